From an optimization exercise on the open Yosys and OpenROAD flow, aimed at small area, a short achievable clock period and few clock cycles per item; shortcuts taken in it are not production practice. In this exercise RTL edits were held to simulation tests only and were not proved equivalent to the original. Runs are listed by start time; runs that overlapped did not see each other's results, and the first one shown may already differ from the original design. The series may have gaps, and a smaller design here may also do less where the tests do not look. Power and IR drop assume default switching activity.

**run.sh**
```bash
#!/bin/bash
# synth_recipe.tcl (not shown) runs the flow's synth.tcl, then flattens the netlist and writes it again
# the make line also repeats each setting of config.mk as NAME=value (left out here)
make -C /OpenROAD-flow-scripts/flow DESIGN_CONFIG=/design/flow/config.mk WORK_HOME=/design/flow/orfs CLKGATE_MAP_FILE= SYNTH_SCRIPT=/design/flow/synth_recipe.tcl finish
```
**config.mk**
```make
export PLATFORM = sky130hd
export DESIGN_NAME = filter_core
export DESIGN_NICKNAME = filter_core
export VERILOG_FILES = /design/flow/design.v
export SDC_FILE = /design/flow/constraint.sdc
export NUM_CORES = 4
export LEC_CHECK = 0
export CAP_MARGIN = 20
export CORE_MARGIN = 2
export CORE_UTILIZATION = 40
export SLEW_MARGIN = 20
```
**design.v**
```verilog
module filter_core #(
    parameter NMAX = 32
) (
    input  wire        clk,
    input  wire        rst_n,
    input  wire        cmd_valid,
    output wire        cmd_ready,
    input  wire [23:0] cmd_data,
    output wire        rsp_valid,
    input  wire        rsp_ready,
    output wire [31:0] rsp_data,
    output wire        fault_o
);
    localparam MM = 2;               
    localparam MW = 1;               
    localparam NG = 32 / MM;         
    localparam GW = 5 - MW;          
    localparam SK = 3;               
    localparam SN = 4;               
    localparam KST = ((8 + SK - 1) / SK) * SK;   
    localparam [1:0] M_CONFIG = 2'd0, M_RUN = 2'd1, M_FAULT = 2'd2;
    localparam [7:0] OP_RESET = 8'h01, OP_RDREG = 8'h02, OP_RDW  = 8'h03,
                     OP_RDK   = 8'h04, OP_WSET  = 8'h05, OP_SETN = 8'h10,
                     OP_SETLIM= 8'h11, OP_SETDTH= 8'h12, OP_WPUSH= 8'h13,
                     OP_KPUSH = 8'h14, OP_INIT  = 8'h15, OP_LIM  = 8'h21,
                     OP_MED   = 8'h22, OP_AVG   = 8'h23, OP_SAVG = 8'h24,
                     OP_MAVG  = 8'h25, OP_SMAVG = 8'h26, OP_CSAVG= 8'h27,
                     OP_WSAVG = 8'h28, OP_DITH  = 8'h29;
    localparam [3:0] E_NONE  = 4'h0, E_ILL   = 4'h1, E_MODE  = 4'h2,
                     E_LOCKED= 4'h3, E_IDX   = 4'h4, E_CAP   = 4'h5,
                     E_NLEN  = 4'h6, E_WFILL = 4'h7, E_KLEN  = 4'h8,
                     E_KSUM  = 4'h9, E_DTH   = 4'hA, E_NTRIM = 4'hB,
                     E_NOWGT = 4'hC;
    localparam [2:0] S_IDLE = 3'd0, S_EXEC = 3'd1, S_DIVK = 3'd2,
                     S_DIVN = 3'd3, S_RESP = 3'd4, S_RST = 3'd5;
    reg [1:0]  mode;
    reg [12:1] err;
    reg [3:0]  fcode;
    reg [23:0] fcmd;
    reg [7:0]  n_r;
    reg [7:0]  limit_r;
    reg [15:0] dth;
    reg [5:0]  wcnt;
    reg [5:0]  kcnt;
    reg        kok;
    reg        dv;
    reg [23:0] acc;
    reg [15:0] kacc;
    reg [7:0]  minr;
    reg [7:0]  maxr;
    reg [7:0]  q1;
    reg [7:0]  res;
    reg [7:0]  dacc;
    reg [7:0]  dcand;
    reg [15:0] dcnt;
    reg [7:0]  wp [0:31];    
    reg [7:0]  kp [0:31];    
    reg [12:0] tsum;         
    reg [12:0] ksum;         
    reg [2:0]  state;
    reg        idle_q;       
    reg        rspv_q;       
    reg        fault_q;      
    reg        fastq;        
    reg [23:0] cmd_r;
    reg [31:0] rsp_r;
    assign cmd_ready = idle_q;
    assign rsp_valid = rspv_q;
    assign rsp_data  = rsp_r;
    assign fault_o   = fault_q;
    wire xfer = idle_q && cmd_valid;
    wire [31:0] vm  = ~(32'hFFFF_FFFF >> wcnt);
    wire [31:0] vm1 = {vm[30:0], 1'b0};
    wire init_ok  = (n_r >= 8'd2) && (n_r <= 8'd32) && ({2'b0, wcnt} == n_r) &&
                    (dth != 16'd0);
    wire init_okw = init_ok && ({2'b0, kcnt} == n_r) && (ksum != 13'd0);
    wire dsat     = ({1'b0, dcnt} + 17'd1 >= {1'b0, dth});
    wire dth_le1  = (dth <= 16'd1);
    function [7:0] limf(input [7:0] nw, input [7:0] old, input [7:0] lim);
        reg [7:0] d;
        begin
            d = (nw >= old) ? (nw - old) : (old - nw);
            limf = (d > lim) ? old : nw;
        end
    endfunction
    wire [7:0] iop = cmd_data[23:16];
    wire [7:0] ib  = cmd_data[15:8];
    wire [7:0] ia  = cmd_data[7:0];
    wire ib0 = (ib == 8'd0);
    wire ia0 = (ia == 8'd0);
    wire m_cfg = (mode == M_CONFIG);
    wire m_run = (mode == M_RUN);
    reg [23:0] rdreg_val;
    always @(*) begin
        case (ib[4:0])
            5'h00: rdreg_val = 24'd32;
            5'h01: rdreg_val = {22'd0, mode};
            5'h02: rdreg_val = {8'd0, 3'd0, err, 1'b0};
            5'h03: rdreg_val = {20'd0, fcode};
            5'h04: rdreg_val = fcmd;
            5'h05: rdreg_val = {16'd0, n_r};
            5'h06: rdreg_val = {16'd0, limit_r};
            5'h07: rdreg_val = {8'd0, dth};
            5'h08: rdreg_val = {18'd0, wcnt};
            5'h09: rdreg_val = {18'd0, kcnt};
            5'h0A: rdreg_val = {22'd0, dv, kok};
            5'h0B: rdreg_val = acc;
            5'h0C: rdreg_val = {8'd0, kacc};
            5'h0D: rdreg_val = {16'd0, minr};
            5'h0E: rdreg_val = {16'd0, maxr};
            5'h0F: rdreg_val = {16'd0, q1};
            5'h10: rdreg_val = {16'd0, res};
            5'h11: rdreg_val = {16'd0, dacc};
            5'h12: rdreg_val = {16'd0, dcand};
            5'h13: rdreg_val = {8'd0, dcnt};
            default: rdreg_val = 24'd0;
        endcase
    end
    wire f_reset  = (iop == OP_RESET)  && ia0 && ib0;
    wire f_rdreg  = (iop == OP_RDREG)  && ia0 && (ib <= 8'h13);
    wire f_setn   = (iop == OP_SETN)   && ib0 && m_cfg;
    wire f_setlim = (iop == OP_SETLIM) && ib0 && m_cfg;
    wire f_setdth = (iop == OP_SETDTH) && m_cfg;
    wire f_wpush  = (iop == OP_WPUSH)  && ib0 && m_cfg && !wcnt[5];
    wire f_kpush  = (iop == OP_KPUSH)  && ib0 && m_cfg && !kcnt[5];
    wire f_init   = (iop == OP_INIT)   && ib0 && (ia[7:1] == 7'd0) && m_cfg &&
                    (ia[0] ? init_okw : init_ok);
    wire f_lim    = (iop == OP_LIM)    && m_run;
    wire f_dith   = (iop == OP_DITH)   && ib0 && m_run;
    wire fast_ok  = f_reset | f_rdreg | f_setn | f_setlim | f_setdth | f_wpush |
                    f_kpush | f_init | f_lim | f_dith;
    wire [7:0] i_lim  = limf(ia, ib, limit_r);
    wire       i_deq  = (ia == dcand);
    wire [7:0] i_dith = (!dv || (i_deq ? dsat : dth_le1)) ? ia : dacc;
    wire [23:0] fast_data =
          ({24{f_rdreg}}                       & rdreg_val)
        | ({24{f_setn | f_setlim | f_setdth}}  & {8'd0, ib, ia})
        | ({24{f_wpush}}                       & {18'd0, wcnt + 6'd1})
        | ({24{f_kpush}}                       & {18'd0, kcnt + 6'd1})
        | ({24{f_init}}                        & {16'd0, n_r})
        | ({24{f_lim}}                         & {16'd0, i_lim})
        | ({24{f_dith}}                        & {16'd0, i_dith});
    wire [7:0] op = cmd_r[23:16];
    wire [7:0] fb = cmd_r[15:8];
    wire [7:0] fa = cmd_r[7:0];
    reg legal;
    always @(*) begin
        case (op)
            OP_RESET, OP_MED, OP_AVG, OP_MAVG:
                legal = (fb == 8'd0) && (fa == 8'd0);
            OP_SETN, OP_SETLIM, OP_WPUSH, OP_KPUSH, OP_SAVG, OP_SMAVG,
            OP_CSAVG, OP_WSAVG, OP_DITH:
                legal = (fb == 8'd0);
            OP_RDREG, OP_RDW, OP_RDK:
                legal = (fa == 8'd0);
            OP_WSET, OP_LIM, OP_SETDTH:
                legal = 1'b1;
            OP_INIT:
                legal = (fb == 8'd0) && (fa[7:1] == 7'd0);
            default:
                legal = 1'b0;
        endcase
    end
    wire is_read  = (op == OP_RESET) || (op == OP_RDREG) || (op == OP_RDW) || (op == OP_RDK);
    wire cfg_only = (op >= OP_SETN) && (op <= OP_INIT);
    wire run_only = (op >= OP_LIM) && (op <= OP_DITH);
    reg [3:0] dec_fault;
    always @(*) begin
        dec_fault = E_NONE;
        if (!legal)
            dec_fault = E_ILL;
        else if (mode == M_FAULT && !is_read)
            dec_fault = E_LOCKED;
        else if ((mode == M_RUN && cfg_only) || (mode == M_CONFIG && run_only))
            dec_fault = E_MODE;
        else begin
            case (op)
                OP_RDREG: if (fb > 8'h13) dec_fault = E_IDX;
                OP_RDW, OP_WSET: if (fb >= {2'b0, wcnt}) dec_fault = E_IDX;
                OP_RDK: if (fb >= {2'b0, kcnt}) dec_fault = E_IDX;
                OP_WPUSH: if (wcnt[5]) dec_fault = E_CAP;
                OP_KPUSH: if (kcnt[5]) dec_fault = E_CAP;
                OP_INIT: begin
                    if (n_r < 8'd2 || n_r > 8'd32)      dec_fault = E_NLEN;
                    else if ({2'b0, wcnt} != n_r)       dec_fault = E_WFILL;
                    else if (dth == 16'd0)              dec_fault = E_DTH;
                    else if (fa[0] && {2'b0, kcnt} != n_r) dec_fault = E_KLEN;
                    else if (fa[0] && ksum == 13'd0)    dec_fault = E_KSUM;
                end
                OP_MAVG, OP_SMAVG: if (n_r < 8'd3) dec_fault = E_NTRIM;
                OP_WSAVG: if (!kok) dec_fault = E_NOWGT;
                default: ;
            endcase
        end
    end
    wire in_exec = (state == S_EXEC);
    wire ok_exec = in_exec && (dec_fault == E_NONE);
    wire use_b = in_exec && (op == OP_WSET || op == OP_RDW);
    wire [4:0] ridx = 5'd0 - wcnt[4:0] + (use_b ? fb[4:0] : 5'd0);
    wire [7:0] wrd = wp[ridx];
    reg  [7:0] w0_r;         
    reg        bg_restart;
    reg [3:0]  rstep;
    reg [31:0] cmin, cmax, cmed;
    reg [4:0]  kk;
    reg [7:0]  min1, max1, medv;
    wire       rdone = rstep[3];
    wire       rfirst = (rstep == 4'd0);
    wire [2:0] bsel = 3'd7 - rstep[2:0];
    reg [31:0] bits;
    integer j;
    always @(*) begin
        for (j = 0; j < 32; j = j + 1)
            bits[j] = wp[j][bsel];
    end
    wire [31:0] cmin_e = rfirst ? vm1 : cmin;
    wire [31:0] cmax_e = rfirst ? vm1 : cmax;
    wire [31:0] cmed_e = rfirst ? vm  : cmed;
    wire [4:0]  wm1    = wcnt[4:0] - 5'd1;
    wire [4:0]  kk_e   = rfirst ? {1'b0, wm1[4:1]} : kk;
    wire        any0   = |(cmin_e & ~bits);
    wire        any1   = |(cmax_e & bits);
    wire [31:0] zmask  = cmed_e & ~bits;
    reg  [5:0]  zc;
    always @(*) begin
        zc = 6'd0;
        for (j = 0; j < 32; j = j + 1)
            zc = zc + {5'd0, zmask[j]};
    end
    wire        mlo    = ({1'b0, kk_e} < zc);
    localparam [1:0] B_START = 2'd0, B_RUN = 2'd1, B_FLUSH = 2'd2, B_DONE = 2'd3;
    reg [1:0]    mst;
    reg [GW-1:0] gi;
    reg [20:0]   pacc;
    reg [15:0]   prodr [0:MM-1];
    wire         mdone = (mst == B_DONE);
    wire [5:0]    gs6    = (6'd32 - {1'b0, wcnt}) >> MW;
    wire [GW-1:0] gstart = gs6[GW-1:0];
    wire          use_k  = in_exec && (op == OP_RDK) && mdone;
    wire [4:0]    kslot  = 5'd0 - kcnt[4:0] + fb[4:0];
    wire [GW-1:0] g_eff  = (mst == B_START) ? gstart :
                           (use_k ? kslot[4:MW] : gi);
    reg [7:0]  pin [0:MM-1];
    reg [7:0]  kin [0:MM-1];
    reg [MM-1:0] pval;
    integer m;
    always @(*) begin
        for (m = 0; m < MM; m = m + 1) begin
            kin[m]  = kp[{g_eff, m[MW-1:0]}];
            if ({g_eff, m[MW-1:0]} == 5'd31) begin
                pin[m]  = 8'd0;
                pval[m] = 1'b0;
            end else begin
                pin[m]  = wp[{g_eff, m[MW-1:0]} + 5'd1];
                pval[m] = vm[{g_eff, m[MW-1:0]}];
            end
        end
    end
    reg [16+MW-1:0] psum;
    always @(*) begin
        psum = 0;
        for (m = 0; m < MM; m = m + 1)
            psum = psum + prodr[m];
    end
    wire [7:0] rdk_val = kin[kslot[MW-1:0]];
    wire is_slide = (op == OP_SAVG) || (op == OP_SMAVG) || (op == OP_CSAVG) ||
                    (op == OP_WSAVG);
    wire is_trim  = (op == OP_MAVG) || (op == OP_SMAVG);
    wire [7:0] wlast = wp[31];
    wire [7:0] c_lim = limf(fa, wlast, limit_r);
    wire [7:0] slide_v = (op == OP_CSAVG) ? c_lim : fa;
    wire [12:0] t_slide = tsum - {5'd0, w0_r} + {5'd0, slide_v};
    wire [12:0] t_new   = is_slide ? t_slide : tsum;
    wire [7:0] tv  = (op == OP_SMAVG) ? fa : w0_r;
    wire [7:0] mn  = (tv < min1) ? tv : min1;
    wire [7:0] mx  = (tv > max1) ? tv : max1;
    wire [7:0] nm2 = n_r - 8'd2;
    wire [13:0] x_avg  = {1'b0, t_new} + {7'd0, n_r[7:1]};
    wire [13:0] x_trim = {1'b0, t_new} - {6'd0, mn} - {6'd0, mx} + {7'd0, nm2[7:1]};
    wire [15:0] prod_l = fa * kp[31];
    wire [20:0] ws     = pacc + {5'd0, prod_l};
    wire [21:0] x_ws   = {1'b0, ws} + {7'd0, kacc[15:1]};
    reg  [13:0] dk_r;        
    reg  [5:0]  dn_r;        
    reg  [5:0]  dn_d;        
    reg  [7:0]  dl;          
    reg  [KST-1:0] dlk;      
    reg  [3:0]  dsteps;      
    reg [13:0] k_r;
    reg [KST-1:0] k_l;
    reg [14:0] k_s;
    integer s;
    always @(*) begin
        k_r = dk_r;
        k_l = dlk;
        for (s = 0; s < SK; s = s + 1) begin
            k_s = {k_r, k_l[KST-1]};
            if (k_s >= {2'b0, kacc[12:0]}) begin
                k_s = k_s - {2'b0, kacc[12:0]};
                k_l = {k_l[KST-2:0], 1'b1};
            end else
                k_l = {k_l[KST-2:0], 1'b0};
            k_r = k_s[13:0];
        end
    end
    reg [5:0] n_rr;
    reg [7:0] n_l;
    reg [6:0] n_s;
    always @(*) begin
        n_rr = dn_r;
        n_l  = dl;
        for (s = 0; s < SN; s = s + 1) begin
            n_s = {n_rr, n_l[7]};
            if (n_s >= {1'b0, dn_d}) begin
                n_s = n_s - {1'b0, dn_d};
                n_l = {n_l[6:0], 1'b1};
            end else
                n_l = {n_l[6:0], 1'b0};
            n_rr = n_s[5:0];
        end
    end
    wire [8:0] x_q = {1'b0, k_l[7:0]} + {2'b0, n_r[7:1]};
    wire wait_r = is_trim || (op == OP_MED);
    wire stall  = ok_exec && ((wait_r && !rdone) ||
                              ((op == OP_WSAVG || op == OP_RDK) && !mdone));
    wire go     = ok_exec && !stall;
    wire do_shift_w = go && (op == OP_WPUSH || is_slide);
    wire do_wset    = go && (op == OP_WSET);
    wire do_kpush   = go && (op == OP_KPUSH);
    wire do_reset   = go && (op == OP_RESET);
    wire [7:0] shift_in = (op == OP_WPUSH) ? fa : slide_v;
    wire [4:0] wset_slot = ridx;
    wire dith_eq = (fa == dcand);
    always @(posedge clk) begin
        if (!rst_n) begin
            state   <= S_RST;
            idle_q  <= 1'b0;
            rspv_q  <= 1'b0;
            fault_q <= 1'b0;
            fastq   <= 1'b0;
            mode    <= M_CONFIG;
            err     <= 12'd0;
            fcode   <= 4'd0;
            fcmd    <= 24'd0;
            n_r     <= 8'd0;
            limit_r <= 8'd10;
            dth     <= 16'd10;
            wcnt    <= 6'd0;
            kcnt    <= 6'd0;
            kok     <= 1'b0;
            dv      <= 1'b0;
            acc     <= 24'd0;
            kacc    <= 16'd0;
            minr    <= 8'd0;
            maxr    <= 8'd0;
            q1      <= 8'd0;
            res     <= 8'd0;
            dacc    <= 8'd0;
            dcand   <= 8'd0;
            dcnt    <= 16'd0;
            tsum    <= 13'd0;
            ksum    <= 13'd0;
            rsp_r   <= 32'd0;
            bg_restart <= 1'b1;
        end else begin
            bg_restart <= do_shift_w || do_wset || do_kpush || do_reset;
            case (state)
            S_IDLE: begin
                cmd_r <= cmd_data;
                if (cmd_valid) begin
                    idle_q <= 1'b0;
                    state  <= S_EXEC;
                    fastq  <= fast_ok;
                    if (fast_ok) begin
                        rspv_q <= 1'b1;
                        rsp_r  <= {8'd0, fast_data};
                        if (f_reset) fault_q <= 1'b0;
                    end
                end
            end
            S_EXEC: begin
                if (dec_fault != E_NONE) begin
                    err[dec_fault] <= 1'b1;
                    if (mode != M_FAULT) begin
                        fcode <= dec_fault;
                        fcmd  <= cmd_r;
                        mode  <= M_FAULT;
                    end
                    fault_q <= 1'b1;
                    rsp_r   <= {4'd0, dec_fault, 24'd0};
                    rspv_q  <= 1'b1;
                    state   <= S_RESP;
                end else if (!stall) begin
                    if (fastq) begin
                        if (rsp_ready) begin
                            rspv_q <= 1'b0;
                            idle_q <= 1'b1;
                            state  <= S_IDLE;
                        end else
                            state  <= S_RESP;
                    end
                    case (op)
                    OP_RESET: begin
                        mode    <= M_CONFIG;
                        err     <= 12'd0;
                        fcode   <= 4'd0;
                        fcmd    <= 24'd0;
                        n_r     <= 8'd0;
                        limit_r <= 8'd10;
                        dth     <= 16'd10;
                        wcnt    <= 6'd0;
                        kcnt    <= 6'd0;
                        kok     <= 1'b0;
                        dv      <= 1'b0;
                        acc     <= 24'd0;
                        kacc    <= 16'd0;
                        minr    <= 8'd0;
                        maxr    <= 8'd0;
                        q1      <= 8'd0;
                        res     <= 8'd0;
                        dacc    <= 8'd0;
                        dcand   <= 8'd0;
                        dcnt    <= 16'd0;
                        tsum    <= 13'd0;
                        ksum    <= 13'd0;
                        fault_q <= 1'b0;
                    end
                    OP_RDW: begin
                        rsp_r  <= {24'd0, wrd};
                        rspv_q <= 1'b1;
                        state  <= S_RESP;
                    end
                    OP_RDK: begin
                        rsp_r  <= {24'd0, rdk_val};
                        rspv_q <= 1'b1;
                        state  <= S_RESP;
                    end
                    OP_WSET: begin
                        tsum   <= tsum - {5'd0, wrd} + {5'd0, fa};
                        rsp_r  <= {24'd0, fa};
                        rspv_q <= 1'b1;
                        state  <= S_RESP;
                    end
                    OP_SETN:   n_r     <= fa;
                    OP_SETLIM: limit_r <= fa;
                    OP_SETDTH: dth     <= {fb, fa};
                    OP_WPUSH: begin
                        wcnt <= wcnt + 6'd1;
                        tsum <= tsum + {5'd0, fa};
                    end
                    OP_KPUSH: begin
                        kcnt <= kcnt + 6'd1;
                        ksum <= ksum + {5'd0, fa};
                    end
                    OP_INIT: begin
                        kacc <= fa[0] ? {3'd0, ksum} : 16'd0;
                        kok  <= fa[0];
                        dv   <= 1'b0;
                        mode <= M_RUN;
                    end
                    OP_LIM:
                        res <= rsp_r[7:0];
                    OP_DITH: begin
                        dv    <= 1'b1;
                        dcand <= fa;
                        dcnt  <= (dv && dith_eq) ? (dsat ? dth : dcnt + 16'd1) : 16'd1;
                        dacc  <= rsp_r[7:0];
                        res   <= rsp_r[7:0];
                    end
                    OP_MED: begin
                        res    <= medv;
                        rsp_r  <= {24'd0, medv};
                        rspv_q <= 1'b1;
                        state  <= S_RESP;
                    end
                    OP_WSAVG: begin
                        tsum   <= t_new;
                        acc    <= {3'd0, ws};
                        dk_r   <= x_ws[21:KST];
                        dlk    <= x_ws[KST-1:0];
                        dsteps <= KST;
                        state  <= S_DIVK;
                    end
                    OP_AVG, OP_SAVG, OP_CSAVG, OP_MAVG, OP_SMAVG: begin
                        tsum <= t_new;
                        acc  <= {11'd0, t_new};
                        dsteps <= 4'd8;
                        state  <= S_DIVN;
                        if (is_trim) begin
                            minr <= mn;
                            maxr <= mx;
                            dn_r <= x_trim[13:8];
                            dl   <= x_trim[7:0];
                            dn_d <= nm2[5:0];
                        end else begin
                            dn_r <= x_avg[13:8];
                            dl   <= x_avg[7:0];
                            dn_d <= n_r[5:0];
                        end
                    end
                    endcase
                end
            end
            S_DIVK: begin
                dk_r   <= k_r;
                dlk    <= k_l;
                dsteps <= dsteps - SK;
                if (dsteps <= SK) begin
                    q1     <= k_l[7:0];
                    dn_r   <= {5'd0, x_q[8]};
                    dl     <= x_q[7:0];
                    dn_d   <= n_r[5:0];
                    dsteps <= 4'd8;
                    state  <= S_DIVN;
                end
            end
            S_DIVN: begin
                dn_r   <= n_rr;
                dl     <= n_l;
                dsteps <= dsteps - SN;
                if (dsteps <= SN) begin
                    res    <= n_l;
                    rsp_r  <= {24'd0, n_l};
                    rspv_q <= 1'b1;
                    state  <= S_RESP;
                end
            end
            S_RESP: begin
                if (rsp_ready) begin
                    rspv_q <= 1'b0;
                    idle_q <= 1'b1;
                    state  <= S_IDLE;
                end
            end
            default: begin       
                idle_q <= 1'b1;
                state  <= S_IDLE;
            end
            endcase
        end
    end
    integer i;
    always @(posedge clk) begin
        if (rst_n) begin
            if (do_shift_w) begin
                for (i = 0; i < 31; i = i + 1)
                    wp[i] <= wp[i+1];
                wp[31] <= shift_in;
            end else if (do_wset)
                wp[wset_slot] <= fa;
            if (do_kpush) begin
                for (i = 0; i < 31; i = i + 1)
                    kp[i] <= kp[i+1];
                kp[31] <= fa;
            end
        end
    end
    always @(posedge clk)
        w0_r <= wrd;
    always @(posedge clk) begin
        if (!rst_n || bg_restart) begin
            rstep <= 4'd0;
            mst   <= B_START;
        end else begin
            if (!rdone) begin
                rstep <= rstep + 4'd1;
                kk    <= mlo ? kk_e : kk_e - zc[4:0];
                cmin  <= any0 ? (cmin_e & ~bits) : cmin_e;
                cmax  <= any1 ? (cmax_e & bits)  : cmax_e;
                cmed  <= mlo ? zmask : (cmed_e & bits);
                min1  <= {min1[6:0], ~any0};
                max1  <= {max1[6:0], any1};
                medv  <= {medv[6:0], ~mlo};
            end
            case (mst)
            B_START: begin
                pacc <= 21'd0;
                gi   <= gstart + 1'b1;
                mst  <= (gstart == NG - 1) ? B_FLUSH : B_RUN;
            end
            B_RUN: begin
                pacc <= pacc + {{(5-MW){1'b0}}, psum};
                gi   <= gi + 1'b1;
                if (gi == NG - 1) mst <= B_FLUSH;
            end
            B_FLUSH: begin
                pacc <= pacc + {{(5-MW){1'b0}}, psum};
                mst  <= B_DONE;
            end
            default: ;
            endcase
        end
    end
    always @(posedge clk) begin
        for (m = 0; m < MM; m = m + 1)
            prodr[m] <= pval[m] ? pin[m] * kin[m] : 16'd0;
    end
endmodule
```
**constraint.sdc**
```tcl
create_clock -name core_clock -period 12.0 [get_ports {clk}]
set_input_delay 2.4000 -clock core_clock [delete_from_list [all_inputs] [get_ports {clk}]]
set_output_delay 2.4000 -clock core_clock [all_outputs]
set_load 0.01 [all_outputs]
```
==> results of run 1 <==
path summary, 6_finish.rpt:
path / end / startpoint / depth (start not counted)
worst max-delay path: dn_r[4]$_DFFE_PP_ / cmd_r[1]$_DFFE_PP_ / 43
worst min-delay path: kp[28][1]$_DFFE_PP_ / kp[29][1]$_DFFE_PP_ / 0
worst max register to register: dn_r[4]$_DFFE_PP_ / cmd_r[1]$_DFFE_PP_ / 43
worst min register to register: kp[28][1]$_DFFE_PP_ / kp[29][1]$_DFFE_PP_ / 0
layout by cell type, fill, tap and decap left out, types with 57 or more instances in the layout:
cell	count
nor3_1	141
xnor2_1	182
o21ai_0	416
a21o_1	85
mux2_2	257
mux2i_1	128
inv_1	518
clkdlybuf4s50_1	57
nor2_1	525
nand2_1	560
and2_1	92
fa_1	212
xor2_1	97
dfxtp_1	290
edfxtp_1	733
a22oi_1	133
and3_1	60
buf_4	195
clkbuf_16	123
a21oi_1	440
ha_1	415
or2_2	75
a31oi_1	60
nand3_1	222
mux4_2	199
nand4_1	96
power groups by stage:
stage | Clock (mW) | Sequential (mW) | Combinational, mW
global placement | 0 | 3.97 | 3.88
detailed placement | 0 | 3.97 | 3.96
CTS | 3.81 | 3.90 | 4.00
global route | 3.94 | 3.90 | 4.53
floorplan | 0 | 3.95 | 2.94
finish | 3.78 | 3.90 | 4.03
worst reg2reg max path: cells and delay by family (launching register included):
| family | cells | cell delay (ps) |
|---|---|---|
| xor+xnor | 2 | 250 |
| mux | 2 | 420 |
| flops | 1 | 940 |
| simple gates | 8 | 1060 |
| buf+inv | 6 | 1320 |
| fa+ha+maj | 7 | 2810 |
| compound gates | 18 | 3480 |
sequential cells by signal, summed over array words and instances, names as in the netlist, 9 cells and up:
name and cells:
acc 21, cmax 32, cmd_r 24, cmed 32
cmin 32, dcnt 16, dk_r 14, dlk 9
dth 16, err 12, fcmd 24, kacc 13
kp 256, ksum 13, pacc 21, prodr 32
rsp_r 28, tsum 13, wp 256
routing by layer:
| layer | share of wire, % | track usage, % | routed length [um] | vias up |
|---|---|---|---|---|
| met1 | 39 | 39.9 | 112000 | 30900 |
| met4 | 7.2 | 18.4 | 20800 | 12 |
| met3 | 11 | 6.56 | 31600 | 926 |
| li1 | - | - | - | 26800 |
| met5 | 0.030 | 0 | 87 | - |
| met2 | 43 | 44.5 | 123000 | 4067 |
stage by stage:
| stage | utilization (%) | hold slack, ps | worst slack, ps | instances | total power [mW] |
|---|---|---|---|---|---|
| final | 44.5 | 382 | 1470 | 9806 | 11.7 |
| after floorplan | - | 406 | 2600 | 7268 | 6.88 |
| after global placement | 42.3 | 423 | 1850 | 9574 | 7.85 |
| after CTS | 44.4 | 391 | 1750 | 9798 | 11.7 |
| after detailed placement | 42.3 | 433 | 1820 | 9575 | 7.93 |
| after global routing | 44.5 | 408 | 862 | 9802 | 12.4 |
final cells by class:
type | instances | area [um2] | share of cell area [%]
clock inverter | 66 | 693 | 0.852
antenna | 7 | 17.5 | 0.0215
sequential | 1027 | 27900 | 34.3
tap | 2464 | 3080 | 3.79
multi-input combinational | 5307 | 42300 | 52.0
clock buffer | 157 | 3290 | 4.04
inverter | 524 | 1980 | 2.43
timing repair buffer | 254 | 2060 | 2.53
kinds of logic (layout without fill, tap and decap cells):
| kind of cell | Yosys count | count (layout) | synth area share (%) |
|---|---|---|---|
| other cells | 1 | 11 | 0.00510 |
| buf+inv | 934 | 1001 | 4.94 |
| simple gates | 2089 | 2089 | 13.9 |
| flops | 1027 | 1027 | 37.9 |
| fa+ha+maj | 637 | 637 | 13.0 |
| xor+xnor | 285 | 285 | 3.40 |
| mux | 584 | 584 | 11.8 |
| compound gates | 1708 | 1708 | 15.1 |
==> metrics.yaml, run 1 <==
wirelength_mm: 287
antenna_left: 0
switching_share_pct: 34.5
internal-power_mw: 7.67
synth.distinct_cells: 109
p_switching_mw: 4.04
syn_inst: 7265
cts_buffers: 119
io_pins: 63
ys_seq_elements: 1027
synth_top_area_share_pct: 29.9
cts_max_path_buffers: 3
vias: 62600
yosys-top-cells-count: "733 x edfxtp_1, 562 x nand2_1, 534 x nor2_1"
cp_slowest_cell: "edfxtp_1"
synth.avg_cell_area_um2: 10.1
max_freq_mhz: 95.0
drcViolationCount: 0
cp-end-kind: "register"
period_share_pct: 87.8
cts_tree: "done"
synth_warnings: 5
status: "timing/DRC/antenna clean"
io_buffers: 58
ys_top_cells_by_area: "edfxtp_1 30%, dfxtp_1 8.0%, ha_1 7.1%"
viasPerCell: 6.39
track_usage_pct: 30.0
gp_congestion: 1.04
netlist_area_um2: 73600
yosysTopAreaCell: "edfxtp_1"
cts_root_buf: "clkbuf_16"
rsz0062_at_grt: "no"
fillers: 17300
synth-main-ff-cell: "edfxtp_1"
final_max_slew_viol_count: 0
hold_class: "register to register"
area_growth_pct: 10.6
arrival_ps: 11060
rows: 157
finalSetupTns_ps: 0
dpl-instance-area_um2: 77300
max_cap_violations: 0
insertion_delay_ps: 800
die_area_um2: 187000
grt_pass1_vias: 59900
drtIter0Drc: 8873
num-nets-final: 7894
crit_fanout: 16
async_flop_share_pct: 0
drt-pass1-iter-count: 10
finalSetupViolCount: 0
regToRegSetupSlack_ps: 1470
coreArea_um2: 183000
die_y_um: 433
post_cts_buffers: 0
ys_seq_area_share_pct: 37.9
period_minus_slack_ps: 10530
skew_ps: 91.2
wl_per_cell_um: 29.3
initial_core_util_pct: 40.2
path_class: "register to register"
clock-sinks: 1027
clkTransAtPathRegs_ps: 70
overflow: 0
slowest_delay_ps: 940
synth-edff-count: 733
dpl.hpwl_mm: 212
share_clk_of_total_power_pct: 32.3
grt_max_degree: 76
fp.dieW_um: 433
hold_buffers: 0
share_comb_of_total_power_pct: 34.4
grt_first_pass_wirelength_mm: 416
path_delay_family: "compound AO/OA/AOI/OAI gates"
cts_resized: 0
fin_area_um2: 81300
ir_drop_mv: 0.193
layout-drive-gt1-share_pct: 14.1
pwr-share-seq_pct: 33.3
antenna_found_initial: 14
cp_data_required_time_ps: 12530
h-tree-depth: 3
worst_pin_slew_ps: 1280
path_buf_inv: 6
synth.most_common_cell: "edfxtp_1"
startpoint_type: "register"
finalHoldViolCount: 0
power_density_nw_per_um2: 144
cellLeakagePower_nw: 30.3
timing.max_slew.rel_slack_pct: 13.6
Testbench counts, summed over its fixed seeds: cycles 26,018, commands 5,286.
==> run 2, diff against run 1 <==
==> design.v (replaced) <==
module filter_core #(
    parameter NMAX = 32
) (
    input  wire        clk,
    input  wire        rst_n,
    input  wire        cmd_valid,
    output wire        cmd_ready,
    input  wire [23:0] cmd_data,
    output wire        rsp_valid,
    input  wire        rsp_ready,
    output wire [31:0] rsp_data,
    output wire        fault_o
);
    localparam MM = 4;               
    localparam MW = $clog2(MM);
    localparam NG = 32 / MM;         
    localparam GW = 5 - MW;          
    localparam SK = 2;               
    localparam KST = 8;              
    localparam [1:0] M_CONFIG = 2'd0, M_RUN = 2'd1, M_FAULT = 2'd2;
    localparam [7:0] OP_RESET = 8'h01, OP_RDREG = 8'h02, OP_RDW  = 8'h03,
                     OP_RDK   = 8'h04, OP_WSET  = 8'h05, OP_SETN = 8'h10,
                     OP_SETLIM= 8'h11, OP_SETDTH= 8'h12, OP_WPUSH= 8'h13,
                     OP_KPUSH = 8'h14, OP_INIT  = 8'h15, OP_LIM  = 8'h21,
                     OP_MED   = 8'h22, OP_AVG   = 8'h23, OP_SAVG = 8'h24,
                     OP_MAVG  = 8'h25, OP_SMAVG = 8'h26, OP_CSAVG= 8'h27,
                     OP_WSAVG = 8'h28, OP_DITH  = 8'h29;
    localparam [3:0] E_NONE  = 4'h0, E_ILL   = 4'h1, E_MODE  = 4'h2,
                     E_LOCKED= 4'h3, E_IDX   = 4'h4, E_CAP   = 4'h5,
                     E_NLEN  = 4'h6, E_WFILL = 4'h7, E_KLEN  = 4'h8,
                     E_KSUM  = 4'h9, E_DTH   = 4'hA, E_NTRIM = 4'hB,
                     E_NOWGT = 4'hC;
    localparam [2:0] S_IDLE = 3'd0, S_EXEC = 3'd1, S_DIVK = 3'd2,
                     S_DIVN = 3'd3, S_RESP = 3'd4, S_RST = 3'd5, S_FIN = 3'd6;
    reg [1:0]  mode;
    reg [12:1] err;
    reg [3:0]  fcode;
    reg [23:0] fcmd;
    reg [7:0]  n_r;
    reg [7:0]  limit_r;
    reg [15:0] dth;
    reg [5:0]  wcnt;
    reg [5:0]  kcnt;
    reg        kok;
    reg        dv;
    reg [20:0] acc;          
    reg [7:0]  minr;
    reg [7:0]  maxr;
    reg [7:0]  q1;
    reg [7:0]  res;
    reg [7:0]  dacc;
    reg [7:0]  dcand;
    reg [15:0] dcnt;
    reg [7:0]  wp [0:31];    
    reg [7:0]  kp [0:31];    
    reg [12:0] tsum;         
    reg [12:0] ksum;         
    reg [2:0]  state;
    reg        idle_q;       
    reg        rspv_q;       
    reg        fault_q;      
    reg        fastq;        
    reg [23:0] cmd_r;
    reg [31:0] rsp_r;
    reg [3:0]  flt_q;        
    reg o_reset, o_rdw, o_rdk, o_wset, o_setn, o_setlim, o_setdth, o_wpush,
        o_kpush, o_init, o_lim, o_dith, o_med, o_avg, o_savg, o_mavg,
        o_smavg, o_csavg, o_wsavg;
    assign cmd_ready = idle_q;
    assign rsp_valid = rspv_q;
    assign rsp_data  = rsp_r;
    assign fault_o   = fault_q;
    reg  [31:0] vm;          
    wire [31:0] vm1 = {vm[30:0], 1'b0};
    wire n_ok     = (n_r >= 8'd2) && (n_r <= 8'd32);
    wire w_fill   = ({2'b0, wcnt} == n_r);
    wire k_fill   = ({2'b0, kcnt} == n_r);
    wire init_ok  = n_ok && w_fill && (dth != 16'd0);
    wire init_okw = init_ok && k_fill && (ksum != 13'd0);
    wire dsat     = ({1'b0, dcnt} + 17'd1 >= {1'b0, dth});
    wire dth_le1  = (dth <= 16'd1);
    function [24:0] ksadd(input [23:0] a, input [23:0] b, input ci);
        reg [23:0] p, gg, pp;
        integer i, d;
        begin
            p  = a ^ b;
            gg = a & b;
            gg[0] = gg[0] | (p[0] & ci);
            pp = p;
            for (d = 1; d < 24; d = d * 2)
                for (i = 23; i >= d; i = i - 1) begin
                    gg[i] = gg[i] | (pp[i] & gg[i-d]);
                    pp[i] = pp[i] & pp[i-d];
                end
            ksadd = {gg[23], p ^ {gg[22:0], ci}};
        end
    endfunction
    function [47:0] csa(input [23:0] a, input [23:0] b, input [23:0] c);
        begin
            csa = {((a & b) | (a & c) | (b & c)) << 1, a ^ b ^ c};
        end
    endfunction
    function [47:0] mulcs(input [7:0] a, input [7:0] b);
        reg [23:0] r0, r1, r2, r3, r4, r5, r6, r7;
        reg [47:0] x1, x2, x3, x4, x5, x6;
        begin
            r0 = {16'd0, a & {8{b[0]}}};
            r1 = {15'd0, a & {8{b[1]}}, 1'b0};
            r2 = {14'd0, a & {8{b[2]}}, 2'b0};
            r3 = {13'd0, a & {8{b[3]}}, 3'b0};
            r4 = {12'd0, a & {8{b[4]}}, 4'b0};
            r5 = {11'd0, a & {8{b[5]}}, 5'b0};
            r6 = {10'd0, a & {8{b[6]}}, 6'b0};
            r7 = {9'd0,  a & {8{b[7]}}, 7'b0};
            x1 = csa(r0, r1, r2);
            x2 = csa(r3, r4, r5);
            x3 = csa(x1[23:0], x1[47:24], x2[23:0]);
            x4 = csa(x2[47:24], r6, r7);
            x5 = csa(x3[23:0], x3[47:24], x4[23:0]);
            x6 = csa(x5[23:0], x5[47:24], x4[47:24]);
            mulcs = x6;
        end
    endfunction
    function [7:0] limf(input [7:0] nw, input [7:0] old, input [7:0] lim);
        reg [47:0] c1, c2;
        reg [24:0] d1, d2;
        begin
            c1 = csa({16'd0, nw}, {14'h3FFF, 2'b11, ~old}, {14'h3FFF, 2'b11, ~lim});
            c2 = csa({16'd0, old}, {14'h3FFF, 2'b11, ~nw}, {14'h3FFF, 2'b11, ~lim});
            d1 = ksadd({14'd0, c1[9:0]}, {14'd0, c1[33:24]}, 1'b1);
            d2 = ksadd({14'd0, c2[9:0]}, {14'd0, c2[33:24]}, 1'b1);
            limf = (!d1[9] || !d2[9]) ? old : nw;
        end
    endfunction
    wire [7:0] iop = cmd_data[23:16];
    wire [7:0] ib  = cmd_data[15:8];
    wire [7:0] ia  = cmd_data[7:0];
    wire ib0 = (ib == 8'd0);
    wire ia0 = (ia == 8'd0);
    reg legal;
    always @(*) begin
        case (iop)
            OP_RESET, OP_MED, OP_AVG, OP_MAVG:
                legal = ib0 && ia0;
            OP_SETN, OP_SETLIM, OP_WPUSH, OP_KPUSH, OP_SAVG, OP_SMAVG,
            OP_CSAVG, OP_WSAVG, OP_DITH:
                legal = ib0;
            OP_RDREG, OP_RDW, OP_RDK:
                legal = ia0;
            OP_WSET, OP_LIM, OP_SETDTH:
                legal = 1'b1;
            OP_INIT:
                legal = ib0 && (ia[7:1] == 7'd0);
            default:
                legal = 1'b0;
        endcase
    end
    wire is_read  = (iop == OP_RESET) || (iop == OP_RDREG) || (iop == OP_RDW) || (iop == OP_RDK);
    wire cfg_only = (iop >= OP_SETN) && (iop <= OP_INIT);
    wire run_only = (iop >= OP_LIM) && (iop <= OP_DITH);
    reg [3:0] dec_fault;
    always @(*) begin
        dec_fault = E_NONE;
        if (!legal)
            dec_fault = E_ILL;
        else if (mode == M_FAULT && !is_read)
            dec_fault = E_LOCKED;
        else if ((mode == M_RUN && cfg_only) || (mode == M_CONFIG && run_only))
            dec_fault = E_MODE;
        else begin
            case (iop)
                OP_RDREG: if (ib > 8'h13) dec_fault = E_IDX;
                OP_RDW, OP_WSET: if (ib >= {2'b0, wcnt}) dec_fault = E_IDX;
                OP_RDK: if (ib >= {2'b0, kcnt}) dec_fault = E_IDX;
                OP_WPUSH: if (wcnt[5]) dec_fault = E_CAP;
                OP_KPUSH: if (kcnt[5]) dec_fault = E_CAP;
                OP_INIT: begin
                    if (!n_ok)                   dec_fault = E_NLEN;
                    else if (!w_fill)            dec_fault = E_WFILL;
                    else if (dth == 16'd0)       dec_fault = E_DTH;
                    else if (ia[0] && !k_fill)   dec_fault = E_KLEN;
                    else if (ia[0] && ksum == 13'd0) dec_fault = E_KSUM;
                end
                OP_MAVG, OP_SMAVG: if (n_r < 8'd3) dec_fault = E_NTRIM;
                OP_WSAVG: if (!kok) dec_fault = E_NOWGT;
                default: ;
            endcase
        end
    end
    wire f_reset  = (iop == OP_RESET);
    wire f_rdreg  = (iop == OP_RDREG);
    wire f_cfgw   = (iop == OP_SETN) || (iop == OP_SETLIM) || (iop == OP_SETDTH);
    wire f_wpush  = (iop == OP_WPUSH);
    wire f_kpush  = (iop == OP_KPUSH);
    wire f_init   = (iop == OP_INIT);
    wire f_lim    = (iop == OP_LIM);
    wire f_dith   = (iop == OP_DITH);
    wire fast_ok  = (dec_fault == E_NONE) &&
                    (f_reset | f_rdreg | f_cfgw | f_wpush | f_kpush | f_init |
                     f_lim | f_dith);
    reg [23:0] rdreg_val;
    always @(*) begin
        case (ib[4:0])
            5'h00: rdreg_val = 24'd32;
            5'h01: rdreg_val = {22'd0, mode};
            5'h02: rdreg_val = {8'd0, 3'd0, err, 1'b0};
            5'h03: rdreg_val = {20'd0, fcode};
            5'h04: rdreg_val = fcmd;
            5'h05: rdreg_val = {16'd0, n_r};
            5'h06: rdreg_val = {16'd0, limit_r};
            5'h07: rdreg_val = {8'd0, dth};
            5'h08: rdreg_val = {18'd0, wcnt};
            5'h09: rdreg_val = {18'd0, kcnt};
            5'h0A: rdreg_val = {22'd0, dv, kok};
            5'h0B: rdreg_val = {3'd0, acc};
            5'h0C: rdreg_val = {11'd0, kok ? ksum : 13'd0};
            5'h0D: rdreg_val = {16'd0, minr};
            5'h0E: rdreg_val = {16'd0, maxr};
            5'h0F: rdreg_val = {16'd0, q1};
            5'h10: rdreg_val = {16'd0, res};
            5'h11: rdreg_val = {16'd0, dacc};
            5'h12: rdreg_val = {16'd0, dcand};
            5'h13: rdreg_val = {8'd0, dcnt};
            default: rdreg_val = 24'd0;
        endcase
    end
    wire [7:0] i_lim  = limf(ia, ib, limit_r);
    wire       i_deq  = (ia == dcand);
    wire [7:0] i_dith = (!dv || (i_deq ? dsat : dth_le1)) ? ia : dacc;
    wire [23:0] fast_data =
          ({24{f_rdreg}}  & rdreg_val)
        | ({24{f_cfgw}}   & {8'd0, ib, ia})
        | ({24{f_wpush}}  & {18'd0, wcnt + 6'd1})
        | ({24{f_kpush}}  & {18'd0, kcnt + 6'd1})
        | ({24{f_init}}   & {16'd0, n_r})
        | ({24{f_lim}}    & {16'd0, i_lim})
        | ({24{f_dith}}   & {16'd0, i_dith});
    wire [7:0] fb = cmd_r[15:8];
    wire [7:0] fa = cmd_r[7:0];
    wire in_exec = (state == S_EXEC);
    wire ok_exec = in_exec && (flt_q == E_NONE);
    wire o_slide = o_savg | o_smavg | o_csavg | o_wsavg;
    wire o_trim  = o_mavg | o_smavg;
    wire o_mean  = o_avg | o_savg | o_csavg | o_mavg | o_smavg;
    wire use_b = in_exec && (o_wset || o_rdw);
    wire [4:0] ridx = 5'd0 - wcnt[4:0] + (use_b ? fb[4:0] : 5'd0);
    wire [7:0] wrd = wp[ridx];
    reg  [7:0] w0_r;         
    reg        sub_q;        
    reg [12:0] ts_r;         
    reg [13:0] tw_r;         
    wire       bg_restart;
    reg [1:0]  xstep;        
    reg [3:0]  mstep;        
    reg [31:0] cmin, cmax, cmed;
    reg [4:0]  kk;
    reg [7:0]  min1, max1, medv;
    reg [9:0]  nmm_r;        
    reg [3:0]  gh_r [0:3];   
    reg [3:0]  g0_r [0:3];
    reg [3:0]  g1_r [0:3];
    wire       xdone  = (xstep == 2'd3);
    wire       mdn    = mstep[3];
    wire       xfirst = (xstep == 2'd0);
    wire       mfirst = (mstep == 4'd0);
    reg [31:0] xb [0:3];
    reg [31:0] bh, bl;
    integer j, q;
    always @(*) begin
        for (j = 0; j < 32; j = j + 1) begin
            for (q = 0; q < 4; q = q + 1)
                xb[q][j] = xstep[0] ? wp[j][3-q] : wp[j][7-q];
            case (mstep[2:1])
                2'd0: begin bh[j] = wp[j][7]; bl[j] = wp[j][6]; end
                2'd1: begin bh[j] = wp[j][5]; bl[j] = wp[j][4]; end
                2'd2: begin bh[j] = wp[j][3]; bl[j] = wp[j][2]; end
                default: begin bh[j] = wp[j][1]; bl[j] = wp[j][0]; end
            endcase
        end
    end
    reg [31:0] cmin_n, cmax_n;
    reg [3:0]  min_b, max_b;
    reg        zz, oo;
    always @(*) begin
        cmin_n = xfirst ? vm1 : cmin;
        cmax_n = xfirst ? vm1 : cmax;
        for (q = 0; q < 4; q = q + 1) begin
            zz = |(cmin_n & ~xb[q]);
            if (zz) cmin_n = cmin_n & ~xb[q];
            min_b[3-q] = !zz;
            oo = |(cmax_n & xb[q]);
            if (oo) cmax_n = cmax_n & xb[q];
            max_b[3-q] = oo;
        end
    end
    wire [31:0] cmed_e = mfirst ? vm : cmed;
    wire [4:0]  wm1    = wcnt[4:0] - 5'd1;
    wire [4:0]  kk_e   = (mstep == 4'd1) ? {1'b0, wm1[4:1]} : kk;
    wire [31:0] md_h0  = cmed_e & ~bh;
    wire [31:0] md_h1  = cmed_e & bh;
    function [3:0] pc8(input [7:0] v);
        integer p;
        begin
            pc8 = 4'd0;
            for (p = 0; p < 8; p = p + 1)
                pc8 = pc8 + {3'd0, v[p]};
        end
    endfunction
    wire [31:0] md_l0  = md_h0 & ~bl;
    wire [31:0] md_l1  = md_h1 & ~bl;
    wire [5:0]  zh_r   = {2'd0, gh_r[0]} + {2'd0, gh_r[1]} + {2'd0, gh_r[2]} + {2'd0, gh_r[3]};
    wire [5:0]  zl0_r  = {2'd0, g0_r[0]} + {2'd0, g0_r[1]} + {2'd0, g0_r[2]} + {2'd0, g0_r[3]};
    wire [5:0]  zl1_r  = {2'd0, g1_r[0]} + {2'd0, g1_r[1]} + {2'd0, g1_r[2]} + {2'd0, g1_r[3]};
    wire        md_bh  = !({1'b0, kk_e} < zh_r);
    wire [4:0]  kk_h   = md_bh ? kk_e - zh_r[4:0] : kk_e;
    wire [31:0] cmed_h = md_bh ? md_h1 : md_h0;
    wire [5:0]  z_l    = md_bh ? zl1_r : zl0_r;
    wire        md_bl  = !({1'b0, kk_h} < z_l);
    wire [4:0]  kk_l   = md_bl ? kk_h - z_l[4:0] : kk_h;
    wire [31:0] cmed_l = md_bl ? (cmed_h & bl) : (cmed_h & ~bl);
    localparam [1:0] B_RUN0 = 2'd0, B_RUN = 2'd1, B_FLUSH = 2'd2, B_DONE = 2'd3;
    reg [1:0]    mst;
    reg [GW-1:0] gi;
    reg [20:0]   pacc;       
    reg [16:0]   prs [0:MM-1];   
    reg [16:0]   prc [0:MM-1];
    wire         mdone = (mst == B_DONE);
    wire [4:0]    kslot  = 5'd0 - kcnt[4:0] + fb[4:0];
    wire [GW-1:0] g_eff  = gi;
    reg [7:0]  pin [0:MM-1];
    reg [7:0]  kin [0:MM-1];
    reg [MM-1:0] pval;
    integer m;
    always @(*) begin
        for (m = 0; m < MM; m = m + 1) begin
            kin[m]  = kp[{g_eff, m[MW-1:0]}];
            if ({g_eff, m[MW-1:0]} == 5'd31) begin
                pin[m]  = 8'd0;
                pval[m] = 1'b0;
            end else begin
                pin[m]  = wp[{g_eff, m[MW-1:0]} + 5'd1];
                pval[m] = vm[{g_eff, m[MW-1:0]}];
            end
        end
    end
    reg [47:0] t1, t2, t3, t4, t5, t6, t7;
    reg [24:0] pac_w;
    always @(*) begin
        t1 = csa({3'd0, pacc}, {7'd0, prs[0]}, {7'd0, prc[0]});
        t2 = csa({7'd0, prs[1]}, {7'd0, prc[1]}, {7'd0, prs[2]});
        t3 = csa({7'd0, prc[2]}, {7'd0, prs[3]}, {7'd0, prc[3]});
        t4 = csa(t1[23:0], t1[47:24], t2[23:0]);
        t5 = csa(t2[47:24], t3[23:0], t3[47:24]);
        t6 = csa(t4[23:0], t4[47:24], t5[23:0]);
        t7 = csa(t6[23:0], t6[47:24], t5[47:24]);
        pac_w = ksadd(t7[23:0], t7[47:24], 1'b0);
    end
    wire [20:0] pacc_nx = pac_w[20:0];
    reg [47:0] mprod [0:MM-1];
    always @(*) begin
        for (m = 0; m < MM; m = m + 1)
            mprod[m] = mulcs(pin[m], kin[m] & {8{pval[m]}});
    end
    wire [7:0] rdk_val = kin[kslot[MW-1:0]];
    wire [7:0] wlast = wp[31];
    wire [7:0] c_lim = limf(fa, wlast, limit_r);
    wire [7:0] slide_v = o_csavg ? c_lim : fa;
    wire [24:0] t_sl_w  = ksadd({11'd0, ts_r}, {16'd0, slide_v}, 1'b0);
    wire [12:0] t_slide = t_sl_w[12:0];
    wire [7:0]  tv   = o_smavg ? fa : w0_r;
    wire        v_le = (tv <= min1);
    wire        v_ge = (tv >= max1);
    wire [7:0]  mn   = v_le ? tv : min1;
    wire [7:0]  mx   = v_ge ? tv : max1;
    wire [24:0] v_mm_w = ksadd({16'd0, tv}, {14'd0, nmm_r}, 1'b0);
    wire [10:0] v_mm = {~v_mm_w[10], v_mm_w[9:0]};
    wire [13:0] d_tr = v_le ? {6'h3F, ~max1} :
                       v_ge ? {6'h3F, ~min1} : {{3{v_mm[10]}}, v_mm};
    wire [13:0] d_av = {6'd0, o_avg ? w0_r : slide_v};
    wire [13:0] d_dn = o_trim ? d_tr : d_av;
    wire [24:0] x_dn_w = ksadd({10'd0, tw_r}, {10'd0, d_dn}, 1'b0);
    wire [13:0] x_dn = x_dn_w[13:0];
    wire [5:0]  e_d  = o_trim ? nm2[5:0] : n_r[5:0];
    wire [6:0]  e_d3 = o_trim ? n23_r : n3_r;
    wire [7:0]  e_s  = r4step(x_dn[13:8], x_dn[7:6], e_d, e_d3);
    wire [7:0]  nm2  = n_r - 8'd2;
    wire [47:0] pl_cs  = mulcs(fa, kp[31]);
    wire [47:0] xw_cs  = csa({3'd0, pacc}, pl_cs[23:0], pl_cs[47:24]);
    wire [24:0] x_ws_w = ksadd(xw_cs[23:0], xw_cs[47:24], 1'b0);
    wire [20:0] x_ws   = x_ws_w[20:0];
    reg  [13:0] dk_r;        
    reg  [5:0]  dn_r;        
    reg  [5:0]  dn_d;        
    reg  [6:0]  dn_d3;       
    reg  [6:0]  n3_r;        
    reg  [6:0]  n23_r;       
    reg  [7:0]  dl;          
    reg  [KST-1:0] dlk;      
    reg  [3:0]  dsteps;      
    reg [13:0] k_r;
    reg [KST-1:0] k_l;
    reg [14:0] k_s;
    reg [24:0] k_d;
    integer s;
    always @(*) begin
        k_r = dk_r;
        k_l = dlk;
        for (s = 0; s < SK; s = s + 1) begin
            k_s = {k_r, k_l[KST-1]};
            k_d = ksadd({9'd0, k_s}, {9'd0, 2'b11, ~ksum}, 1'b1);
            if (k_d[15]) begin
                k_s = k_d[14:0];
                k_l = {k_l[KST-2:0], 1'b1};
            end else
                k_l = {k_l[KST-2:0], 1'b0};
            k_r = k_s[13:0];
        end
    end
    function [7:0] r4step(input [5:0] r, input [1:0] b, input [5:0] d,
                          input [6:0] d3);
        reg [7:0] x;
        reg [24:0] s1, s2, s3;
        begin
            x  = {r, b};
            s1 = ksadd({16'd0, x}, {16'd0, 2'b11, ~d}, 1'b1);
            s2 = ksadd({16'd0, x}, {16'd0, 1'b1, ~d, 1'b1}, 1'b1);
            s3 = ksadd({16'd0, x}, {16'd0, 1'b1, ~d3}, 1'b1);
            if (s3[8])      r4step = {2'd3, s3[5:0]};
            else if (s2[8]) r4step = {2'd2, s2[5:0]};
            else if (s1[8]) r4step = {2'd1, s1[5:0]};
            else            r4step = {2'd0, x[5:0]};
        end
    endfunction
    wire [1:0] n_b1 = (state == S_DIVN) ? dl[7:6] : dlk[1:0];
    wire [7:0] n_s1 = r4step(dn_r, n_b1, dn_d, dn_d3);
    wire [7:0] n_s2 = r4step(n_s1[5:0], dl[5:4], dn_d, dn_d3);
    wire [7:0] n_s3 = r4step(n_s2[5:0], dl[3:2], dn_d, dn_d3);
    wire [7:0] n_l  = {dl[1:0], n_s1[7:6], n_s2[7:6], n_s3[7:6]};
    reg [5:0] nh_r;          
    wire [5:0] o_rr = n_s1[5:0];
    wire [7:0] o_q  = {dl[5:0], n_s1[7:6]};
    wire [24:0] o_cmp = ksadd({18'd0, o_rr}, {18'd0, ~nh_r}, 1'b1);
    wire [5:0]  dl_inc = dl[5:0] + 6'd1;
    wire [1:0]  o_dg   = n_s1[7:6];
    wire [7:0]  w_res  = !o_cmp[6]      ? o_q :
                         (o_dg == 2'd3) ? {dl_inc, 2'd0} :
                                          {dl[5:0], o_dg + 2'd1};
    wire stall  = ok_exec && ((o_trim && !xdone) || (o_med && !mdn) ||
                              ((o_wsavg || o_rdk) && !mdone) ||
                              ((o_rdw || o_wset || o_rdk) && !sub_q));
    wire go     = ok_exec && !stall;
    wire do_shift_w = go && (o_wpush || o_slide);
    wire do_wset    = go && o_wset;
    wire do_kpush   = go && o_kpush;
    wire do_reset   = go && o_reset;
    wire [7:0] shift_in = o_wpush ? fa : slide_v;
    assign bg_restart = do_shift_w || do_wset || do_kpush || do_reset;
    wire [5:0]  wcnt_n   = do_reset ? 6'd0 : (go && o_wpush) ? wcnt + 6'd1 : wcnt;
    wire [12:0] ksum_n   = do_reset ? 13'd0 : do_kpush ? ksum + {5'd0, fa} : ksum;
    wire [5:0]  gs6      = (6'd32 - wcnt_n) >> MW;
    wire [GW-1:0] gstart_n = gs6[GW-1:0];
    wire dith_eq = (fa == dcand);
    always @(posedge clk) begin
        if (!rst_n) begin
            state   <= S_RST;
            idle_q  <= 1'b0;
            rspv_q  <= 1'b0;
            fault_q <= 1'b0;
            fastq   <= 1'b0;
            mode    <= M_CONFIG;
            err     <= 12'd0;
            fcode   <= 4'd0;
            fcmd    <= 24'd0;
            n_r     <= 8'd0;
            limit_r <= 8'd10;
            dth     <= 16'd10;
            wcnt    <= 6'd0;
            kcnt    <= 6'd0;
            kok     <= 1'b0;
            dv      <= 1'b0;
            acc     <= 21'd0;
            minr    <= 8'd0;
            maxr    <= 8'd0;
            q1      <= 8'd0;
            res     <= 8'd0;
            dacc    <= 8'd0;
            dcand   <= 8'd0;
            dcnt    <= 16'd0;
            tsum    <= 13'd0;
            ksum    <= 13'd0;
            rsp_r   <= 32'd0;
            vm      <= 32'd0;
        end else begin
            case (state)
            S_IDLE: begin
                cmd_r    <= cmd_data;
                flt_q    <= dec_fault;
                o_reset  <= (iop == OP_RESET);
                o_rdw    <= (iop == OP_RDW);
                o_rdk    <= (iop == OP_RDK);
                o_wset   <= (iop == OP_WSET);
                o_setn   <= (iop == OP_SETN);
                o_setlim <= (iop == OP_SETLIM);
                o_setdth <= (iop == OP_SETDTH);
                o_wpush  <= (iop == OP_WPUSH);
                o_kpush  <= (iop == OP_KPUSH);
                o_init   <= (iop == OP_INIT);
                o_lim    <= (iop == OP_LIM);
                o_dith   <= (iop == OP_DITH);
                o_med    <= (iop == OP_MED);
                o_avg    <= (iop == OP_AVG);
                o_savg   <= (iop == OP_SAVG);
                o_mavg   <= (iop == OP_MAVG);
                o_smavg  <= (iop == OP_SMAVG);
                o_csavg  <= (iop == OP_CSAVG);
                o_wsavg  <= (iop == OP_WSAVG);
                if (cmd_valid) begin
                    idle_q <= 1'b0;
                    state  <= S_EXEC;
                    fastq  <= fast_ok;
                    if (fast_ok) begin
                        rspv_q <= 1'b1;
                        rsp_r  <= {8'd0, fast_data};
                        if (f_reset) fault_q <= 1'b0;
                    end
                end
            end
            S_EXEC: begin
                if (flt_q != E_NONE) begin
                    err[flt_q] <= 1'b1;
                    if (mode != M_FAULT) begin
                        fcode <= flt_q;
                        fcmd  <= cmd_r;
                        mode  <= M_FAULT;
                    end
                    fault_q <= 1'b1;
                    rsp_r   <= {4'd0, flt_q, 24'd0};
                    rspv_q  <= 1'b1;
                    state   <= S_RESP;
                end else if (!stall) begin
                    if (fastq) begin
                        if (rsp_ready) begin
                            rspv_q <= 1'b0;
                            idle_q <= 1'b1;
                            state  <= S_IDLE;
                        end else
                            state  <= S_RESP;
                    end
                    if (o_reset) begin
                        mode    <= M_CONFIG;
                        err     <= 12'd0;
                        fcode   <= 4'd0;
                        fcmd    <= 24'd0;
                        n_r     <= 8'd0;
                        limit_r <= 8'd10;
                        dth     <= 16'd10;
                        wcnt    <= 6'd0;
                        kcnt    <= 6'd0;
                        kok     <= 1'b0;
                        dv      <= 1'b0;
                        acc     <= 21'd0;
                        minr    <= 8'd0;
                        maxr    <= 8'd0;
                        q1      <= 8'd0;
                        res     <= 8'd0;
                        dacc    <= 8'd0;
                        dcand   <= 8'd0;
                        dcnt    <= 16'd0;
                        tsum    <= 13'd0;
                        ksum    <= 13'd0;
                        vm      <= 32'd0;
                        fault_q <= 1'b0;
                    end
                    if (o_rdw) begin
                        rsp_r  <= {24'd0, w0_r};
                        rspv_q <= 1'b1;
                        state  <= S_RESP;
                    end
                    if (o_rdk) begin
                        rsp_r  <= {24'd0, rdk_val};
                        rspv_q <= 1'b1;
                        state  <= S_RESP;
                    end
                    if (o_wset) begin
                        tsum   <= tsum - {5'd0, w0_r} + {5'd0, fa};
                        rsp_r  <= {24'd0, fa};
                        rspv_q <= 1'b1;
                        state  <= S_RESP;
                    end
                    if (o_setn)   n_r     <= fa;
                    if (o_setlim) limit_r <= fa;
                    if (o_setdth) dth     <= {fb, fa};
                    if (o_wpush) begin
                        wcnt <= wcnt + 6'd1;
                        vm   <= {1'b1, vm[31:1]};
                        tsum <= tsum + {5'd0, fa};
                    end
                    if (o_kpush) begin
                        kcnt <= kcnt + 6'd1;
                        ksum <= ksum + {5'd0, fa};
                    end
                    if (o_init) begin
                        kok  <= fa[0];
                        dv   <= 1'b0;
                        mode <= M_RUN;
                    end
                    if (o_lim)
                        res <= rsp_r[7:0];
                    if (o_dith) begin
                        dv    <= 1'b1;
                        dcand <= fa;
                        dcnt  <= (dv && dith_eq) ? (dsat ? dth : dcnt + 16'd1) : 16'd1;
                        dacc  <= rsp_r[7:0];
                        res   <= rsp_r[7:0];
                    end
                    if (o_med) begin
                        res    <= medv;
                        rsp_r  <= {24'd0, medv};
                        rspv_q <= 1'b1;
                        state  <= S_RESP;
                    end
                    if (o_wsavg) begin
                        tsum   <= t_slide;
                        dk_r   <= {{(KST-7){1'b0}}, x_ws[20:KST]};
                        dlk    <= x_ws[KST-1:0];
                        dn_r   <= 6'd0;
                        dl     <= 8'd0;
                        dn_d   <= n_r[5:0];
                        dn_d3  <= n3_r;
                        dsteps <= KST;
                        state  <= S_DIVK;
                    end
                    if (o_mean) begin
                        if (o_slide) begin
                            tsum <= t_slide;
                            acc  <= {8'd0, t_slide};
                        end else
                            acc  <= {8'd0, tsum};
                        state  <= S_DIVN;
                        dn_r   <= e_s[5:0];
                        dl     <= {x_dn[5:0], e_s[7:6]};
                        dn_d   <= e_d;
                        dn_d3  <= e_d3;
                        if (o_trim) begin
                            minr  <= mn;
                            maxr  <= mx;
                        end
                    end
                end
            end
            S_DIVK: begin
                dk_r   <= k_r;
                dlk    <= k_l;
                dsteps <= dsteps - SK;
                if (dsteps == KST)
                    acc <= {dk_r[20-KST:0], dlk} - {8'd0, ksum[12:1]};
                else begin
                    dn_r <= o_rr;
                    dl   <= o_q;
                end
                if (dsteps <= SK)
                    state <= S_FIN;
            end
            S_FIN: begin
                q1     <= dlk[7:0];
                res    <= w_res;
                rsp_r  <= {24'd0, w_res};
                rspv_q <= 1'b1;
                state  <= S_RESP;
            end
            S_DIVN: begin
                begin
                    res    <= n_l;
                    rsp_r  <= {24'd0, n_l};
                    rspv_q <= 1'b1;
                    state  <= S_RESP;
                end
            end
            S_RESP: begin
                if (rsp_ready) begin
                    rspv_q <= 1'b0;
                    idle_q <= 1'b1;
                    state  <= S_IDLE;
                end
            end
            default: begin       
                idle_q <= 1'b1;
                state  <= S_IDLE;
            end
            endcase
        end
    end
    integer i;
    always @(posedge clk) begin
        if (rst_n) begin
            if (do_shift_w) begin
                for (i = 0; i < 31; i = i + 1)
                    wp[i] <= wp[i+1];
                wp[31] <= shift_in;
            end else if (do_wset)
                wp[ridx] <= fa;
            if (do_kpush) begin
                for (i = 0; i < 31; i = i + 1)
                    kp[i] <= kp[i+1];
                kp[31] <= fa;
            end
        end
    end
    always @(posedge clk) begin
        w0_r  <= wrd;
        sub_q <= in_exec && (o_rdw || o_wset || (o_rdk && mdone)) && !sub_q;
        ts_r  <= tsum - {5'd0, w0_r};
        nh_r  <= n_r[5:0] - {1'b0, n_r[5:1]};
        n3_r  <= {n_r[5:0], 1'b0} + {1'b0, n_r[5:0]};
        n23_r <= n3_r - 7'd6;
        tw_r  <= {1'b0, tsum} - {6'd0, w0_r} + {7'd0, n_r[7:1]};
    end
    always @(posedge clk) begin
        if (!rst_n || bg_restart) begin
            xstep <= 2'd0;
            mstep <= 4'd0;
            mst   <= B_RUN0;
            gi    <= gstart_n;
            pacc  <= {9'd0, ksum_n[12:1]};
        end else begin
            if (xstep == 2'd2)
                nmm_r <= ~({2'd0, min1} + {2'd0, max1});
            if (!xdone)
                xstep <= xstep + 2'd1;
            if (!xstep[1]) begin
                cmin  <= cmin_n;
                cmax  <= cmax_n;
                min1  <= {min1[3:0], min_b};
                max1  <= {max1[3:0], max_b};
            end
            if (!mdn) begin
                mstep <= mstep + 4'd1;
                if (!mstep[0]) begin
                    for (q = 0; q < 4; q = q + 1) begin
                        gh_r[q] <= pc8(md_h0[8*q +: 8]);
                        g0_r[q] <= pc8(md_l0[8*q +: 8]);
                        g1_r[q] <= pc8(md_l1[8*q +: 8]);
                    end
                    if (mfirst) cmed <= vm;
                end else begin
                    kk    <= kk_l;
                    cmed  <= cmed_l;
                    medv  <= {medv[5:0], md_bh, md_bl};
                end
            end
            case (mst)
            B_RUN0: begin
                gi   <= gi + 1'b1;
                mst  <= (gi == NG - 1) ? B_FLUSH : B_RUN;
            end
            B_RUN: begin
                pacc <= pacc_nx;
                gi   <= gi + 1'b1;
                if (gi == NG - 1) mst <= B_FLUSH;
            end
            B_FLUSH: begin
                pacc <= pacc_nx;
                mst  <= B_DONE;
            end
            default:
                if (in_exec && o_rdk && mdone && !sub_q)
                    gi <= kslot[4:MW];
            endcase
        end
    end
    always @(posedge clk) begin
        for (m = 0; m < MM; m = m + 1) begin
            prs[m] <= mprod[m][16:0];
            prc[m] <= mprod[m][40:24];
        end
    end
endmodule
--- a/config.mk
+++ b/config.mk
@@ -8,4 +8,5 @@
 export CAP_MARGIN = 20
 export CORE_MARGIN = 2
 export CORE_UTILIZATION = 40
+export SETUP_SLACK_MARGIN = 5
 export SLEW_MARGIN = 20
==> metrics.yaml, run 2 <==
status: "timing/DRC/antenna clean"  # unchanged
initial_core_util_pct: 40.3  # was 40.2%
hold_class: "register to register"  # unchanged
max_freq_mhz: 138  # was 95.0 MHz
h-tree-depth: 4  # was 3
cellLeakagePower_nw: 40.8  # was 30.3 nW
vias: 77200  # was 62600
antenna_left: 0  # unchanged
final_max_slew_viol_count: 0  # unchanged
synth.distinct_cells: 95  # was 109
grt_pass1_vias: 74700  # was 59900
track_usage_pct: 34.8  # was 30.0%
power_density_nw_per_um2: 175  # was 144 nW/um2
cp_slowest_cell: "ha_1"  # was edfxtp_1
fp.dieW_um: 481  # was 433 um
drcViolationCount: 0  # unchanged
ys_top_cells_by_area: "edfxtp_1 27%, dfxtp_1 9.7%, fa_1 9.3%"  # was edfxtp_1 30%, dfxtp_1 8.0%, ha_1 7.1%
cts_max_path_buffers: 3  # unchanged
timing.max_slew.rel_slack_pct: 18.2  # was 13.6%
ir_drop_mv: 0.341  # was 0.193 mV
async_flop_share_pct: 0  # unchanged
worst_pin_slew_ps: 1220  # was 1280 ps
synth_warnings: 11  # was 5
area_growth_pct: 13.4  # was 10.6%
dpl-instance-area_um2: 95600  # was 77300 um2
viasPerCell: 6.39  # about the same
cp_data_required_time_ps: 12600  # was 12530 ps
ys_seq_elements: 1250  # was 1027
gp_congestion: 1.10  # was 1.04
reg.largest.list: "kp x256, wp x256, prs x60"  # was kp x256, wp x256
insertion_delay_ps: 880  # was 800 ps
drt-pass1-iter-count: 7  # was 10
die_area_um2: 231000  # was 187000 um2
synth.avg_cell_area_um2: 10.3  # was 10.1 um2
cts_buffers: 149  # was 119
rows: 174  # was 157
grt_max_degree: 208  # was 76
finalSetupTns_ps: 0  # unchanged
wl_per_cell_um: 34.0  # was 29.3 um
synth-main-ff-cell: "edfxtp_1"  # unchanged
antenna_found_initial: 28  # was 14
grt_first_pass_wirelength_mm: 571  # was 416 mm
slowest_delay_ps: 630  # was 940 ps
finalSetupViolCount: 0  # unchanged
synth_top_area_share_pct: 26.7  # was 29.9%
io_buffers: 58  # unchanged
ys_seq_area_share_pct: 36.5  # was 37.9%
cts_tree: "done"  # unchanged
coreArea_um2: 225000  # was 183000 um2
max_cap_violations: 0  # unchanged
io_pins: 63  # unchanged
startpoint_type: "register"  # unchanged
cp_common_cell: "a21o_1"
period_minus_slack_ps: 7230  # was 10530 ps
netlist_area_um2: 90800  # was 73600 um2
synth-edff-count: 808  # was 733
period_share_pct: 60.3  # was 87.8%
crit_fanout: 10  # was 16
clkTransAtPathRegs_ps: 60  # was 70 ps
cp-end-kind: "register"  # unchanged
num-nets-final: 9937  # was 7894
arrival_ps: 7830  # was 11060 ps
drtIter0Drc: 10500  # was 8873
hold_buffers: 0  # unchanged
skew_ps: 45.2  # was 91.2 ps
final_cell_mix: "808 x edfxtp_1, 722 x inv_1, 722 x nand2_1"  # was 733 x edfxtp_1, 560 x nand2_1, 525 x nor2_1
syn_inst: 8812  # was 7265
dpl.hpwl_mm: 308  # was 212 mm
synth.most_common_cell: "edfxtp_1"  # unchanged
fin_area_um2: 103000  # was 81300 um2
yosysTopAreaCell: "edfxtp_1"  # unchanged
path_class: "register to register"  # unchanged
finalPower_mw: 18.1  # was 11.7 mW
final_common_cell: "edfxtp_1"  # unchanged
die_y_um: 481  # was 433 um
finalHoldViolCount: 0  # unchanged
clock-sinks: 1250  # was 1027
yosys-top-cells-count: "808 x edfxtp_1, 735 x inv_1, 728 x nand2_1"  # was 733 x edfxtp_1, 562 x nand2_1, 534 x nor2_1
layout-drive-gt1-share_pct: 15.1  # was 14.1%
overflow: 0  # unchanged
fillers: 21000  # was 17300
cts_root_buf: "clkbuf_16"  # unchanged
rsz0062_at_grt: "yes"  # was no
wirelength_mm: 410  # was 287 mm
## run 2: changes by cell type in the layout (fill, tap and decap cells not counted), moves of 70 or more
| cell | change |
|---|---|
| o21ai_0 | +70 |
| nor2_1 | +112 |
| ha_1 | +104 |
| nand2_1 | +162 |
| a21boi_0 | +86 |
| fa_1 | +203 |
| edfxtp_1 | +75 |
| mux2i_1 | +151 |
| a21oi_1 | -70 |
| inv_1 | +204 |
| dfxtp_1 | +144 |
| buf_4 | +151 |
| nor2b_1 | +111 |
| nand3_1 | -98 |
## run 2: final cells by class
class                      instances  area (um2)  share of cell area, %
clock buffer                     191        4090                   3.97
antenna                           21        52.6                 0.0510
multi-input combinational       6369       54200                   52.7
timing repair buffer             438        3720                   3.62
inverter                         741        2810                   2.73
sequential                      1250       33100                   32.2
timing repair inverter             1        5.00                0.00486
tap                             2992        3740                   3.63
clock inverter                    88        1190                   1.15
## run 2: cell families (layout without fill, tap and decap cells)
kind of cell / Yosys count / in the layout / synth area share, %
AND/OR/NAND/NOR: 2241 / 2242 / 11.5
AO/OA/AOI/OAI: 2059 / 2059 / 15.2
flip-flops: 1250 / 1250 / 36.5
buffers and inverters: 1197 / 1459 / 5.18
adder cells (fa/ha/maj): 959 / 959 / 16.7
multiplexers: 761 / 761 / 11.6
XOR/XNOR: 344 / 344 / 3.32
other: 1 / 25 / 0.00413
## run 2: worst max-delay path: cells and delay by family (launching register included)
| family | cells | cell delay, ps |
|---|---|---|
| AO/OA/AOI/OAI | 15 | 2800 |
| AND/OR/NAND/NOR | 5 | 810 |
| buffers and inverters | 6 | 800 |
| multiplexers | 2 | 510 |
| adder cells (fa/ha/maj) | 3 | 1220 |
| XOR/XNOR | 1 | 290 |
| flip-flops | 1 | 520 |
## run 2: worst paths after layout
check | from | slack, ps | depth (start not counted) | to
max | cmd_r[0]$_DFFE_PP_ | 4770 | 32 | dn_r[3]$_DFFE_PP_
min | n3_r[0]$_DFF_P_ | 350 | 0 | n23_r[0]$_DFF_P_
max reg2reg | cmd_r[0]$_DFFE_PP_ | 4770 | 32 | dn_r[3]$_DFFE_PP_
min reg2reg | n3_r[0]$_DFF_P_ | 350 | 0 | n23_r[0]$_DFF_P_
## run 2: repair_timing
action                     4_1_cts  5_1_grt
pin swaps                       69       74
setup endpoints to repair      100      117
hold endpoints to repair         0        0
resized for setup              154       89
cloned                           3        2
setup buffers                   82       39
## run 2: routing by layer
layer  track usage, %  vias to the layer above  wire (um)
met4             27.4                       20      41100
met2             51.6                     5005     175000
li1                 -                    32200          -
met5            0.601                        -        129
met1             42.0                    38400     151000
met3             10.3                     1590      43600
## run 2: per-stage QoR
| stage | hold slack, ps | setup slack, ps | cells | util, % |
|---|---|---|---|---|
| global placement | 334 | 2720 | 11700 | 42.4 |
| global route | 359 | 4530 | 12100 | 45.7 |
| finish | 353 | 4770 | 12100 | 45.7 |
| floorplan | 331 | 5040 | 8815 | - |
| CTS | 351 | 4900 | 12000 | 45.3 |
| detailed placement | 337 | 2880 | 11700 | 42.4 |
## run 2: power breakdown
group          switching [mW]  leakage, nW  total (mW)  internal [mW]
sequential              0.240         11.0        5.12           4.88
combinational            5.02         27.2        8.00           2.99
clock                    2.11         2.55        4.95           2.84
total                    7.36         40.8        18.1           10.7
Testbench counts for the RTL of run 2, summed over its fixed seeds: cycles 20,042, commands 5,286.
==> run 3, diff against run 2 <==
--- a/design.v
+++ b/design.v
@@ -255,11 +255,10 @@
     reg [31:0] cmin, cmax, cmed;
     reg [4:0]  kk;
     reg [7:0]  min1, max1, medv;
-    reg [9:0]  nmm_r;        
     reg [3:0]  gh_r [0:3];   
     reg [3:0]  g0_r [0:3];
     reg [3:0]  g1_r [0:3];
-    wire       xdone  = (xstep == 2'd3);
+    wire       xdone  = (xstep == 2'd2);
     wire       mdn    = mstep[3];
     wire       xfirst = (xstep == 2'd0);
     wire       mfirst = (mstep == 4'd0);
@@ -293,7 +292,7 @@
             max_b[3-q] = oo;
         end
     end
-    wire [31:0] cmed_e = mfirst ? vm : cmed;
+    wire [31:0] cmed_e = (mstep == 4'd1) ? vm : cmed;
     wire [4:0]  wm1    = wcnt[4:0] - 5'd1;
     wire [4:0]  kk_e   = (mstep == 4'd1) ? {1'b0, wm1[4:1]} : kk;
     wire [31:0] md_h0  = cmed_e & ~bh;
@@ -308,9 +307,11 @@
     endfunction
     wire [31:0] md_l0  = md_h0 & ~bl;
     wire [31:0] md_l1  = md_h1 & ~bl;
-    wire [5:0]  zh_r   = {2'd0, gh_r[0]} + {2'd0, gh_r[1]} + {2'd0, gh_r[2]} + {2'd0, gh_r[3]};
-    wire [5:0]  zl0_r  = {2'd0, g0_r[0]} + {2'd0, g0_r[1]} + {2'd0, g0_r[2]} + {2'd0, g0_r[3]};
-    wire [5:0]  zl1_r  = {2'd0, g1_r[0]} + {2'd0, g1_r[1]} + {2'd0, g1_r[2]} + {2'd0, g1_r[3]};
+    reg  [5:0]  mc_h, mc_0, mc_1;
+    wire        m1     = (mstep == 4'd1);
+    wire [5:0]  zh_r   = m1 ? mc_h : {2'd0, gh_r[0]} + {2'd0, gh_r[1]} + {2'd0, gh_r[2]} + {2'd0, gh_r[3]};
+    wire [5:0]  zl0_r  = m1 ? mc_0 : {2'd0, g0_r[0]} + {2'd0, g0_r[1]} + {2'd0, g0_r[2]} + {2'd0, g0_r[3]};
+    wire [5:0]  zl1_r  = m1 ? mc_1 : {2'd0, g1_r[0]} + {2'd0, g1_r[1]} + {2'd0, g1_r[2]} + {2'd0, g1_r[3]};
     wire        md_bh  = !({1'b0, kk_e} < zh_r);
     wire [4:0]  kk_h   = md_bh ? kk_e - zh_r[4:0] : kk_e;
     wire [31:0] cmed_h = md_bh ? md_h1 : md_h0;
@@ -362,30 +363,48 @@
             mprod[m] = mulcs(pin[m], kin[m] & {8{pval[m]}});
     end
     wire [7:0] rdk_val = kin[kslot[MW-1:0]];
-    wire [7:0] wlast = wp[31];
-    wire [7:0] c_lim = limf(fa, wlast, limit_r);
-    wire [7:0] slide_v = o_csavg ? c_lim : fa;
+    reg  [33:0] op_r;
+    reg         tr_ok;
+    wire [7:0] slide_v = o_csavg ? op_r[7:0] : fa;
     wire [24:0] t_sl_w  = ksadd({11'd0, ts_r}, {16'd0, slide_v}, 1'b0);
     wire [12:0] t_slide = t_sl_w[12:0];
+    function [13:0] trterm(input [7:0] v, input [7:0] lo, input [7:0] hi);
+        reg [47:0] c;
+        reg [24:0] w;
+        begin
+            c = csa({16'd0, v}, {10'd0, 6'h3F, ~lo}, {10'd0, 6'h3F, ~hi});
+            w = ksadd({10'd0, c[13:0]}, {10'd0, c[37:24]}, 1'b1);
+            if (v <= lo)      trterm = {6'h3F, ~hi};
+            else if (v >= hi) trterm = {6'h3F, ~lo};
+            else              trterm = w[13:0];
+        end
+    endfunction
     wire [7:0]  tv   = o_smavg ? fa : w0_r;
     wire        v_le = (tv <= min1);
     wire        v_ge = (tv >= max1);
     wire [7:0]  mn   = v_le ? tv : min1;
     wire [7:0]  mx   = v_ge ? tv : max1;
-    wire [24:0] v_mm_w = ksadd({16'd0, tv}, {14'd0, nmm_r}, 1'b0);
-    wire [10:0] v_mm = {~v_mm_w[10], v_mm_w[9:0]};
-    wire [13:0] d_tr = v_le ? {6'h3F, ~max1} :
-                       v_ge ? {6'h3F, ~min1} : {{3{v_mm[10]}}, v_mm};
-    wire [13:0] d_av = {6'd0, o_avg ? w0_r : slide_v};
-    wire [13:0] d_dn = o_trim ? d_tr : d_av;
+    wire [13:0] d_tr = trterm(tv, min1, max1);
+    wire [13:0] d_dn = o_trim ? op_r[13:0] : {6'd0, op_r[7:0]};
+    wire [7:0]  i_tv  = (iop == OP_SMAVG) ? ia : w0_r;
+    wire [47:0] i_pl  = mulcs(ia, kp[31]);
+    reg  [33:0] i_op;
+    always @(*) begin
+        case (iop)
+            OP_CSAVG:          i_op = {26'd0, limf(ia, wp[31], limit_r)};
+            OP_AVG:            i_op = {26'd0, w0_r};
+            OP_MAVG, OP_SMAVG: i_op = {20'd0, trterm(i_tv, min1, max1)};
+            OP_WSAVG:          i_op = {i_pl[40:24], i_pl[16:0]};
+            default:           i_op = {26'd0, ia};
+        endcase
+    end
     wire [24:0] x_dn_w = ksadd({10'd0, tw_r}, {10'd0, d_dn}, 1'b0);
     wire [13:0] x_dn = x_dn_w[13:0];
     wire [5:0]  e_d  = o_trim ? nm2[5:0] : n_r[5:0];
     wire [6:0]  e_d3 = o_trim ? n23_r : n3_r;
     wire [7:0]  e_s  = r4step(x_dn[13:8], x_dn[7:6], e_d, e_d3);
     wire [7:0]  nm2  = n_r - 8'd2;
-    wire [47:0] pl_cs  = mulcs(fa, kp[31]);
-    wire [47:0] xw_cs  = csa({3'd0, pacc}, pl_cs[23:0], pl_cs[47:24]);
+    wire [47:0] xw_cs  = csa({3'd0, pacc}, {7'd0, op_r[16:0]}, {7'd0, op_r[33:17]});
     wire [24:0] x_ws_w = ksadd(xw_cs[23:0], xw_cs[47:24], 1'b0);
     wire [20:0] x_ws   = x_ws_w[20:0];
     reg  [13:0] dk_r;        
@@ -439,13 +458,13 @@
     reg [5:0] nh_r;          
     wire [5:0] o_rr = n_s1[5:0];
     wire [7:0] o_q  = {dl[5:0], n_s1[7:6]};
-    wire [24:0] o_cmp = ksadd({18'd0, o_rr}, {18'd0, ~nh_r}, 1'b1);
+    reg  [7:0]  thr1, thr2, thr3, thr4;
+    wire [7:0]  f_x   = {dn_r, dlk[1:0]};
+    wire [2:0]  f_dg  = {2'd0, f_x >= thr1} + {2'd0, f_x >= thr2} +
+                        {2'd0, f_x >= thr3} + {2'd0, f_x >= thr4};
     wire [5:0]  dl_inc = dl[5:0] + 6'd1;
-    wire [1:0]  o_dg   = n_s1[7:6];
-    wire [7:0]  w_res  = !o_cmp[6]      ? o_q :
-                         (o_dg == 2'd3) ? {dl_inc, 2'd0} :
-                                          {dl[5:0], o_dg + 2'd1};
-    wire stall  = ok_exec && ((o_trim && !xdone) || (o_med && !mdn) ||
+    wire [7:0]  w_res  = f_dg[2] ? {dl_inc, 2'd0} : {dl[5:0], f_dg[1:0]};
+    wire stall  = ok_exec && ((o_trim && !(xdone && tr_ok)) || (o_med && !mdn) ||
                               ((o_wsavg || o_rdk) && !mdone) ||
                               ((o_rdw || o_wset || o_rdk) && !sub_q));
     wire go     = ok_exec && !stall;
@@ -455,6 +474,22 @@
     wire do_reset   = go && o_reset;
     wire [7:0] shift_in = o_wpush ? fa : slide_v;
     assign bg_restart = do_shift_w || do_wset || do_kpush || do_reset;
+    wire [7:0] mc_nv  = o_wset ? fa : shift_in;
+    wire       mc_in  = do_shift_w || do_wset;
+    wire       mc_out = (do_shift_w && !o_wpush) || do_wset;
+    wire [2:0] mc_a   = mc_in  ? {mc_nv[7] & ~mc_nv[6], ~mc_nv[7] & ~mc_nv[6], ~mc_nv[7]} : 3'd0;
+    wire [2:0] mc_s   = mc_out ? {w0_r[7] & ~w0_r[6], ~w0_r[7] & ~w0_r[6], ~w0_r[7]} : 3'd0;
+    always @(posedge clk) begin
+        if (!rst_n || do_reset) begin
+            mc_h <= 6'd0;
+            mc_0 <= 6'd0;
+            mc_1 <= 6'd0;
+        end else begin
+            mc_h <= mc_h + {5'd0, mc_a[0]} - {5'd0, mc_s[0]};
+            mc_0 <= mc_0 + {5'd0, mc_a[1]} - {5'd0, mc_s[1]};
+            mc_1 <= mc_1 + {5'd0, mc_a[2]} - {5'd0, mc_s[2]};
+        end
+    end
     wire [5:0]  wcnt_n   = do_reset ? 6'd0 : (go && o_wpush) ? wcnt + 6'd1 : wcnt;
     wire [12:0] ksum_n   = do_reset ? 13'd0 : do_kpush ? ksum + {5'd0, fa} : ksum;
     wire [5:0]  gs6      = (6'd32 - wcnt_n) >> MW;
@@ -494,6 +529,8 @@
             case (state)
             S_IDLE: begin
                 cmd_r    <= cmd_data;
+                op_r     <= i_op;
+                tr_ok    <= xdone;
                 flt_q    <= dec_fault;
                 o_reset  <= (iop == OP_RESET);
                 o_rdw    <= (iop == OP_RDW);
@@ -526,6 +563,10 @@
                 end
             end
             S_EXEC: begin
+                if (ok_exec && o_trim && xdone && !tr_ok) begin
+                    op_r[13:0] <= d_tr;
+                    tr_ok      <= 1'b1;
+                end
                 if (flt_q != E_NONE) begin
                     err[flt_q] <= 1'b1;
                     if (mode != M_FAULT) begin
@@ -713,18 +754,20 @@
         nh_r  <= n_r[5:0] - {1'b0, n_r[5:1]};
         n3_r  <= {n_r[5:0], 1'b0} + {1'b0, n_r[5:0]};
         n23_r <= n3_r - 7'd6;
+        thr1  <= {2'd0, nh_r};
+        thr2  <= thr1 + {2'd0, n_r[5:0]};
+        thr3  <= thr2 + {2'd0, n_r[5:0]};
+        thr4  <= thr3 + {2'd0, n_r[5:0]};
         tw_r  <= {1'b0, tsum} - {6'd0, w0_r} + {7'd0, n_r[7:1]};
     end
     always @(posedge clk) begin
         if (!rst_n || bg_restart) begin
             xstep <= 2'd0;
-            mstep <= 4'd0;
+            mstep <= 4'd1;
             mst   <= B_RUN0;
             gi    <= gstart_n;
             pacc  <= {9'd0, ksum_n[12:1]};
         end else begin
-            if (xstep == 2'd2)
-                nmm_r <= ~({2'd0, min1} + {2'd0, max1});
             if (!xdone)
                 xstep <= xstep + 2'd1;
             if (!xstep[1]) begin
@@ -741,7 +784,6 @@
                         g0_r[q] <= pc8(md_l0[8*q +: 8]);
                         g1_r[q] <= pc8(md_l1[8*q +: 8]);
                     end
-                    if (mfirst) cmed <= vm;
                 end else begin
                     kk    <= kk_l;
                     cmed  <= cmed_l;
==> metrics.yaml, run 3 <==
status: "timing/DRC/antenna clean"  # unchanged
max_cap_violations: 0  # unchanged
skew_ps: 57.5  # was 45.2 ps
hold_buffers: 0  # unchanged
period_share_pct: 58.5  # was 60.3%
drt-pass1-iter-count: 8  # was 7
period_minus_slack_ps: 7020  # was 7230 ps
cp_common_cell: "buf_4"  # was a21o_1
regToRegSetupSlack_ps: 4980  # was 4770 ps
ys_seq_area_share_pct: 35.6  # was 36.5%
async_flop_share_pct: 0  # unchanged
io_buffers: 58  # unchanged
slowest_delay_ps: 490  # was 630 ps
final_cells: 12800  # was 12100
dpl-instance-area_um2: 103000  # was 95600 um2
cts_root_buf: "clkbuf_16"  # unchanged
synth_warnings: 11  # unchanged
ff2ff_path_depth: 20  # was 32
yosys-top-cells-count: "826 x edfxtp_1, 776 x inv_1, 754 x nor2_1"  # was 808 x edfxtp_1, 735 x inv_1, 728 x nand2_1
ys_seq_elements: 1315  # was 1250
clock-sinks: 1315  # was 1250
netlist_area_um2: 97200  # was 90800 um2
final_common_cell: "edfxtp_1"  # unchanged
fin_area_um2: 109000  # was 103000 um2
gp_congestion: 1.13  # was 1.10
die_y_um: 497  # was 481 um
grt_first_pass_wirelength_mm: 643  # was 571 mm
wl_per_cell_um: 36.2  # was 34.0 um
synth-edff-count: 826  # was 808
die_area_um2: 247000  # was 231000 um2
cts_max_path_buffers: 3  # unchanged
path_class: "register to register"  # unchanged
h-tree-depth: 4  # unchanged
num-nets-final: 10500  # was 9937
finalSetupViolCount: 0  # unchanged
io_pins: 63  # unchanged
drcViolationCount: 0  # unchanged
reg.largest.list: "kp x256, wp x256, prs x60"  # unchanged
worst_pin_slew_ps: 1350  # was 1220 ps
grt_max_degree: 185  # was 208
timing.max_slew.rel_slack_pct: 7.56  # was 18.2%
dpl.hpwl_mm: 348  # was 308 mm
antenna_left: 0  # unchanged
wirelength_mm: 463  # was 410 mm
area_growth_pct: 12.6  # was 13.4%
ys_top_cells_by_area: "edfxtp_1 26%, dfxtp_1 10%, fa_1 9.2%"  # was edfxtp_1 27%, dfxtp_1 9.7%, fa_1 9.3%
viasPerCell: 6.45  # was 6.39
cts_buffers: 160  # was 149
rows: 180  # was 174
max_freq_mhz: 142  # was 138 MHz
hold_depth: 0  # unchanged
top_usage_layer: "met2"  # unchanged
layout-drive-gt1-share_pct: 16.1  # was 15.1%
fin_util_pct: 45.4  # was 45.7%
numPlacedInstances: 12400  # was 11700
final_max_slew_viol_count: 0  # unchanged
drtIter0Drc: 10400  # was 10500
coreArea_um2: 241000  # was 225000 um2
power_density_nw_per_um2: 202  # was 175 nW/um2
ir_drop_mv: 0.289  # was 0.341 mV
synth.most_common_cell: "edfxtp_1"  # unchanged
synth.distinct_cells: 109  # was 95
synth-main-ff-cell: "edfxtp_1"  # unchanged
vias: 82600  # was 77200
arrival_ps: 7670  # was 7830 ps
crit_fanout: 32  # was 10
cp_cell_sequence: "inv_4 > ha_4 > buf_4 > buf_8 > mux2_2 > a22o_1 > nor4_2 > nand4_4 > buf_4 > a21oi_2 > a22o_1 > a211oi_1 > nor4b_4 > buf_6 > o211ai_1 > o221ai_1 > nor4_4 > buf_4 > nand2_2 > a2111oi_1"
holdWs_ps: 325  # was 353 ps
met2_usage_pct: 54.5  # was 51.6%
fp.dieW_um: 497  # was 481 um
insertion_delay_ps: 880  # about the same
cellLeakagePower_nw: 43.0  # was 40.8 nW
synth_top_area_share_pct: 25.5  # was 26.7%
clkTransAtPathRegs_ps: 60  # about the same
grt_util_met3_pct: 9.94  # was 10.3%
cp_data_required_time_ps: 12650  # was 12600 ps
rsz0062_at_grt: "yes"  # unchanged
grt_use_met1_pct: 44.6  # was 42.0%
synth.avg_cell_area_um2: 10.4  # was 10.3 um2
cp-end-kind: "register"  # unchanged
yosysTopAreaCell: "edfxtp_1"  # unchanged
cp_slowest_cell: "dfxtp_4"  # was ha_1
finalSetupTns_ps: 0  # unchanged
finalHoldViolCount: 0  # unchanged
cts_tree: "done"  # unchanged
grt_pass1_vias: 80800  # was 74700
overflow: 0  # unchanged
antenna_found_initial: 42  # was 28
syn_inst: 9314  # was 8812
track_usage_pct: 36.7  # was 34.8%
startpoint_type: "register"  # unchanged
initial_core_util_pct: 40.3  # about the same
hold_class: "register to register"  # unchanged
final_cell_mix: "826 x edfxtp_1, 767 x inv_1, 740 x nor2_1"  # was 808 x edfxtp_1, 722 x inv_1, 722 x nand2_1
-- run 3: cell types whose count changed after synthesis, sizes merged, moves of 47 or more --
cell	delta
o21ai	-174
mux2	+148
a21oi	+133
nor2	+99
nand2	-93
ha	+76
a21boi	-64
nor2b	-61
a221oi	-48
a211oi	+47
dfxtp	+47
-- run 3: worst max-delay path, delay by kind of cell (launching register included) --
| family | cells | cell delay, ps |
|---|---|---|
| AO/OA/AOI/OAI | 7 | 2350 |
| buffers and inverters | 6 | 1730 |
| AND/OR/NAND/NOR | 5 | 1540 |
| flip-flops | 1 | 490 |
| multiplexers | 1 | 410 |
| adder cells (fa/ha/maj) | 1 | 200 |
-- run 3: where the power goes --
part	internal, mW	switching [mW]
registers	5.21	0.354
clock network	2.93	2.15
logic	4.08	7.43
-- run 3: what timing repair did --
item | 4_1_cts | 5_1_grt
cloned | 1 | 4
pin swaps | 25 | 22
setup endpoints to repair | 125 | 111
setup buffers | 51 | 21
resized for setup | 92 | 65
-- run 3: kinds of logic after synthesis --
logic type	after synthesis	share of synthesized area (%)
AO/OA/AOI/OAI	2080	14.7
other	1	0.00386
XOR/XNOR	373	3.36
AND/OR/NAND/NOR	2300	11.2
flip-flops	1315	35.6
buffers and inverters	1243	5.17
adder cells (fa/ha/maj)	1058	17.1
multiplexers	944	12.9
-- run 3: final timing paths --
| check | end | startpoint |
|---|---|---|
| worst max-delay path | cmin[21]$_DFFE_PP_ | xstep[0]$_SDFFE_PN0N_ |
| worst min-delay path | thr1[1]$_DFF_P_ | nh_r[1]$_DFF_P_ |
| worst max register to register | cmin[21]$_DFFE_PP_ | xstep[0]$_SDFFE_PN0N_ |
| worst min register to register | thr1[1]$_DFF_P_ | nh_r[1]$_DFF_P_ |
-- run 3: layer usage --
metal / share of wire [%] / vias to the layer above
met3: 10 / 1623
met4: 10 / 20
met1: 37 / 41200
met5: 0.049 / -
met2: 43 / 5396
li1: - / 34300
-- run 3: final cells by class --
type / instances / area [um2]
Antenna cell: 32 / 80.1
Clock inverter: 76 / 845
Multi-Input combinational cell: 6762 / 58700
Sequential cell: 1315 / 34600
Tap cell: 3185 / 3990
Inverter: 785 / 2980
Fill cell: 22600 / 132000
Timing Repair Buffer: 433 / 3640
Clock buffer: 219 / 4550
-- run 3: through the flow --
step	setup WS, ps	power (mW)
floorplan	4960	12.5
finish	4980	22.2
global route	4680	22.9
global placement	3120	16.0
detailed placement	3180	16.1
CTS	5010	21.4
Testbench counts for the RTL of run 3, summed over its fixed seeds: cycles 19,768, commands 5,286.
==> run 4, diff against run 3 <==
--- a/design.v
+++ b/design.v
@@ -255,9 +255,7 @@
     reg [31:0] cmin, cmax, cmed;
     reg [4:0]  kk;
     reg [7:0]  min1, max1, medv;
-    reg [3:0]  gh_r [0:3];   
-    reg [3:0]  g0_r [0:3];
-    reg [3:0]  g1_r [0:3];
+    reg [5:0]  zh_q, z0_q, z1_q;     
     wire       xdone  = (xstep == 2'd2);
     wire       mdn    = mstep[3];
     wire       xfirst = (xstep == 2'd0);
@@ -297,21 +295,21 @@
     wire [4:0]  kk_e   = (mstep == 4'd1) ? {1'b0, wm1[4:1]} : kk;
     wire [31:0] md_h0  = cmed_e & ~bh;
     wire [31:0] md_h1  = cmed_e & bh;
-    function [3:0] pc8(input [7:0] v);
+    function [5:0] pcnt(input [31:0] v);
         integer p;
         begin
-            pc8 = 4'd0;
-            for (p = 0; p < 8; p = p + 1)
-                pc8 = pc8 + {3'd0, v[p]};
+            pcnt = 6'd0;
+            for (p = 0; p < 32; p = p + 1)
+                pcnt = pcnt + {5'd0, v[p]};
         end
     endfunction
     wire [31:0] md_l0  = md_h0 & ~bl;
     wire [31:0] md_l1  = md_h1 & ~bl;
     reg  [5:0]  mc_h, mc_0, mc_1;
     wire        m1     = (mstep == 4'd1);
-    wire [5:0]  zh_r   = m1 ? mc_h : {2'd0, gh_r[0]} + {2'd0, gh_r[1]} + {2'd0, gh_r[2]} + {2'd0, gh_r[3]};
-    wire [5:0]  zl0_r  = m1 ? mc_0 : {2'd0, g0_r[0]} + {2'd0, g0_r[1]} + {2'd0, g0_r[2]} + {2'd0, g0_r[3]};
-    wire [5:0]  zl1_r  = m1 ? mc_1 : {2'd0, g1_r[0]} + {2'd0, g1_r[1]} + {2'd0, g1_r[2]} + {2'd0, g1_r[3]};
+    wire [5:0]  zh_r   = m1 ? mc_h : zh_q;
+    wire [5:0]  zl0_r  = m1 ? mc_0 : z0_q;
+    wire [5:0]  zl1_r  = m1 ? mc_1 : z1_q;
     wire        md_bh  = !({1'b0, kk_e} < zh_r);
     wire [4:0]  kk_h   = md_bh ? kk_e - zh_r[4:0] : kk_e;
     wire [31:0] cmed_h = md_bh ? md_h1 : md_h0;
@@ -323,8 +321,7 @@
     reg [1:0]    mst;
     reg [GW-1:0] gi;
     reg [20:0]   pacc;       
-    reg [16:0]   prs [0:MM-1];   
-    reg [16:0]   prc [0:MM-1];
+    reg [15:0]   prs [0:MM-1];   
     wire         mdone = (mst == B_DONE);
     wire [4:0]    kslot  = 5'd0 - kcnt[4:0] + fb[4:0];
     wire [GW-1:0] g_eff  = gi;
@@ -344,26 +341,25 @@
             end
         end
     end
-    reg [47:0] t1, t2, t3, t4, t5, t6, t7;
+    reg [47:0] t1, t2, t3;
     reg [24:0] pac_w;
     always @(*) begin
-        t1 = csa({3'd0, pacc}, {7'd0, prs[0]}, {7'd0, prc[0]});
-        t2 = csa({7'd0, prs[1]}, {7'd0, prc[1]}, {7'd0, prs[2]});
-        t3 = csa({7'd0, prc[2]}, {7'd0, prs[3]}, {7'd0, prc[3]});
-        t4 = csa(t1[23:0], t1[47:24], t2[23:0]);
-        t5 = csa(t2[47:24], t3[23:0], t3[47:24]);
-        t6 = csa(t4[23:0], t4[47:24], t5[23:0]);
-        t7 = csa(t6[23:0], t6[47:24], t5[47:24]);
-        pac_w = ksadd(t7[23:0], t7[47:24], 1'b0);
+        t1 = csa({3'd0, pacc}, {8'd0, prs[0]}, {8'd0, prs[1]});
+        t2 = csa(t1[23:0], t1[47:24], {8'd0, prs[2]});
+        t3 = csa(t2[23:0], t2[47:24], {8'd0, prs[3]});
+        pac_w = ksadd(t3[23:0], t3[47:24], 1'b0);
     end
     wire [20:0] pacc_nx = pac_w[20:0];
     reg [47:0] mprod [0:MM-1];
+    reg [24:0] mfull [0:MM-1];
     always @(*) begin
-        for (m = 0; m < MM; m = m + 1)
+        for (m = 0; m < MM; m = m + 1) begin
             mprod[m] = mulcs(pin[m], kin[m] & {8{pval[m]}});
+            mfull[m] = ksadd(mprod[m][23:0], mprod[m][47:24], 1'b0);
+        end
     end
     wire [7:0] rdk_val = kin[kslot[MW-1:0]];
-    reg  [33:0] op_r;
+    reg  [15:0] op_r;
     reg         tr_ok;
     wire [7:0] slide_v = o_csavg ? op_r[7:0] : fa;
     wire [24:0] t_sl_w  = ksadd({11'd0, ts_r}, {16'd0, slide_v}, 1'b0);
@@ -388,14 +384,15 @@
     wire [13:0] d_dn = o_trim ? op_r[13:0] : {6'd0, op_r[7:0]};
     wire [7:0]  i_tv  = (iop == OP_SMAVG) ? ia : w0_r;
     wire [47:0] i_pl  = mulcs(ia, kp[31]);
-    reg  [33:0] i_op;
+    wire [24:0] i_pf  = ksadd(i_pl[23:0], i_pl[47:24], 1'b0);
+    reg  [15:0] i_op;
     always @(*) begin
         case (iop)
-            OP_CSAVG:          i_op = {26'd0, limf(ia, wp[31], limit_r)};
-            OP_AVG:            i_op = {26'd0, w0_r};
-            OP_MAVG, OP_SMAVG: i_op = {20'd0, trterm(i_tv, min1, max1)};
-            OP_WSAVG:          i_op = {i_pl[40:24], i_pl[16:0]};
-            default:           i_op = {26'd0, ia};
+            OP_CSAVG:          i_op = {8'd0, limf(ia, wp[31], limit_r)};
+            OP_AVG:            i_op = {8'd0, w0_r};
+            OP_MAVG, OP_SMAVG: i_op = {2'd0, trterm(i_tv, min1, max1)};
+            OP_WSAVG:          i_op = i_pf[15:0];
+            default:           i_op = {8'd0, ia};
         endcase
     end
     wire [24:0] x_dn_w = ksadd({10'd0, tw_r}, {10'd0, d_dn}, 1'b0);
@@ -404,8 +401,7 @@
     wire [6:0]  e_d3 = o_trim ? n23_r : n3_r;
     wire [7:0]  e_s  = r4step(x_dn[13:8], x_dn[7:6], e_d, e_d3);
     wire [7:0]  nm2  = n_r - 8'd2;
-    wire [47:0] xw_cs  = csa({3'd0, pacc}, {7'd0, op_r[16:0]}, {7'd0, op_r[33:17]});
-    wire [24:0] x_ws_w = ksadd(xw_cs[23:0], xw_cs[47:24], 1'b0);
+    wire [24:0] x_ws_w = ksadd({3'd0, pacc}, {8'd0, op_r}, 1'b0);
     wire [20:0] x_ws   = x_ws_w[20:0];
     reg  [13:0] dk_r;        
     reg  [5:0]  dn_r;        
@@ -779,11 +775,9 @@
             if (!mdn) begin
                 mstep <= mstep + 4'd1;
                 if (!mstep[0]) begin
-                    for (q = 0; q < 4; q = q + 1) begin
-                        gh_r[q] <= pc8(md_h0[8*q +: 8]);
-                        g0_r[q] <= pc8(md_l0[8*q +: 8]);
-                        g1_r[q] <= pc8(md_l1[8*q +: 8]);
-                    end
+                    zh_q <= pcnt(md_h0);
+                    z0_q <= pcnt(md_l0);
+                    z1_q <= pcnt(md_l1);
                 end else begin
                     kk    <= kk_l;
                     cmed  <= cmed_l;
@@ -812,8 +806,7 @@
     end
     always @(posedge clk) begin
         for (m = 0; m < MM; m = m + 1) begin
-            prs[m] <= mprod[m][16:0];
-            prc[m] <= mprod[m][40:24];
+            prs[m] <= mfull[m][15:0];
         end
     end
 endmodule
==> metrics.yaml, run 4 <==
status: "timing/DRC/antenna clean"  # unchanged
netlist_area_um2: 92800  # was 97200 um2
r2r-start: "xstep[0]$_SDFFE_PN0N_"  # unchanged
arrival_ps: 7640  # was 7670 ps
yosys-top-cells-count: "786 x edfxtp_1, 784 x nor2_1, 741 x inv_1"  # was 826 x edfxtp_1, 776 x inv_1, 754 x nor2_1
hold_buffers: 0  # unchanged
fp.dieW_um: 486  # was 497 um
finalSetupTns_ps: 0  # unchanged
startpoint_type: "register"  # unchanged
max_freq_mhz: 142  # about the same
startpoint: "xstep[0]$_SDFFE_PN0N_"  # unchanged
cp-end-kind: "register"  # unchanged
track_usage_pct: 36.5  # was 36.7%
ys_seq_area_share_pct: 35.1  # was 35.6%
initial_core_util_pct: 40.3  # about the same
period_share_pct: 58.7  # was 58.5%
yosysTopAreaCell: "edfxtp_1"  # unchanged
overflow: 0  # unchanged
ys_seq_elements: 1235  # was 1315
grt_max_degree: 182  # was 185
drcViolationCount: 0  # unchanged
grt_pass1_vias: 76000  # was 80800
final_cell_mix: "786 x edfxtp_1, 764 x nor2_1, 733 x inv_1"  # was 826 x edfxtp_1, 767 x inv_1, 740 x nor2_1
wirelength_mm: 440  # was 463 mm
crit_fanout: 51  # was 32
cellLeakagePower_nw: 41.5  # was 43.0 nW
vias: 79800  # was 82600
insertion_delay_ps: 870  # was 880 ps
synth.distinct_cells: 96  # was 109
period_minus_slack_ps: 7040  # was 7020 ps
die_y_um: 486  # was 497 um
synth_top_area_share_pct: 25.4  # was 25.5%
timing.max_slew.rel_slack_pct: 13.9  # was 7.56%
grt_first_pass_wirelength_mm: 606  # was 643 mm
worst_pin_slew_ps: 1280  # was 1350 ps
finalSetupViolCount: 0  # unchanged
cts_root_buf: "clkbuf_16"  # unchanged
num-nets-final: 10200  # was 10500
cts_buffers: 148  # was 160
clock-sinks: 1235  # was 1315
area_growth_pct: 12.9  # was 12.6%
holdWs_ps: 327  # was 325 ps
ys_top_cells_by_area: "edfxtp_1 25%, dfxtp_1 9.7%, fa_1 8.6%"  # was edfxtp_1 26%, dfxtp_1 10%, fa_1 9.2%
synth.avg_cell_area_um2: 10.3  # was 10.4 um2
wl_per_cell_um: 35.7  # was 36.2 um
cp_cell_sequence: "buf_4 > buf_6 > mux2_1 > o22ai_1 > nor4b_2 > nand4_2 > inv_4 > buf_4 > o21ai_0 > nand4_1 > nor4_2 > nand2_4 > buf_4 > a221o_2 > o2111ai_2 > nor4_4 > nand2_4 > buf_4 > o21a_1 > a21oi_1"  # was inv_4 > ha_4 > buf_4 > buf_8 > mux2_2 > a22o_1 > nor4_2 > nand4_4 > buf_4 > a21oi_2 > a22o_1 > a211oi_1 > nor4b_4 > buf_6 > o211ai_1 > o221ai_1 > nor4_4 > buf_4 > nand2_2 > a2111oi_1
dpl.hpwl_mm: 333  # was 348 mm
cp_common_cell: "buf_4"  # unchanged
layout-drive-gt1-share_pct: 16.3  # was 16.1%
path_delay_family: "compound AO/OA/AOI/OAI gates"  # unchanged
antenna_found_initial: 46  # was 42
max_cap_violations: 0  # unchanged
synth-main-ff-cell: "edfxtp_1"  # unchanged
io_buffers: 58  # unchanged
rsz0062_at_grt: "yes"  # unchanged
final_common_cell: "edfxtp_1"  # unchanged
power_density_nw_per_um2: 191  # was 202 nW/um2
ir_drop_mv: 0.283  # was 0.289 mV
synth.most_common_cell: "edfxtp_1"  # unchanged
viasPerCell: 6.48  # was 6.45
coreArea_um2: 230000  # was 241000 um2
cts_tree: "done"  # unchanged
cts_max_path_buffers: 3  # unchanged
hp-start: "nh_r[1]$_DFF_P_"  # unchanged
h-tree-depth: 4  # unchanged
async_flop_share_pct: 0  # unchanged
path_class: "register to register"  # unchanged
drtIter0Drc: 11300  # was 10400
synth-edff-count: 786  # was 826
slowest_delay_ps: 570  # was 490 ps
skew_ps: 37.4  # was 57.5 ps
cp_data_required_time_ps: 12600  # was 12650 ps
io_pins: 63  # unchanged
clkTransAtPathRegs_ps: 70  # was 60 ps
drt-pass1-iter-count: 7  # was 8
rows: 176  # was 180
finalPower_mw: 20.0  # was 22.2 mW
die_area_um2: 236000  # was 247000 um2
final_max_slew_viol_count: 0  # unchanged
cp_slowest_cell: "buf_4"  # was dfxtp_4
reg.largest.list: "kp x256, wp x256, prs x64"  # was kp x256, wp x256, prs x60
hold_class: "register to register"  # unchanged
gp_congestion: 1.12  # was 1.13
path_buf_inv: 6  # unchanged
syn_inst: 9007  # was 9314
synth_warnings: 8  # was 11
finalHoldViolCount: 0  # unchanged
antenna_left: 0  # unchanged
-- run 4: cell type report --
| class | count | area [um2] |
|---|---|---|
| Antenna cell | 22 | 55.1 |
| Clock buffer | 186 | 4120 |
| Clock inverter | 85 | 918 |
| Fill cell | 21700 | 126000 |
| Inverter | 748 | 2840 |
| Multi-Input combinational cell | 6594 | 56700 |
| Sequential cell | 1235 | 32600 |
| Tap cell | 3026 | 3790 |
| Timing Repair Buffer | 421 | 3670 |
-- run 4: cells by family (layout without fill, tap and decap cells) --
| family | after synthesis | in the layout | synth area share, % |
|---|---|---|---|
| AO/OA/AOI/OAI | 2086 | 2087 | 15.1 |
| buffers and inverters | 1187 | 1440 | 5.08 |
| AND/OR/NAND/NOR | 2172 | 2177 | 10.8 |
| flip-flops | 1235 | 1235 | 35.1 |
| other | 1 | 26 | 0.00404 |
| adder cells (fa/ha/maj) | 1010 | 1010 | 16.9 |
| multiplexers | 898 | 898 | 13.0 |
| XOR/XNOR | 418 | 418 | 3.95 |
-- run 4: report_power, final --
group          total [mW]  internal [mW]  switching, mW  leakage (nW)
clock                4.80           2.77           2.02          2.45
combinational        10.1           3.39           6.67          28.2
sequential           5.16           4.87          0.284          10.9
total                20.0           11.0           8.98          41.5
-- run 4: final timing paths --
check	end	slack [ps]	cells past startpoint
worst max-delay path	cmin[25]$_DFFE_PP_	4960	20
worst min-delay path	thr1[1]$_DFF_P_	330	0
worst max register to register	cmin[25]$_DFFE_PP_	4960	20
worst min register to register	thr1[1]$_DFF_P_	330	0
-- run 4: per-layer routing --
layer  up-vias  track usage (%)  wire length [um]
li1      33200                -                 -
met1     39800             45.7            166000
met2      5309             53.8            185000
met3      1395             9.59             46900
met4        20             27.8             42200
met5         -            0.469               271
-- run 4: through the flow --
stage          area (um2)  setup slack [ps]  std cells  utilization, %
6_report           105000              4960      12300            45.4
5_1_grt            105000              4910      12300            45.4
4_1_cts            104000              5000      12200            44.9
3_5_place_dp        97500              3470      11900            42.3
3_3_place_gp        97500              3360      11900            42.3
2_1_floorplan       92900              4960       9010               -
-- run 4: what timing repair did --
| item | 4_1_cts | 5_1_grt |
|---|---|---|
| gates cloned | 3 | 5 |
| resized for setup | 139 | 141 |
| setup buffers | 33 | 56 |
| pin swaps | 13 | 42 |
| setup endpoints to repair | 162 | 181 |
-- run 4: worst register-to-register path, delay by kind of cell (launching register included) --
family                 cells  cell delay, ps
and+or+nand+nor            7            1510
DFF                        1             390
muxes                      1             510
AOI/OAI and AO/OA          6            2480
buffers and inverters      6            1930
Testbench counts for the RTL of run 4, summed over its fixed seeds: cycles 19,768, commands 5,286.
==> run 5, diff against run 4 <==
--- a/design.v
+++ b/design.v
@@ -255,8 +255,9 @@
     reg [31:0] cmin, cmax, cmed;
     reg [4:0]  kk;
     reg [7:0]  min1, max1, medv;
-    reg [5:0]  zh_q, z0_q, z1_q;     
-    wire       xdone  = (xstep == 2'd2);
+    reg [9:0]  nmm_r;        
+    reg [5:0]  zh_r, zl0_r, zl1_r;   
+    wire       xdone  = (xstep == 2'd3);
     wire       mdn    = mstep[3];
     wire       xfirst = (xstep == 2'd0);
     wire       mfirst = (mstep == 4'd0);
@@ -290,7 +291,7 @@
             max_b[3-q] = oo;
         end
     end
-    wire [31:0] cmed_e = (mstep == 4'd1) ? vm : cmed;
+    wire [31:0] cmed_e = mfirst ? vm : cmed;
     wire [4:0]  wm1    = wcnt[4:0] - 5'd1;
     wire [4:0]  kk_e   = (mstep == 4'd1) ? {1'b0, wm1[4:1]} : kk;
     wire [31:0] md_h0  = cmed_e & ~bh;
@@ -305,11 +306,6 @@
     endfunction
     wire [31:0] md_l0  = md_h0 & ~bl;
     wire [31:0] md_l1  = md_h1 & ~bl;
-    reg  [5:0]  mc_h, mc_0, mc_1;
-    wire        m1     = (mstep == 4'd1);
-    wire [5:0]  zh_r   = m1 ? mc_h : zh_q;
-    wire [5:0]  zl0_r  = m1 ? mc_0 : z0_q;
-    wire [5:0]  zl1_r  = m1 ? mc_1 : z1_q;
     wire        md_bh  = !({1'b0, kk_e} < zh_r);
     wire [4:0]  kk_h   = md_bh ? kk_e - zh_r[4:0] : kk_e;
     wire [31:0] cmed_h = md_bh ? md_h1 : md_h0;
@@ -359,49 +355,31 @@
         end
     end
     wire [7:0] rdk_val = kin[kslot[MW-1:0]];
-    reg  [15:0] op_r;
-    reg         tr_ok;
-    wire [7:0] slide_v = o_csavg ? op_r[7:0] : fa;
+    wire [7:0] wlast = wp[31];
+    wire [7:0] c_lim = limf(fa, wlast, limit_r);
+    wire [7:0] slide_v = o_csavg ? c_lim : fa;
     wire [24:0] t_sl_w  = ksadd({11'd0, ts_r}, {16'd0, slide_v}, 1'b0);
     wire [12:0] t_slide = t_sl_w[12:0];
-    function [13:0] trterm(input [7:0] v, input [7:0] lo, input [7:0] hi);
-        reg [47:0] c;
-        reg [24:0] w;
-        begin
-            c = csa({16'd0, v}, {10'd0, 6'h3F, ~lo}, {10'd0, 6'h3F, ~hi});
-            w = ksadd({10'd0, c[13:0]}, {10'd0, c[37:24]}, 1'b1);
-            if (v <= lo)      trterm = {6'h3F, ~hi};
-            else if (v >= hi) trterm = {6'h3F, ~lo};
-            else              trterm = w[13:0];
-        end
-    endfunction
     wire [7:0]  tv   = o_smavg ? fa : w0_r;
     wire        v_le = (tv <= min1);
     wire        v_ge = (tv >= max1);
     wire [7:0]  mn   = v_le ? tv : min1;
     wire [7:0]  mx   = v_ge ? tv : max1;
-    wire [13:0] d_tr = trterm(tv, min1, max1);
-    wire [13:0] d_dn = o_trim ? op_r[13:0] : {6'd0, op_r[7:0]};
-    wire [7:0]  i_tv  = (iop == OP_SMAVG) ? ia : w0_r;
-    wire [47:0] i_pl  = mulcs(ia, kp[31]);
-    wire [24:0] i_pf  = ksadd(i_pl[23:0], i_pl[47:24], 1'b0);
-    reg  [15:0] i_op;
-    always @(*) begin
-        case (iop)
-            OP_CSAVG:          i_op = {8'd0, limf(ia, wp[31], limit_r)};
-            OP_AVG:            i_op = {8'd0, w0_r};
-            OP_MAVG, OP_SMAVG: i_op = {2'd0, trterm(i_tv, min1, max1)};
-            OP_WSAVG:          i_op = i_pf[15:0];
-            default:           i_op = {8'd0, ia};
-        endcase
-    end
+    wire [24:0] v_mm_w = ksadd({16'd0, tv}, {14'd0, nmm_r}, 1'b0);
+    wire [10:0] v_mm = {~v_mm_w[10], v_mm_w[9:0]};
+    wire [13:0] d_tr = v_le ? {6'h3F, ~max1} :
+                       v_ge ? {6'h3F, ~min1} : {{3{v_mm[10]}}, v_mm};
+    wire [13:0] d_av = {6'd0, o_avg ? w0_r : slide_v};
+    wire [13:0] d_dn = o_trim ? d_tr : d_av;
     wire [24:0] x_dn_w = ksadd({10'd0, tw_r}, {10'd0, d_dn}, 1'b0);
     wire [13:0] x_dn = x_dn_w[13:0];
     wire [5:0]  e_d  = o_trim ? nm2[5:0] : n_r[5:0];
     wire [6:0]  e_d3 = o_trim ? n23_r : n3_r;
     wire [7:0]  e_s  = r4step(x_dn[13:8], x_dn[7:6], e_d, e_d3);
     wire [7:0]  nm2  = n_r - 8'd2;
-    wire [24:0] x_ws_w = ksadd({3'd0, pacc}, {8'd0, op_r}, 1'b0);
+    wire [47:0] pl_cs  = mulcs(fa, kp[31]);
+    wire [47:0] xw_cs  = csa({3'd0, pacc}, pl_cs[23:0], pl_cs[47:24]);
+    wire [24:0] x_ws_w = ksadd(xw_cs[23:0], xw_cs[47:24], 1'b0);
     wire [20:0] x_ws   = x_ws_w[20:0];
     reg  [13:0] dk_r;        
     reg  [5:0]  dn_r;        
@@ -454,13 +432,13 @@
     reg [5:0] nh_r;          
     wire [5:0] o_rr = n_s1[5:0];
     wire [7:0] o_q  = {dl[5:0], n_s1[7:6]};
-    reg  [7:0]  thr1, thr2, thr3, thr4;
-    wire [7:0]  f_x   = {dn_r, dlk[1:0]};
-    wire [2:0]  f_dg  = {2'd0, f_x >= thr1} + {2'd0, f_x >= thr2} +
-                        {2'd0, f_x >= thr3} + {2'd0, f_x >= thr4};
+    wire [24:0] o_cmp = ksadd({18'd0, o_rr}, {18'd0, ~nh_r}, 1'b1);
     wire [5:0]  dl_inc = dl[5:0] + 6'd1;
-    wire [7:0]  w_res  = f_dg[2] ? {dl_inc, 2'd0} : {dl[5:0], f_dg[1:0]};
-    wire stall  = ok_exec && ((o_trim && !(xdone && tr_ok)) || (o_med && !mdn) ||
+    wire [1:0]  o_dg   = n_s1[7:6];
+    wire [7:0]  w_res  = !o_cmp[6]      ? o_q :
+                         (o_dg == 2'd3) ? {dl_inc, 2'd0} :
+                                          {dl[5:0], o_dg + 2'd1};
+    wire stall  = ok_exec && ((o_trim && !xdone) || (o_med && !mdn) ||
                               ((o_wsavg || o_rdk) && !mdone) ||
                               ((o_rdw || o_wset || o_rdk) && !sub_q));
     wire go     = ok_exec && !stall;
@@ -470,22 +448,6 @@
     wire do_reset   = go && o_reset;
     wire [7:0] shift_in = o_wpush ? fa : slide_v;
     assign bg_restart = do_shift_w || do_wset || do_kpush || do_reset;
-    wire [7:0] mc_nv  = o_wset ? fa : shift_in;
-    wire       mc_in  = do_shift_w || do_wset;
-    wire       mc_out = (do_shift_w && !o_wpush) || do_wset;
-    wire [2:0] mc_a   = mc_in  ? {mc_nv[7] & ~mc_nv[6], ~mc_nv[7] & ~mc_nv[6], ~mc_nv[7]} : 3'd0;
-    wire [2:0] mc_s   = mc_out ? {w0_r[7] & ~w0_r[6], ~w0_r[7] & ~w0_r[6], ~w0_r[7]} : 3'd0;
-    always @(posedge clk) begin
-        if (!rst_n || do_reset) begin
-            mc_h <= 6'd0;
-            mc_0 <= 6'd0;
-            mc_1 <= 6'd0;
-        end else begin
-            mc_h <= mc_h + {5'd0, mc_a[0]} - {5'd0, mc_s[0]};
-            mc_0 <= mc_0 + {5'd0, mc_a[1]} - {5'd0, mc_s[1]};
-            mc_1 <= mc_1 + {5'd0, mc_a[2]} - {5'd0, mc_s[2]};
-        end
-    end
     wire [5:0]  wcnt_n   = do_reset ? 6'd0 : (go && o_wpush) ? wcnt + 6'd1 : wcnt;
     wire [12:0] ksum_n   = do_reset ? 13'd0 : do_kpush ? ksum + {5'd0, fa} : ksum;
     wire [5:0]  gs6      = (6'd32 - wcnt_n) >> MW;
@@ -525,8 +487,6 @@
             case (state)
             S_IDLE: begin
                 cmd_r    <= cmd_data;
-                op_r     <= i_op;
-                tr_ok    <= xdone;
                 flt_q    <= dec_fault;
                 o_reset  <= (iop == OP_RESET);
                 o_rdw    <= (iop == OP_RDW);
@@ -559,10 +519,6 @@
                 end
             end
             S_EXEC: begin
-                if (ok_exec && o_trim && xdone && !tr_ok) begin
-                    op_r[13:0] <= d_tr;
-                    tr_ok      <= 1'b1;
-                end
                 if (flt_q != E_NONE) begin
                     err[flt_q] <= 1'b1;
                     if (mode != M_FAULT) begin
@@ -750,20 +706,18 @@
         nh_r  <= n_r[5:0] - {1'b0, n_r[5:1]};
         n3_r  <= {n_r[5:0], 1'b0} + {1'b0, n_r[5:0]};
         n23_r <= n3_r - 7'd6;
-        thr1  <= {2'd0, nh_r};
-        thr2  <= thr1 + {2'd0, n_r[5:0]};
-        thr3  <= thr2 + {2'd0, n_r[5:0]};
-        thr4  <= thr3 + {2'd0, n_r[5:0]};
         tw_r  <= {1'b0, tsum} - {6'd0, w0_r} + {7'd0, n_r[7:1]};
     end
     always @(posedge clk) begin
         if (!rst_n || bg_restart) begin
             xstep <= 2'd0;
-            mstep <= 4'd1;
+            mstep <= 4'd0;
             mst   <= B_RUN0;
             gi    <= gstart_n;
             pacc  <= {9'd0, ksum_n[12:1]};
         end else begin
+            if (xstep == 2'd2)
+                nmm_r <= ~({2'd0, min1} + {2'd0, max1});
             if (!xdone)
                 xstep <= xstep + 2'd1;
             if (!xstep[1]) begin
@@ -775,9 +729,10 @@
             if (!mdn) begin
                 mstep <= mstep + 4'd1;
                 if (!mstep[0]) begin
-                    zh_q <= pcnt(md_h0);
-                    z0_q <= pcnt(md_l0);
-                    z1_q <= pcnt(md_l1);
+                    zh_r  <= pcnt(md_h0);
+                    zl0_r <= pcnt(md_l0);
+                    zl1_r <= pcnt(md_l1);
+                    if (mfirst) cmed <= vm;
                 end else begin
                     kk    <= kk_l;
                     cmed  <= cmed_l;
==> metrics.yaml, run 5 <==
status: "timing/DRC/antenna clean"  # unchanged
finalSetupTns_ps: 0  # unchanged
seqCellArea_um2: 31400  # was 32600 um2
wl_per_cell_um: 35.9  # was 35.7 um
regToRegSetupSlack_ps: 4660  # was 4960 ps
initial_core_util_pct: 40.3  # about the same
overflow: 0  # unchanged
path_class: "register to register"  # unchanged
ys_seq_elements: 1180  # was 1235
synth.most_common_cell: "nand2_1"  # was edfxtp_1
drt-pass1-iter-count: 9  # was 7
ir_drop_mv: 0.162  # was 0.283 mV
finalSetupViolCount: 0  # unchanged
worst_pin_slew_ps: 1350  # was 1280 ps
finalPower_mw: 18.2  # was 20.0 mW
cp_common_cell: "a21o_1"  # was buf_4
startpoint_type: "register"  # unchanged
period_minus_slack_ps: 7340  # was 7040 ps
cp_data_required_time_ps: 12620  # was 12600 ps
area_growth_pct: 14.7  # was 12.9%
finalHoldViolCount: 0  # unchanged
io_buffers: 58  # unchanged
cts_max_path_buffers: 3  # unchanged
period_share_pct: 61.2  # was 58.7%
vias: 79800  # about the same
switching_share_pct: 42.3  # was 44.9%
yosys-top-cells-count: "875 x nand2_1, 778 x edfxtp_1, 716 x nor2_1"  # was 786 x edfxtp_1, 784 x nor2_1, 741 x inv_1
internal-power_mw: 10.5  # was 11.0 mW
min_to: "n23_r[0]$_DFF_P_"  # was thr1[1]$_DFF_P_
max_cap_violations: 0  # unchanged
arrival_ps: 7970  # was 7640 ps
track_usage_pct: 37.9  # was 36.5%
drtIter0Drc: 11400  # was 11300
num-nets-final: 10100  # was 10200
layout-drive-gt1-share_pct: 16.3  # about the same
ys_seq_area_share_pct: 35.1  # about the same
ys_top_cells_by_area: "edfxtp_1 26%, dfxtp_1 9.0%, fa_1 8.6%"  # was edfxtp_1 25%, dfxtp_1 9.7%, fa_1 8.6%
io_pins: 63  # unchanged
syn_inst: 9046  # was 9007
hold_buffers: 0  # unchanged
cellLeakagePower_nw: 40.5  # was 41.5 nW
cp_slowest_cell: "fa_1"  # was buf_4
final_max_slew_viol_count: 0  # unchanged
coreArea_um2: 222000  # was 230000 um2
grt_max_degree: 201  # was 182
hold_depth: 0  # unchanged
ff2ff_path_depth: 37  # was 20
crit_fanout: 7  # was 51
hp-start: "n3_r[0]$_DFF_P_"  # was nh_r[1]$_DFF_P_
clock-sinks: 1180  # was 1235
netlist_area_um2: 89500  # was 92800 um2
final_common_cell: "nand2_1"  # was edfxtp_1
synth_warnings: 8  # unchanged
yosysTopAreaCell: "edfxtp_1"  # unchanged
cts_tree: "done"  # unchanged
timing.max_slew.rel_slack_pct: 9.60  # was 13.9%
slowest_delay_ps: 560  # was 570 ps
drcViolationCount: 0  # unchanged
final_cell_mix: "849 x nand2_1, 778 x edfxtp_1, 693 x nor2_1"  # was 786 x edfxtp_1, 764 x nor2_1, 733 x inv_1
die_y_um: 477  # was 486 um
clkTransAtPathRegs_ps: 60  # was 70 ps
pwr-share-seq_pct: 26.8  # was 25.8%
synth.distinct_cells: 97  # was 96
reg.largest.list: "kp x256, wp x256, prs x64"  # unchanged
cts_root_buf: "clkbuf_16"  # unchanged
p_switching_mw: 7.68  # was 8.98 mW
synth.avg_cell_area_um2: 9.90  # was 10.3 um2
fillers: 20800  # was 21700
grt_pass1_vias: 75700  # was 76000
antenna_left: 0  # unchanged
insertion_delay_ps: 870  # about the same
cp-end-kind: "register"  # unchanged
wirelength_mm: 442  # was 440 mm
r2r-start: "limit_r[2]$_SDFFE_PN0P_"  # was xstep[0]$_SDFFE_PN0N_
synth-main-ff-cell: "edfxtp_1"  # unchanged
power_density_nw_per_um2: 177  # was 191 nW/um2
viasPerCell: 6.49  # was 6.48
share_clk_of_total_power_pct: 26.0  # was 24.0%
hold_class: "register to register"  # unchanged
die_area_um2: 228000  # was 236000 um2
holdWs_ps: 351  # was 327 ps
multiInputGateArea_um2: 55400  # was 56700 um2
r2r-end: "dn_r[0]$_DFFE_PP_"  # was cmin[25]$_DFFE_PP_
share_comb_of_total_power_pct: 47.2  # was 50.3%
rsz0062_at_grt: "yes"  # unchanged
skew_ps: 53.7  # was 37.4 ps
gp_congestion: 1.11  # was 1.12
max_freq_mhz: 136  # was 142 MHz
dpl.hpwl_mm: 328  # was 333 mm
synth_top_area_share_pct: 26.1  # was 25.4%
async_flop_share_pct: 0  # unchanged
antenna_found_initial: 37  # was 46
rows: 173  # was 176
synth-edff-count: 778  # was 786
cts_buffers: 143  # was 148
h-tree-depth: 4  # unchanged
fp.dieW_um: 477  # was 486 um
grt_first_pass_wirelength_mm: 608  # was 606 mm
## run 5: cell types whose count changed in the layout (fill, tap and decap cells not counted), moves of 49 or more
cell     change
nand2_1    +297
mux2_2     -153
o21ai_0     +94
a21oi_1     +91
ha_1        -89
inv_1       -78
a22oi_1     -76
nor2_1      -71
xor2_1      -50
dfxtp_1     -49
## run 5: cells by family (layout without fill, tap and decap cells)
group | after synthesis | count (layout) | synth area share (%)
compound gates | 2252 | 2252 | 16.5
flops | 1180 | 1180 | 35.1
buf+inv | 1179 | 1426 | 5.15
fa+ha+maj | 914 | 914 | 16.0
simple gates | 2423 | 2424 | 12.3
other cells | 1 | 25 | 0.00419
xor+xnor | 362 | 362 | 3.54
mux | 735 | 735 | 11.4
## run 5: worst max-delay path, delay by kind of cell (launching register included)
family                     cells  cell delay (ps)
xor gates and xnor gates       1              180
adders and majority gates      6             1960
DFF                            1              470
buffers and inverters          4              500
and+or+nand+nor                7              660
muxes                          2              640
AOI/OAI and AO/OA             17             2690
## run 5: power by group through the flow
| stage | Sequential (mW) | Clock [mW] | Combinational, mW |
|---|---|---|---|
| CTS | 4.85 | 4.74 | 7.94 |
| finish | 4.87 | 4.72 | 8.56 |
| detailed placement | 4.94 | 0 | 7.21 |
| floorplan | 4.80 | 0 | 4.56 |
| global placement | 4.94 | 0 | 7.18 |
| global route | 4.87 | 4.89 | 8.95 |
## run 5: cell type report
type / count / share of cell area, %
Inverter: 679 / 2.51
Antenna cell: 21 / 0.0512
Timing Repair Buffer: 485 / 4.39
Multi-Input combinational cell: 6691 / 53.9
Clock inverter: 73 / 0.945
Clock buffer: 189 / 3.92
Tap cell: 2975 / 3.62
Sequential cell: 1180 / 30.6
## run 5: stage by stage
stage          worst slack [ps]  instances  util (%)  cell area (um2)
6_report                   4660      12300      46.2           103000
5_1_grt                    4420      12300      46.2           103000
4_1_cts                    4690      12200      45.6           101000
3_5_place_dp               3170      11800      42.4            94200
3_3_place_gp               3220      11800      42.3            94100
2_1_floorplan              4810       9049         -            89700
## run 5: per-layer routing
layer | GRT usage, % | up-vias | share of wire, %
li1 | - | 33200 | -
met1 | 46.8 | 39500 | 37
met2 | 54.6 | 5524 | 42
met3 | 12.8 | 1578 | 12
met4 | 28.5 | 18 | 9.4
met5 | 0.0840 | - | 0.031
## run 5: worst max-delay path by stage
stage                                  to               startpoint  depth (start not counted)
detailed placement  rsp_r[1]$_SDFFE_PN0P_    state[1]$_SDFFE_PN0P_                         38
finish                  dn_r[0]$_DFFE_PP_  limit_r[2]$_SDFFE_PN0P_                         37
global route            dn_r[5]$_DFFE_PP_       cmd_r[1]$_DFFE_PP_                         41
global placement        dn_r[1]$_DFFE_PP_       cmd_r[0]$_DFFE_PP_                         38
floorplan              kp[0][0]$_DFFE_PP_                    rst_n                          6
CTS                     dn_r[5]$_DFFE_PP_       cmd_r[1]$_DFFE_PP_                         37
## run 5: what timing repair did
item / 4_1_cts / 5_1_grt
setup buffers: 96 / 57
cloned: 9 / 2
pin swaps: 86 / 94
setup endpoints to repair: 143 / 113
gates resized for setup: 261 / 146
Testbench counts for the RTL of run 5, summed over its fixed seeds: cycles 20,042, commands 5,286.

what the ideal ports hide:
In the flow no input, the clock included, has a driving cell. The finished layouts below were timed again as built, in two steps. Step 1 sets driving cells, clkbuf_16 on the clock port and buf_2 on the other inputs (assumed; they add their load-dependent delay and slew). Step 2 moves the port delays by t, midway between the first and last clock arrival at a register: inputs arrive t later, outputs are due t later. That takes back most of the time a late clock gives input paths. a / b / c = no drivers / after step 1 / after step 2; a / b = the first two.
| run | shift t [ns] | slack for setup (ns) | latest minus earliest clock arrival (ns) | worst register clock-pin slew, ns |
|---|---|---|---|---|
| run 1 | 0.846 | 1.468 / 1.468 / 1.468 | 0.092 / 0.091 | 0.07 / 0.07 |
| run 2 | 0.952 | 4.766 / 4.766 / 4.230 | 0.047 / 0.046 | 0.07 / 0.07 |
| run 3 | 0.956 | 4.977 / 4.977 / 4.390 | 0.057 / 0.057 | 0.07 / 0.07 |
| run 4 | 0.944 | 4.960 / 4.960 / 4.294 | 0.049 / 0.048 | 0.07 / 0.07 |
| run 5 | 0.939 | 4.656 / 4.656 / 4.280 | 0.055 / 0.054 | 0.07 / 0.07 |
After both steps every run listed still meets setup and hold. The setup slack of run 4, which loses most, moves by 0.000 ns with the drivers and by -0.666 ns with both steps.
